From an optimization exercise on the open Yosys and OpenROAD flow, aimed at small area; shortcuts taken in it are not production practice.
At most, simulation tests tie the RTL to the original design; equivalence was not proved.
Order is by start time. A run may have started before the one above it ended, and the first run may already hold edits.
Some runs may be left out. An edit can pass the tests and still lose a function that they never use.
The RTL of run 1 was laid out without a check of its function.
No activity file was given, so power comes from the tool's default toggle rates.

<file path="flow/config.mk">
export PLATFORM = sky130hd
export DESIGN_NAME = grabber
export DESIGN_NICKNAME = grabber
export VERILOG_FILES = /design/flow/design.v
export SDC_FILE = /design/flow/constraint.sdc
export NUM_CORES = 4
export LEC_CHECK = 0
export CAP_MARGIN = 20
export CORE_MARGIN = 2
export CORE_UTILIZATION = 30
export PLACE_DENSITY = 0.5
export SLEW_MARGIN = 20
</file>
<file path="flow/run.sh">
#!/bin/bash
# synth_recipe.tcl (not shown) runs the flow's synth.tcl, then flattens the netlist and writes it again
# the make line also repeats each setting of config.mk as NAME=value (left out here)
make -C /OpenROAD-flow-scripts/flow DESIGN_CONFIG=/design/flow/config.mk WORK_HOME=/design/flow/orfs CLKGATE_MAP_FILE= SYNTH_SCRIPT=/design/flow/synth_recipe.tcl finish
</file>
<file path="flow/design.v">
module grabber_codec (
    input  wire [27:0] word,
    output wire [23:0] data,
    output wire        spare,
    output wire        lval,
    output wire        fval,
    output wire        dval
);
    assign data[0]  = word[0];
    assign data[1]  = word[1];
    assign data[2]  = word[2];
    assign data[3]  = word[3];
    assign data[4]  = word[4];
    assign data[5]  = word[6];
    assign data[6]  = word[27];
    assign data[7]  = word[5];
    assign data[8]  = word[7];
    assign data[9]  = word[8];
    assign data[10] = word[9];
    assign data[11] = word[12];
    assign data[12] = word[13];
    assign data[13] = word[14];
    assign data[14] = word[10];
    assign data[15] = word[11];
    assign data[16] = word[15];
    assign data[17] = word[18];
    assign data[18] = word[19];
    assign data[19] = word[20];
    assign data[20] = word[21];
    assign data[21] = word[22];
    assign data[22] = word[16];
    assign data[23] = word[17];
    assign spare = word[23];
    assign lval  = word[24];
    assign fval  = word[25];
    assign dval  = word[26];
endmodule
module grabber_parser #(
    parameter W = 10
) (
    input  wire         clk,
    input  wire         rst,
    input  wire [27:0]  word,
    output wire [W-1:0] s_x,
    output wire [W-1:0] s_y,
    output wire [7:0]   s_a,
    output wire [7:0]   s_b,
    output wire [7:0]   s_c,
    output wire         s_strobe,
    output wire         s_eof
);
    wire [23:0] data;
    wire        spare, lval, fval, dval;
    grabber_codec u_codec (
        .word (word),
        .data (data),
        .spare(spare),
        .lval (lval),
        .fval (fval),
        .dval (dval)
    );
    reg [W-1:0] x;
    reg [W-1:0] y;
    reg         last_lval;
    reg         last_fval;
    assign s_x      = x;
    assign s_y      = y;
    assign s_a      = data[7:0];
    assign s_b      = data[15:8];
    assign s_c      = data[23:16];
    assign s_strobe = dval;
    assign s_eof    = ~fval;
    always @(posedge clk) begin
        if (rst) begin
            x         <= {W{1'b0}};
            y         <= {W{1'b0}};
            last_lval <= 1'b0;
            last_fval <= 1'b0;
        end else begin
            if (lval)
                x <= x + 1'b1;
            else
                x <= {W{1'b0}};
            if (!fval)
                y <= {W{1'b0}};
            else if (!lval && last_lval && last_fval)
                y <= y + 1'b1;
            last_lval <= lval;
            last_fval <= fval;
        end
    end
endmodule
module grabber_roi_engine #(
    parameter W     = 10,
    parameter SHIFT = 0,
    parameter SUM_W = 30
) (
    input  wire             clk,
    input  wire             rst,
    input  wire [W-1:0]     s_x,
    input  wire [W-1:0]     s_y,
    input  wire [7:0]       s_a,
    input  wire [7:0]       s_b,
    input  wire [7:0]       s_c,
    input  wire             s_strobe,
    input  wire             s_eof,
    input  wire             ack,
    input  wire             we,
    input  wire [1:0]       sel,
    input  wire [W-1:0]     wval,
    output wire [SUM_W-1:0] sum,
    output wire             out_strobe
);
    localparam PIXVAL_W = 10;
    localparam PV_W     = PIXVAL_W - SHIFT;
    reg [W-1:0] x0, x1, y0, y1;
    reg            x_good, y_good;
    reg            stb1;
    reg [PV_W-1:0] val1;
    reg [SUM_W-1:0] sum_r;
    reg             done;
    reg             ostb;
    assign sum        = sum_r;
    assign out_strobe = ostb;
    wire [PIXVAL_W-1:0] pixval = {2'b00, s_a} + {2'b00, s_b} + {2'b00, s_c};
    wire [PV_W-1:0]     pv     = pixval >> SHIFT;
    reg xg, yg;
    always @(*) begin
        xg = x_good;
        if (s_x == x0) xg = 1'b1;
        if (s_x == x1) xg = 1'b0;
        yg = y_good;
        if (s_y == y0) yg = 1'b1;
        if (s_y == y1) yg = 1'b0;
    end
    wire add = x_good & y_good & stb1;
    wire clr = ostb & ack;
    always @(posedge clk) begin
        if (rst) begin
            x0     <= {W{1'b0}};
            x1     <= {W{1'b0}};
            y0     <= {W{1'b0}};
            y1     <= {W{1'b0}};
            x_good <= 1'b0;
            y_good <= 1'b0;
            stb1   <= 1'b0;
            val1   <= {PV_W{1'b0}};
            sum_r  <= {SUM_W{1'b0}};
            done   <= 1'b0;
            ostb   <= 1'b0;
        end else begin
            if (we) begin
                case (sel)
                    2'd0: x0 <= wval;
                    2'd1: x1 <= wval;
                    2'd2: y0 <= wval;
                    2'd3: y1 <= wval;
                endcase
            end
            x_good <= xg;
            y_good <= yg;
            stb1   <= s_strobe;
            val1   <= pv;
            if (add) begin
                sum_r <= sum_r + val1;
                done  <= 1'b1;
            end
            if (done && s_eof)
                ostb <= 1'b1;
            if (clr) begin
                ostb  <= 1'b0;
                sum_r <= {SUM_W{1'b0}};
                done  <= 1'b0;
            end
        end
    end
endmodule
module grabber (
    input  wire                clk,
    input  wire                rst,
    input  wire [27:0]         word,
    input  wire [4*16-1:0]     hctl,
    input  wire [10*16-1:0]    hval,
    output wire [30*16-1:0]    sum_o,
    output wire [16-1:0]       out_strobe
);
    localparam N_ENG = 16;
    localparam W     = 10;
    localparam OUT_W = 30;
    wire [W-1:0] s_x, s_y;
    wire [7:0]   s_a, s_b, s_c;
    wire         s_strobe, s_eof;
    grabber_parser #(.W(W)) u_parser (
        .clk     (clk),
        .rst     (rst),
        .word    (word),
        .s_x     (s_x),
        .s_y     (s_y),
        .s_a     (s_a),
        .s_b     (s_b),
        .s_c     (s_c),
        .s_strobe(s_strobe),
        .s_eof   (s_eof)
    );
    genvar k;
    generate
        for (k = 0; k < N_ENG; k = k + 1) begin : g_eng
            localparam SHIFT = k / 4;
            localparam SUM_W = OUT_W - SHIFT;
            wire [SUM_W-1:0] sum_k;
            grabber_roi_engine #(.W(W), .SHIFT(SHIFT), .SUM_W(SUM_W)) u_eng (
                .clk       (clk),
                .rst       (rst),
                .s_x       (s_x),
                .s_y       (s_y),
                .s_a       (s_a),
                .s_b       (s_b),
                .s_c       (s_c),
                .s_strobe  (s_strobe),
                .s_eof     (s_eof),
                .ack       (hctl[4*k+3]),
                .we        (hctl[4*k+2]),
                .sel       (hctl[4*k+1:4*k]),
                .wval      (hval[W*k +: W]),
                .sum       (sum_k),
                .out_strobe(out_strobe[k])
            );
            assign sum_o[OUT_W*k +: OUT_W] = {{SHIFT{1'b0}}, sum_k};
        end
    endgenerate
endmodule
</file>
<file path="flow/constraint.sdc">
create_clock -name core_clock -period 5.0 [get_ports {clk}]
set_input_delay 1.0000 -clock core_clock [delete_from_list [all_inputs] [get_ports {clk}]]
set_output_delay 1.0000 -clock core_clock [all_outputs]
set_load 0.01 [all_outputs]
</file>
==> results_dict.tcl, run 1 <==
set metrics [dict create \
    status "timing/DRC/antenna clean" \
    clkTransAtPathRegs_ps 60 \
    io_pins 750 \
    clock_latency_ps 820 \
    grt_pass1_vias 47900 \
    nets 7910 \
    grt_pass1_wl_um 305000 \
    synth_top_area_cell "dfxtp_1" \
    dp_hpwl_um 148000 \
    path_class "register to register" \
    final_area_um2 73200 \
    first_pass_iters 5 \
    vias 50400 \
    synth_ff_type "dfxtp_1" \
    place.gp.congestion 0.851 \
    crit_path_end_kind "register" \
    viasPerCell 4.96 \
    async_flop_share_pct 0 \
    synthesis.instances 6898 \
    netlist_top_cells_area "dfxtp_1, xnor2_1, nand2_1, xor2_1, mux2i_1" \
    fmax_ghz 0.279 \
    start_kind "register" \
    max-vdd-ir-drop_v 0.000313 \
    ctsResizeCount 0 \
    placed_area_um2 68200 \
    crit_fanout 24 \
    cts-root-buf "clkbuf_16" \
    combinationalPowerShare_pct 10.6 \
    ys_ff_latch 1193 \
    grt_antenna_before_repair 24 \
    clock-sinks 1193 \
    initial_core_util_pct 30.1 \
    grt_overflow_total 0 \
    max-clock-path-buffers 3 \
    htreeDepth 4 \
    rows 162 \
    pwr-share-seq_pct 42.4 \
    cts_setup_buffers 0 \
    power_switching_uw 6230 \
    track_usage_pct 20.0 \
    synth_edf_count 0 \
    ys.warnings.count 5 \
    grt_max_degree 233 \
    hold_start "g_eng[13].u_eng.y1[7]" \
    yosysSeqAreaShare_pct 40.8 \
    port_buffers 724 \
    die_w_um 446 \
    core_um2 194000 \
    fin_crit_sh_pct 71.8 \
    leakage_uw 0.0278 \
    r2r_start "g_eng[14].u_eng.stb1" \
    fp.dieH_um 446 \
    drv_cap 0 \
    wl_per_cell_um 20.2 \
    cts_tree "built" \
    power_density_nw_per_um2 322 \
    drt-initial-drc-count 2884 \
    holdBufCountCts 0 \
    yosysTopAreaCellShare_pct 40.8 \
    worst_ep_required_time_ps 5670 \
    dieArea_um2 199000 \
    maxSlewHeadroom_pct 21.8 \
    drc 0 \
    area_growth_pct 25.1 \
    rsz0062_at_grt "no" \
    p_sw_share_pct 26.4 \
    drive_gt1_share_pct 5.28 \
    crit_start "g_eng[14].u_eng.stb1" \
    timing.setup.tns_ps 0 \
    netlist_area_um2 58500 \
    report.final.slew_viol_count 0 \
    ys_types 76 \
    cts_buffers 145 \
    finalCriticalPeriod_ps 3590 \
    antenna_left 0 \
    skew_ps 41.0 \
    syn_avg_cell_area_um2 8.49 \
    worstPathArrival_ps 4260 \
    wirelength_um 206000 \
    finalSetupViolations 0 \
    nFillCells 19700 \
    finalHoldViolCount 0 \
    power_frac_clock_pct 47.0 \
    internal_power_uw 17400 \
    worstMarginPinSlew_ps 1170 \
    hp-class "register to register" \
]
[cell usage after synthesis (all sizes together) (8+ instances only)]
cell type	n
a2111oi	24
a211oi	68
a21o	50
a21oi	586
a22o	13
a31oi	16
a41oi	34
and2	14
and3	71
and4	19
buf	127
clkbuf	252
dfxtp	1193
fa	18
ha	154
inv	98
mux2i	310
nand2	1001
nand2b	34
nand3	161
nand3b	25
nand4	128
nor2	779
nor2b	25
nor3	125
nor3b	26
nor4	155
nor4b	18
o211ai	40
o21a	28
o21ai	122
o31ai	26
o41ai	8
or2	33
or3	59
or4	37
xnor2	564
xor2	389
[cells by family (layout without fill, tap and decap cells)]
kind of cell / after synthesis / in the layout / share of synthesized area [%]
muxes: 311 / 311 / 5.32
buffers and inverters: 477 / 1154 / 3.35
xor gates and xnor gates: 953 / 953 / 14.3
other: 1 / 46 / 0.00641
adders and majority gates: 172 / 172 / 3.91
AOI/OAI and AO/OA: 1069 / 1069 / 11.0
DFF: 1193 / 1193 / 40.8
and+or+nand+nor: 2722 / 2722 / 21.4
[cell usage in the layout (no fill, tap or decap), drive strengths merged, types with 14 or more instances in the layout]
master,n
a41oi,34
nor2b,25
and2,14
a31oi,16
xnor2,564
nand2b,34
a211oi,68
dfxtp,1193
o211ai,40
clkinv,30
clkbuf,209
nor3,125
o21a,28
nand4,128
or3,59
a21o,50
a2111oi,24
or4,37
xor2,389
diode,22
clkdlybuf4s50,723
inv,105
buf,72
nor2,779
o21ai,122
nand2,1001
fa,18
conb,24
a21oi,586
o31ai,26
nor4,155
and3,71
nand3b,25
and4,19
ha,154
nor3b,26
mux2i,310
nor4b,18
nand3,161
or2,33
[power by group through the flow]
stage | sequential, uW | combinational, uW | clock, uW
floorplan | 10100 | 1560 | 0
global placement | 10200 | 2490 | 0
detailed placement | 10200 | 2510 | 0
CTS | 10000 | 2530 | 11400
global route | 10000 | 2760 | 11800
finish | 10000 | 2500 | 11100
[flip-flops by register name, indices dropped and copies added, names as in the netlist, 16 cells and up]
signal and flops:
g_eng.u_eng.y_good 16, g_eng.u_eng.ostb 16, g_eng.u_eng.y0 160, g_eng.u_eng.x_good 16, g_eng.u_eng.sum_r 456, g_eng.u_eng.y1 160, g_eng.u_eng.x0 160, g_eng.u_eng.done 16
g_eng.u_eng.x1 160
[final timing paths]
kind	to	slack (ps)	depth (start not counted)
max reg2reg	g_eng[5].u_eng.sum_r[25]	1410	6
min reg2reg	g_eng[13].u_eng.y1[7]	460	2
min	g_eng[13].u_eng.y1[7]	460	2
max	g_eng[5].u_eng.sum_r[25]	1410	6
[cell type report]
class                   instances  area, um^2  share of cell area [%]
diodes                         22        55.1                  0.0752
inverters                      98         368                   0.502
multi-input cells            5251       32900                    44.9
repair buffers                795        7810                    10.7
flip-flops and latches       1193       23900                    32.6
clock buffers                 209        4230                    5.78
clock inverters                52         771                    1.05
well taps                    2542        3180                    4.34
[layer usage]
| layer | part of all wire [%] | track usage (%) |
|---|---|---|
| met1 | 44 | 25.4 |
| met3 | 5.0 | 3.62 |
| met5 | 0 | 0 |
| met4 | 3.3 | 7.59 |
| met2 | 48 | 33.6 |
[per-stage QoR]
step	power [uW]	cells	utilization [%]	hold WS, ps	setup slack (ps)
after global placement	12700	9878	35.1	450	917
final	23600	10200	37.7	464	1410
after global routing	24600	10200	37.7	479	1030
after CTS	24000	10100	37.6	467	1280
after detailed placement	12700	9879	35.1	459	1010
after floorplan	11700	6921	-	441	1740
[critical path: stages, from the launching register on]
cell       delay, ps
dfxtp_2          800
nand3_1          480
nor3_1           510
nand4_1          700
a2111oi_0        710
xnor2_1          180
nor2_1            50
==> inputs of run 2 (changes only) <==
==> flow/design.v (replaced) <==
module grabber_codec (
    input  wire [27:0] word,
    output wire [23:0] data,
    output wire        spare,
    output wire        lval,
    output wire        fval,
    output wire        dval
);
    assign data[0]  = word[0];
    assign data[1]  = word[1];
    assign data[2]  = word[2];
    assign data[3]  = word[3];
    assign data[4]  = word[4];
    assign data[5]  = word[6];
    assign data[6]  = word[27];
    assign data[7]  = word[5];
    assign data[8]  = word[7];
    assign data[9]  = word[8];
    assign data[10] = word[9];
    assign data[11] = word[12];
    assign data[12] = word[13];
    assign data[13] = word[14];
    assign data[14] = word[10];
    assign data[15] = word[11];
    assign data[16] = word[15];
    assign data[17] = word[18];
    assign data[18] = word[19];
    assign data[19] = word[20];
    assign data[20] = word[21];
    assign data[21] = word[22];
    assign data[22] = word[16];
    assign data[23] = word[17];
    assign spare = word[23];
    assign lval  = word[24];
    assign fval  = word[25];
    assign dval  = word[26];
endmodule
module grabber_parser #(
    parameter W = 10
) (
    input  wire         clk,
    input  wire         rst,
    input  wire [27:0]  word,
    output wire [W-1:0] s_x,
    output wire [W-1:0] s_y,
    output wire [9:0]   s_val1,
    output wire         s_stb1,
    output wire         s_eof
);
    wire [23:0] data;
    wire        spare, lval, fval, dval;
    grabber_codec u_codec (
        .word (word),
        .data (data),
        .spare(spare),
        .lval (lval),
        .fval (fval),
        .dval (dval)
    );
    reg [W-1:0] x;
    reg [W-1:0] y;
    reg         last_lval;
    reg         last_fval;
    reg         stb1;
    reg [9:0]   val1;
    assign s_x    = x;
    assign s_y    = y;
    assign s_val1 = val1;
    assign s_stb1 = stb1;
    assign s_eof  = ~fval;
    always @(posedge clk) begin
        if (rst) begin
            x         <= {W{1'b0}};
            y         <= {W{1'b0}};
            last_lval <= 1'b0;
            last_fval <= 1'b0;
            stb1      <= 1'b0;
        end else begin
            if (lval)
                x <= x + 1'b1;
            else
                x <= {W{1'b0}};
            if (!fval)
                y <= {W{1'b0}};
            else if (!lval && last_lval && last_fval)
                y <= y + 1'b1;
            last_lval <= lval;
            last_fval <= fval;
            stb1      <= dval;
        end
    end
    always @(posedge clk)
        val1 <= {2'b00, data[7:0]} + {2'b00, data[15:8]} + {2'b00, data[23:16]};
endmodule
module grabber_roi_engine #(
    parameter W     = 10,
    parameter SHIFT = 0,
    parameter SUM_W = 30
) (
    input  wire             clk,
    input  wire             rst,
    input  wire [W-1:0]     s_x,
    input  wire [W-1:0]     s_y,
    input  wire [9:0]       s_val1,
    input  wire             s_stb1,
    input  wire             s_eof,
    input  wire             ack,
    input  wire             we,
    input  wire [1:0]       sel,
    input  wire [W-1:0]     wval,
    output wire [SUM_W-1:0] sum,
    output wire             out_strobe
);
    localparam PV_W = 10 - SHIFT;
    localparam HI_W = SUM_W - PV_W;
    localparam BLK  = 5;
    reg [W-1:0]    x0, x1, y0, y1;
    reg            x_good, y_good;
    reg [PV_W-1:0] lo;
    reg            cp;
    reg [HI_W-1:0] hi;
    reg            done;
    reg            ostb;
    assign out_strobe = ostb;
    wire [W-1:0] wv  = rst ? {W{1'b0}} : wval;
    wire         wx0 = rst | (we & (sel == 2'd0));
    wire         wx1 = rst | (we & (sel == 2'd1));
    wire         wy0 = rst | (we & (sel == 2'd2));
    wire         wy1 = rst | (we & (sel == 2'd3));
    always @(posedge clk) begin
        if (wx0) x0 <= wv;
        if (wx1) x1 <= wv;
        if (wy0) y0 <= wv;
        if (wy1) y1 <= wv;
    end
    wire xg = (s_x != x1) & ((s_x == x0) | x_good);
    wire yg = (s_y != y1) & ((s_y == y0) | y_good);
    wire add = x_good & y_good & s_stb1;
    wire clr = ostb & ack;
    wire zap = rst | clr;
    wire [PV_W-1:0] g = s_val1[9:SHIFT] & {PV_W{add}};
    wire [PV_W:0]   lc;
    wire [PV_W-1:0] ls;
    assign lc[0] = 1'b0;
    wire [HI_W:0]   hc;
    wire [HI_W-1:0] hs;
    assign hc[0] = cp;
    genvar i;
    generate
        for (i = 0; i < PV_W; i = i + 1) begin : g_lo
            assign ls[i]   = lo[i] ^ g[i] ^ lc[i];
            assign lc[i+1] = (lo[i] & g[i]) | (lc[i] & (lo[i] ^ g[i]));
        end
        for (i = 0; i < HI_W; i = i + 1) begin : g_hi
            assign hs[i] = hi[i] ^ hc[i];
            if ((i + 1) % BLK == 0)
                assign hc[i+1] = hc[i+1-BLK] & (&hi[i:i+1-BLK]);
            else
                assign hc[i+1] = hc[i] & hi[i];
        end
    endgenerate
    assign sum = {hs, lo};
    always @(posedge clk) begin
        if (zap) begin
            lo <= {PV_W{1'b0}};
            cp <= 1'b0;
            hi <= {HI_W{1'b0}};
        end else begin
            lo <= ls;
            cp <= lc[PV_W];
            hi <= hs;
        end
    end
    always @(posedge clk) begin
        if (rst) begin
            x_good <= 1'b0;
            y_good <= 1'b0;
            done   <= 1'b0;
            ostb   <= 1'b0;
        end else begin
            x_good <= xg;
            y_good <= yg;
            if (clr) begin
                done <= 1'b0;
                ostb <= 1'b0;
            end else begin
                done <= done | add;
                ostb <= ostb | (done & s_eof);
            end
        end
    end
endmodule
module grabber (
    input  wire                clk,
    input  wire                rst,
    input  wire [27:0]         word,
    input  wire [4*16-1:0]     hctl,
    input  wire [10*16-1:0]    hval,
    output wire [30*16-1:0]    sum_o,
    output wire [16-1:0]       out_strobe
);
    localparam N_ENG = 16;
    localparam W     = 10;
    localparam OUT_W = 30;
    wire [W-1:0] s_x, s_y;
    wire [9:0]   s_val1;
    wire         s_stb1, s_eof;
    grabber_parser #(.W(W)) u_parser (
        .clk   (clk),
        .rst   (rst),
        .word  (word),
        .s_x   (s_x),
        .s_y   (s_y),
        .s_val1(s_val1),
        .s_stb1(s_stb1),
        .s_eof (s_eof)
    );
    genvar k;
    generate
        for (k = 0; k < N_ENG; k = k + 1) begin : g_eng
            localparam SHIFT = k / 4;
            localparam SUM_W = OUT_W - SHIFT;
            wire [SUM_W-1:0] sum_k;
            grabber_roi_engine #(.W(W), .SHIFT(SHIFT), .SUM_W(SUM_W)) u_eng (
                .clk       (clk),
                .rst       (rst),
                .s_x       (s_x),
                .s_y       (s_y),
                .s_val1    (s_val1),
                .s_stb1    (s_stb1),
                .s_eof     (s_eof),
                .ack       (hctl[4*k+3]),
                .we        (hctl[4*k+2]),
                .sel       (hctl[4*k+1:4*k]),
                .wval      (hval[W*k +: W]),
                .sum       (sum_k),
                .out_strobe(out_strobe[k])
            );
            assign sum_o[OUT_W*k +: OUT_W] = {{SHIFT{1'b0}}, sum_k};
        end
    endgenerate
endmodule
==> run 2 against run 1 <==
  * Sequential share of layout area grew 13 points
  * Synthesized area decreased by 9.1%
  * Clock-buffer cell count down 6
  * Clock skew shrank 13 ps
  * Sequential power grew 14%
  * Die area is 9.0% lower
  * Non-clock buffer count rose by 1
  * Fmax fell by 23%
  * Wire length is 21% lower
  * Largest cell class is now sequential cells
  * Critical path depth increased by 12
  * Cell count is 28% lower
==> results_dict.tcl, run 2 <==
set metrics [dict create \
    status "timing/DRC/antenna clean" \
    ys.warnings.count 5 \
    dp_hpwl_um 121000 \
    top_register "g_eng.u_eng.hi" \
    nets 5489 \
    synth_common_cells "edfxtp_1, dfxtp_1, and2_1, xor2_1, xnor2_1" \
    clkTransAtPathRegs_ps 50 \
    timing.setup.tns_ps 0 \
    ctsResizeCount 0 \
    final_common_cell "clkdlybuf4s50_1" \
    yosysTopAreaCellShare_pct 36.1 \
    synth_ff_type "edfxtp_1" \
    synthesis.instances 4074 \
    initial_core_util_pct 30.2 \
    multiInputGateArea_um2 21100 \
    viasPerCell 4.41 \
    layout_common_cells "clkdlybuf4s50_1, edfxtp_1, dfxtp_1" \
    first_pass_iters 5 \
    core_um2 176000 \
    grt_pass1_vias 32700 \
    max-clock-path-buffers 3 \
    ys_types 43 \
    finalNonFillerCells 7286 \
    clock_latency_ps 810 \
    cts_tree "built" \
    wirelength_um 163000 \
    report.final.slew_viol_count 0 \
    dp.cells 7013 \
    drv_cap 0 \
    rsz0062_at_grt "no" \
    worstMarginPinSlew_ps 1140 \
    worst_ep_required_time_ps 5730 \
    cp_cell_sequence "and3_2, and2_1, ha_1, inv_1, fa_1, fa_1, inv_1, fa_1, fa_1, fa_1, fa_1, inv_1, fa_1, inv_1, fa_1, inv_1, fa_1, nor2_1" \
    cp_top_family "adder cells" \
    critical_path.max_stage_delay_ps 440 \
    worstPathArrival_ps 5380 \
    synth_top_area_cell "edfxtp_1" \
    grt_max_degree 82 \
    cp_common_cell "fa_1" \
    die_w_um 425 \
    drt-initial-drc-count 1624 \
    hp-class "register to register" \
    netlist_area_um2 53200 \
    cts-root-buf "clkbuf_16" \
    largest_register_ffs 320 \
    cts_buffers 145 \
    fmax_ghz 0.215 \
    synth_edf_count 640 \
    nFillCells 16900 \
    leakage_uw 0.0275 \
    ff_latch_area_um2 30600 \
    crit_fanout 8 \
    power_density_nw_per_um2 347 \
    vias 32100 \
    finalCriticalPeriod_ps 4660 \
    yosysSeqAreaShare_pct 57.5 \
    drc 0 \
    fp.dieH_um 425 \
    holdBufCountCts 0 \
    track_usage_pct 17.8 \
    htreeDepth 4 \
    fin_crit_sh_pct 93.1 \
    grt_antenna_before_repair 17 \
    area_growth_pct 27.4 \
    io_pins 750 \
    async_flop_share_pct 0 \
    max-vdd-ir-drop_v 0.000223 \
    finalHoldViolCount 0 \
    antenna_left 0 \
    syn_avg_cell_area_um2 13.1 \
    rows 154 \
    ys_ff_latch 1209 \
    place.gp.congestion 0.820 \
    crit_path_end_kind "register" \
    critPathBufInv 5 \
    maxSlewHeadroom_pct 23.7 \
    clock-sinks 1209 \
    port_buffers 724 \
    grt_pass1_wl_um 232000 \
    synth_most_common_cell "edfxtp_1" \
    crit_slowest_cell "fa_1" \
    start_kind "register" \
    dieArea_um2 181000 \
    netlist_top_cells_area "edfxtp_1, dfxtp_1, ha_1, xor2_1, and2_1" \
    finalSetupViolations 0 \
    wl_per_cell_um 22.4 \
    drive_gt1_share_pct 6.93 \
    cts_setup_buffers 0 \
    skew_ps 27.9 \
    path_class "register to register" \
    grt_overflow_total 0 \
]
[run 2: cell type report]
cell class,count,area share (%)
multi-input combinational,2570,31.1
timing repair buffer,796,11.7
inverter,101,0.559
clock inverter,57,1.04
tap,2340,4.32
clock buffer,203,6.07
antenna,10,0.0369
sequential,1209,45.2
[run 2: metrics by stage]
step / power, uW / cell area [um^2] / hold WS [ps] / utilization, % / setup WS, ps
after CTS: 23900 / 67700 / 473 / 38.4 / 11.2
final: 23500 / 67800 / 473 / 38.5 / 344
after floorplan: 12300 / 53300 / 441 / - / 669
after detailed placement: 13200 / 62900 / 461 / 35.7 / 78.7
after global placement: 13100 / 62900 / 450 / 35.7 / 105
after global routing: 24500 / 67800 / 507 / 38.5 / 89.5
[run 2: worst min-delay path, stage by stage, from the launching register on]
cell	delay [ps]
dfxtp_1	320
nor2_1	50
nor2_1	70
[run 2: cells by family (layout without fill, tap and decap cells)]
kind of cell | Yosys count | in the layout | share of synthesized area [%]
buffers and inverters | 318 | 1157 | 3.16
flip-flops | 1209 | 1209 | 57.5
AO/OA/AOI/OAI | 170 | 170 | 2.29
multiplexers | 1 | 1 | 0.0188
XOR/XNOR | 730 | 730 | 12.0
other | 1 | 34 | 0.00705
adder cells (fa/ha/maj) | 412 | 412 | 11.4
AND/OR/NAND/NOR | 1233 | 1233 | 13.6
[run 2: worst paths after layout]
path	cells after the start	start	end	slack, ps
worst max-delay path	18	u_parser.stb1	g_eng[2].u_eng.lo[9]	340
worst min-delay path	2	g_eng[15].u_eng.done	g_eng[15].u_eng.done	470
worst max register to register	18	u_parser.stb1	g_eng[2].u_eng.lo[9]	340
worst min register to register	2	g_eng[15].u_eng.done	g_eng[15].u_eng.done	470
[run 2: per-layer routing]
metal | global-route usage, % | share of wire (%)
met1 | 21.4 | 41
met2 | 31.2 | 50
met3 | 4.18 | 5.4
met5 | 0 | 0.021
met4 | 6.05 | 3.0
[run 2: where the power goes]
part	switching, uW	internal, uW	total [uW]	leakage [uW]
sequential	321	11100	11400	0.0109
combinational	867	645	1510	0.0142
clock	4360	6260	10600	0.00235
total	5550	18000	23500	0.0275
==> inputs of run 3 (changes only) <==
==> flow/flow/run.sh (new file) <==
#!/bin/bash
# Standard layout, with port buffers and clock tree built from small cells.
set -euo pipefail
bash standard.sh \
  "BUFFER_PORTS_ARGS=-buffer_cell sky130_fd_sc_hd__buf_1" \
  finish > flow_make.log 2>&1
==> flow/standard.sh (new file) <==
#!/bin/bash
# synth_recipe.tcl (not shown) runs the flow's synth.tcl, then flattens the netlist and writes it again
# the make line also repeats each setting of config.mk as NAME=value (left out here)
make -C /OpenROAD-flow-scripts/flow DESIGN_CONFIG=/design/flow/config.mk WORK_HOME=/design/flow/orfs CLKGATE_MAP_FILE= SYNTH_SCRIPT=/design/flow/synth_recipe.tcl "${@:-finish}"
removed: flow/run.sh
==> run 3 against run 2 <==
  * Still clean
  * Largest cell class unchanged
  * Core utilization decreased by 2.5 points
  * Sequential share of layout area increased by 3.2 points
  * Critical path depth decreased by 2
  * Power decreased by 0.26%
  * Combinational power decreased by 4%
  * Highest routed layer unchanged
  * Die area unchanged
  * Critical path type unchanged
==> results_dict.tcl, run 3 <==
set metrics [dict create \
    power_uw 23500 \
    clock_latency_ps 820 \
    die_w_um 425 \
    synth_compound_area_share_pct 2.29 \
    wirelength_um 160000 \
    ys.warnings.count 5 \
    io_pins 750 \
    synth_xor_area_share_pct 12.0 \
    grt_max_degree 58 \
    hp-class "primary input to register" \
    fin_crit_sh_pct 93.5 \
    final_common_cell "buf_1" \
    drc 0 \
    setup_ws_ps 326 \
    skew_ps 35.3 \
    antenna_left 0 \
    final_area_um2 63300 \
    post-route-util_pct 35.9 \
    synthSimpleGateAreaFrac_pct 13.6 \
    yosysTopAreaCellShare_pct 36.1 \
    finalCriticalPeriod_ps 4670 \
    report.final.slew_viol_count 0 \
    port_buffers 724 \
    finalSetupViolations 0 \
    fp.dieH_um 425 \
    cp_cell_sequence "buf_4, and3_1, and2_1, ha_1, inv_1, fa_1, inv_1, fa_1, fa_1, fa_1, fa_1, fa_1, inv_1, fa_1, fa_1, nor2_1" \
    netlist_top_cells_area "edfxtp_1, dfxtp_1, ha_1, xor2_1, and2_1" \
    worstMarginPinSlew_ps 1130 \
    async_flop_share_pct 0 \
    syn_avg_cell_area_um2 13.1 \
    cts-root-buf "clkbuf_16" \
    clock-sinks 1209 \
    rsz0062_at_grt "no" \
    crit_fanout 8 \
    cts_setup_buffers 0 \
    worst_ep_required_time_ps 5730 \
    finalHoldViolCount 0 \
    max-vdd-ir-drop_v 0.000278 \
    first_pass_iters 7 \
    cts_tree "built" \
    worstPathArrival_ps 5400 \
    layout_common_cells "buf_1, edfxtp_1, dfxtp_1" \
    crit_path_end_kind "register" \
    synth_edf_count 640 \
    critical_path.max_stage_delay_ps 460 \
    muxShareOfSynthArea_pct 0.0188 \
    maxSlewHeadroom_pct 24.6 \
    largest_register_ffs 320 \
    synth_top_area_cell "edfxtp_1" \
    path_class "register to register" \
    track_usage_pct 17.4 \
    grt_overflow_total 0 \
    grt_pass1_wl_um 227000 \
    synth_ff_type "edfxtp_1" \
    core_um2 176000 \
    drt-initial-drc-count 1806 \
    cp_common_cell "fa_1" \
    synth_most_common_cell "edfxtp_1" \
    start_kind "register" \
    yosysSeqAreaShare_pct 57.5 \
    wl_per_cell_um 21.9 \
    top_register "g_eng.u_eng.hi" \
    place.gp.congestion 0.821 \
    vias 32300 \
    grt_antenna_before_repair 21 \
    power_density_nw_per_um2 370 \
    clkTransAtPathRegs_ps 60 \
    status "timing/DRC/antenna clean" \
    nets 5494 \
    synth_comb_area_leader "simple AND/OR/NAND/NOR gates" \
    pre_cts_ws_ps -8.97 \
    cts_buffers 142 \
    ys_types 43 \
    viasPerCell 4.44 \
    synthesis.instances 4074 \
    fmax_ghz 0.214 \
    holdBufCountCts 0 \
    drv_cap 0 \
    initial_core_util_pct 30.2 \
    area_growth_pct 19.0 \
    netlist_area_um2 53200 \
    placed_area_um2 58400 \
    grt_pass1_vias 32600 \
    dp_hpwl_um 120000 \
    rows 154 \
    ys_ff_latch 1209 \
    dieArea_um2 181000 \
    leakage_uw 0.0258 \
    synth_common_cells "edfxtp_1, dfxtp_1, and2_1, xor2_1, xnor2_1" \
    drive_gt1_share_pct 7.08 \
    dp.cells 7023 \
    htreeDepth 4 \
    crit_slowest_cell "fa_1" \
    max-clock-path-buffers 3 \
    finalNonFillerCells 7291 \
    synthAdderAreaFrac_pct 11.4 \
]
run 3: logic make-up after synthesis:
group	Yosys count
xor+xnor	730
simple gates	1233
other cells	1
flops	1209
compound gates	170
mux	1
fa+ha+maj	412
buf+inv	318
run 3: repair_timing:
item	4_1_cts	5_1_grt
endpoints found under the setup margin	2	7
endpoints found under the hold margin	0	0
resized for setup	2	1
run 3: worst paths after layout:
path / from / endpoint / slack (ps) / cells past startpoint
worst max register to register: u_parser.stb1 / g_eng[7].u_eng.lo[8] / 330 / 16
worst min register to register: g_eng[10].u_eng.done / g_eng[10].u_eng.done / 470 / 2
worst max-delay path: u_parser.stb1 / g_eng[7].u_eng.lo[8] / 330 / 16
worst min-delay path: word[26] / u_parser.stb1 / 430 / 2
run 3: final cells by class:
type | instances | area, um^2
Antenna cell | 8 | 20.0
Clock buffer | 197 | 4020
Clock inverter | 62 | 817
Fill cell | 17400 | 113000
Inverter | 101 | 379
Multi-Input combinational cell | 2570 | 21100
Sequential cell | 1209 | 30600
Tap cell | 2340 | 2930
Timing Repair Buffer | 804 | 3420
run 3: where the power goes:
part           total, uW  switching, uW  internal, uW
combinational       1450            917           530
clock              10700           4350          6310
sequential         11400            290         11100
total              23500           5560         17900
run 3: through the flow:
stage          hold WS (ps)  setup TNS (ps)
3_5_place_dp            460           -17.6
5_1_grt                 379               0
6_report                429               0
4_1_cts                 359               0
2_1_floorplan           441               0
3_3_place_gp            453           -5.20
run 3: worst max-delay path, delay by kind of cell, from the launching register on:
| family | cells | cell delay [ps] |
|---|---|---|
| flops | 1 | 430 |
| fa+ha+maj | 9 | 3120 |
| simple gates | 3 | 600 |
| buf+inv | 4 | 430 |
run 3: per-layer routing:
metal	GRT usage (%)	vias to the layer above	routed length, um
met4	5.75	6	4870
met1	21.0	15900	66100
met2	30.7	832	80000
met5	0	-	38
met3	3.87	224	8810
li1	-	15400	-
==> inputs of run 4 (changes only) <==
==> flow/flow/run.sh (replaced) <==
#!/bin/bash
# Standard layout, with small port buffers and a clock tree without dummy loads.
set -euo pipefail
bash standard.sh \
  "BUFFER_PORTS_ARGS=-buffer_cell sky130_fd_sc_hd__buf_1" \
  "CTS_ARGS=-sink_clustering_enable -repair_clock_nets -dont_use_dummy_load -buf_list sky130_fd_sc_hd__clkbuf_16 -sink_clustering_size 30 -sink_clustering_max_diameter 60" \
  finish > flow_make.log 2>&1
==> run 4 against run 3 <==
  * Still clean on timing, DRC and antenna
  * Die area did not move
  * Cell count fell by 2.0%
  * Synthesized area did not move
  * Worst hold slack improved by 42 ps
  * Register-to-register slack barely moved
  * Critical path depth rose by 2
  * Via count fell by 1.2%
  * Sequential power barely moved
  * Critical endpoint is now g_eng[3].u_eng.lo[9]
  * Largest power group unchanged
==> results_dict.tcl, run 4 <==
set metrics [dict create \
    synth_most_common_cell "edfxtp_1" \
    hp-class "register to register" \
    dp_hpwl_um 120000 \
    fmax_ghz 0.215 \
    yosysTopAreaCellShare_pct 36.1 \
    cts_buffers 113 \
    netlist_area_um2 53200 \
    worstPathArrival_ps 5280 \
    fin_crit_sh_pct 93.2 \
    synth_top_area_cell "edfxtp_1" \
    final_common_cell "buf_1" \
    pre_cts_ws_ps -8.97 \
    synth_edf_count 640 \
    report.final.slew_viol_count 0 \
    crit_path_end_kind "register" \
    cts_tree "built" \
    power_switching_uw 4740 \
    top_register "g_eng.u_eng.hi" \
    cp_common_cell "fa_1" \
    drc 0 \
    skew_ps 73.8 \
    worst_ep_required_time_ps 5620 \
    first_pass_iters 7 \
    port_buffers 724 \
    ys.warnings.count 5 \
    rsz0062_at_grt "no" \
    max-clock-path-buffers 3 \
    cp_cell_sequence "and3_2, and2_1, ha_1, inv_1, fa_1, fa_1, inv_1, fa_1, fa_1, fa_1, fa_1, inv_1, fa_1, inv_1, fa_1, inv_1, fa_1, nor2_1" \
    netlist_top_cells_area "edfxtp_1, dfxtp_1, ha_1, xor2_1, and2_1" \
    drt-initial-drc-count 1628 \
    reg2reg_slack_ps 340 \
    crit_fanout 8 \
    finalSetupViolations 0 \
    drv_cap 0 \
    nFillCells 17500 \
    start_kind "register" \
    synthesis.instances 4074 \
    initial_core_util_pct 30.2 \
    crit_start "u_parser.stb1" \
    io_pins 750 \
    synth_common_cells "edfxtp_1, dfxtp_1, and2_1, xor2_1, xnor2_1" \
    maxSlewHeadroom_pct 24.6 \
    die_w_um 425 \
    place.gp.congestion 0.821 \
    wl_per_cell_um 22.2 \
    power_frac_clock_pct 36.8 \
    core_um2 176000 \
    syn_avg_cell_area_um2 13.1 \
    critical_path.max_stage_delay_ps 440 \
    hold_start "g_eng[0].u_eng.done" \
    power_density_nw_per_um2 330 \
    max-vdd-ir-drop_v 0.000270 \
    antenna_left 0 \
    rows 154 \
    multiInputGateArea_um2 21100 \
    status "timing/DRC/antenna clean" \
    grt_pass1_wl_um 224000 \
    largest_register_ffs 320 \
    ff_latch_area_um2 30600 \
    crit_slowest_cell "dfxtp_2" \
    viasPerCell 4.47 \
    holdWs_ps 471 \
    pwr-share-seq_pct 56.0 \
    wirelength_um 159000 \
    vias 31900 \
    path_class "register to register" \
    setup_ws_ps 341 \
    grt_antenna_before_repair 21 \
    clock-sinks 1209 \
    synth_ff_type "edfxtp_1" \
    htreeDepth 3 \
    p_sw_share_pct 23.4 \
    clock_latency_ps 760 \
    worstMarginPinSlew_ps 1130 \
    leakage_uw 0.0248 \
    ys_ff_latch 1209 \
    drive_gt1_share_pct 5.23 \
    track_usage_pct 17.2 \
    ys_types 43 \
    r2r_start "u_parser.stb1" \
    nets 5465 \
    fp.dieH_um 425 \
    finalHoldViolCount 0 \
    combinationalPowerShare_pct 7.2 \
    async_flop_share_pct 0 \
    clkTransAtPathRegs_ps 70 \
    dieArea_um2 181000 \
    finalCriticalPeriod_ps 4660 \
    yosysSeqAreaShare_pct 57.5 \
    internal_power_uw 15500 \
    holdBufCountCts 0 \
    layout_common_cells "buf_1, edfxtp_1, dfxtp_1" \
    cts-root-buf "clkbuf_16" \
    grt_max_degree 58 \
    grt_pass1_vias 32000 \
    area_growth_pct 15.2 \
    grt_overflow_total 0 \
]
==> run 4: cell counts after synthesis <==
Identical to the previous run, type by type.
==> run 4: worst paths after layout <==
check | to | depth (start not counted)
setup reg to reg | g_eng[3].u_eng.lo[9] | 18
hold / removal | g_eng[0].u_eng.ostb | 2
setup / recovery | g_eng[3].u_eng.lo[9] | 18
hold reg to reg | g_eng[0].u_eng.ostb | 2
==> run 4: cells by family after synthesis <==
logic type / after synthesis / share of synthesized area, %
AO/OA/AOI/OAI: 170 / 2.29
XOR/XNOR: 730 / 12.0
adder cells (fa/ha/maj): 412 / 11.4
buffers and inverters: 318 / 3.16
flip-flops: 1209 / 57.5
multiplexers: 1 / 0.0188
other: 1 / 0.00705
AND/OR/NAND/NOR: 1233 / 13.6
==> run 4: cell type report <==
cell class                      instances  area share, %
Tap cell                             2340           4.77
Clock buffer                          113           4.61
Timing Repair Buffer                  804           5.58
Multi-Input combinational cell       2570           34.4
Antenna cell                            7         0.0286
Sequential cell                      1209           50.0
Inverter                              101          0.618
==> run 4: metrics by stage <==
stage | cells | util, % | power (uW) | area (um^2) | setup TNS, ps
floorplan | 4097 | - | 12300 | 53300 | 0
global placement | 7022 | 33.1 | 13100 | 58400 | -5.20
detailed placement | 7023 | 33.1 | 13100 | 58400 | -17.6
CTS | 7136 | 34.7 | 20600 | 61200 | 0
global route | 7140 | 34.8 | 21100 | 61300 | 0
finish | 7144 | 34.8 | 20300 | 61300 | 0
==> run 4: repair_timing <==
item	CTS	global route
setup buffers	0	0
resized for setup	1	2
endpoints found under the setup margin	1	7
pin swaps	0	0
==> run 4: per-layer routing <==
metal  vias up  share of wire, %  track usage, %
met5         -             0.024               0
met4         6               3.2            5.96
met3       217               5.5            3.38
met2       814                50            30.4
met1     15700                41            20.8
li1      15200                 -               -
==> run 4: worst max-delay path: cells and delay by family (launching register included) <==
kind | cells | cell delay (ps)
adders and majority gates | 10 | 3180
buffers and inverters | 5 | 350
DFF | 1 | 440
and+or+nand+nor | 3 | 610
==> run 4: power groups by stage <==
stage | registers (uW) | logic [uW] | clock network, uW
floorplan | 11500 | 865 | 0
global placement | 11600 | 1470 | 0
detailed placement | 11600 | 1490 | 0
CTS | 11400 | 1490 | 7720
global route | 11400 | 1600 | 8090
finish | 11400 | 1450 | 7450
==> inputs of run 5 (changes only) <==
==> flow/flow/run.sh (replaced) <==
#!/bin/bash
# Standard layout, with small port buffers and a clock tree without dummy loads.
set -euo pipefail
bash standard.sh \
  "BUFFER_PORTS_ARGS=-buffer_cell sky130_fd_sc_hd__buf_1" \
  "CTS_ARGS=-sink_clustering_enable -repair_clock_nets -dont_use_dummy_load -buf_list sky130_fd_sc_hd__clkbuf_8 -sink_clustering_size 16 -sink_clustering_max_diameter 50" \
  finish > flow_make.log 2>&1
==> run 5 against run 4 <==
  * Non-clock buffer count increased by 1
  * Register-to-register slack improved by 40 ps
  * Synthesized cell count unchanged
  * Combinational power barely moved
  * Synthesized area unchanged
  * Wire length rose by 0.21%
  * Cell count up 0.45%
  * Worst setup slack improved by 40 ps
  * Critical path depth shrank 2
  * Clock skew grew 34 ps
  * Clock power shrank 21%
  * First-iteration DRC count is 6.3% higher
==> results_dict.tcl, run 5 <==
set metrics [dict create \
    status "timing/DRC/antenna clean" \
    grt_pass1_vias 32200 \
    synth_top_area_cell "edfxtp_1" \
    nFillCells 17700 \
    start_kind "register" \
    ys_ff_latch 1209 \
    grt_antenna_before_repair 22 \
    critPathBufInv 4 \
    async_flop_share_pct 0 \
    drt-initial-drc-count 1730 \
    pre_cts_ws_ps -8.97 \
    initial_core_util_pct 30.2 \
    leakage_uw 0.0244 \
    crit_slowest_cell "fa_1" \
    cts_setup_buffers 0 \
    first_pass_iters 7 \
    cts_buffers 142 \
    fmax_ghz 0.216 \
    rsz0062_at_grt "no" \
    final_area_um2 60500 \
    fp.dieH_um 425 \
    maxSlewHeadroom_pct 23.8 \
    synthesis.instances 4074 \
    vias 32000 \
    netlist_area_um2 53200 \
    finalSetupViolations 0 \
    worst_ep_required_time_ps 5830 \
    die_w_um 425 \
    viasPerCell 4.46 \
    drc 0 \
    grt_max_degree 58 \
    syn_avg_cell_area_um2 13.1 \
    timing.setup.tns_ps 0 \
    clkTransAtPathRegs_ps 80 \
    cp_cell_sequence "buf_4, and3_1, and2_1, ha_1, inv_1, fa_1, inv_1, fa_1, fa_1, fa_1, fa_1, fa_1, inv_1, fa_1, fa_1, nor2_1" \
    core_um2 176000 \
    fin_crit_sh_pct 92.4 \
    path_class "register to register" \
    critical_path.max_stage_delay_ps 460 \
    cp_top_family "adder cells" \
    cts-root-buf "clkbuf_8" \
    synth_most_common_cell "edfxtp_1" \
    largest_register_ffs 320 \
    ys.warnings.count 5 \
    grt_overflow_total 0 \
    area_growth_pct 13.6 \
    synth_ff_type "edfxtp_1" \
    port_buffers 724 \
    wl_per_cell_um 22.2 \
    place.gp.congestion 0.821 \
    crit_fanout 8 \
    rows 154 \
    hp-class "primary input to register" \
    final_common_cell "buf_1" \
    worstMarginPinSlew_ps 1140 \
    layout_common_cells "buf_1, edfxtp_1, dfxtp_1" \
    cp_common_cell "fa_1" \
    drv_cap 0 \
    report.final.slew_viol_count 0 \
    clock_latency_ps 940 \
    synth_edf_count 640 \
    nets 5495 \
    grt_pass1_wl_um 225000 \
    clock-sinks 1209 \
    htreeDepth 4 \
    worstPathArrival_ps 5450 \
    yosysSeqAreaShare_pct 57.5 \
    io_pins 750 \
    top_register "g_eng.u_eng.hi" \
    placed_area_um2 58400 \
    max-vdd-ir-drop_v 0.000220 \
    setup_ws_ps 381 \
    antenna_left 0 \
    dieArea_um2 181000 \
    wirelength_um 159000 \
    finalCriticalPeriod_ps 4620 \
    drive_gt1_share_pct 5.84 \
    ys_types 43 \
    synth_common_cells "edfxtp_1, dfxtp_1, and2_1, xor2_1, xnor2_1" \
    yosysTopAreaCellShare_pct 36.1 \
    track_usage_pct 17.3 \
    skew_ps 108 \
    netlist_top_cells_area "edfxtp_1, dfxtp_1, ha_1, xor2_1, and2_1" \
    cts_tree "built" \
    dp_hpwl_um 120000 \
    power_density_nw_per_um2 309 \
    max-clock-path-buffers 3 \
    post-route-util_pct 34.3 \
    crit_path_end_kind "register" \
    finalHoldViolCount 0 \
]
[run 5: final timing paths]
path                                           start                   end  slack, ps  depth (start not counted)
worst max register to register         u_parser.stb1  g_eng[7].u_eng.lo[8]        380                         16
worst max-delay path                   u_parser.stb1  g_eng[7].u_eng.lo[8]        380                         16
worst min-delay path                        word[26]         u_parser.stb1        390                          2
worst min register to register  g_eng[12].u_eng.done  g_eng[12].u_eng.done        470                          2
[run 5: worst reg2reg max path: stages (launching register included)]
cell and delay, ps:
dfxtp_2 430, buf_4 240, and3_1 270, and2_1 220, ha_1 170, inv_1 70, fa_1 160, inv_1 50
fa_1 420, fa_1 440, fa_1 460, fa_1 460, fa_1 420, inv_1 80, fa_1 200, fa_1 390
nor2_1 110
[run 5: power by group]
part | switching [uW] | internal [uW] | leakage, uW
registers | 289 | 11100 | 0.0109
logic | 915 | 531 | 0.0125
clock network | 3380 | 2510 | 0.00102
total | 4580 | 14100 | 0.0244
[run 5: cell type report]
| cell class | instances | area, um^2 | area share [%] |
|---|---|---|---|
| Antenna cell | 9 | 22.5 | 0.0372 |
| Clock buffer | 142 | 1950 | 3.23 |
| Inverter | 101 | 379 | 0.627 |
| Multi-Input combinational cell | 2570 | 21100 | 34.9 |
| Sequential cell | 1209 | 30600 | 50.7 |
| Tap cell | 2340 | 2930 | 4.84 |
| Timing Repair Buffer | 805 | 3430 | 5.67 |
[run 5: kinds of logic (layout without fill, tap and decap cells)]
logic type,count (synthesis),count (layout),share of synthesized area [%]
and+or+nand+nor,1233,1233,13.6
DFF,1209,1209,57.5
xor gates and xnor gates,730,730,12.0
adders and majority gates,412,412,11.4
buffers and inverters,318,1048,3.16
AOI/OAI and AO/OA,170,170,2.29
other,1,33,0.00705
muxes,1,1,0.0188
[run 5: metrics by stage]
step / hold slack, ps / total power (uW) / cells
floorplan: 441 / 12300 / 4097
finish: 391 / 18700 / 7176
global placement: 453 / 13100 / 7022
global route: 294 / 19600 / 7173
CTS: 258 / 19000 / 7165
detailed placement: 460 / 13100 / 7023
[run 5: what timing repair did]
| action | in CTS | in global routing |
|---|---|---|
| resized for setup | 1 | 3 |
| hold buffers | 0 | 0 |
| setup endpoints to repair | 1 | 6 |
[run 5: metal layers]
metal | vias to the layer above | wire length [um] | global-route usage (%)
li1 | 15300 | - | -
met2 | 808 | 79100 | 30.4
met1 | 15700 | 66000 | 20.8
met3 | 236 | 8770 | 3.82
met5 | - | 35 | 0
met4 | 6 | 5260 | 6.24
==> inputs of run 6 (changes only) <==
==> flow/flow/run.sh (replaced) <==
#!/bin/bash
# Standard layout, with small port buffers and a clock tree without dummy loads.
set -euo pipefail
bash standard.sh \
  "BUFFER_PORTS_ARGS=-buffer_cell sky130_fd_sc_hd__buf_1" \
  "CTS_ARGS=-sink_clustering_enable -repair_clock_nets -dont_use_dummy_load -buf_list sky130_fd_sc_hd__clkbuf_8 -sink_clustering_size 20 -sink_clustering_max_diameter 55" \
  finish > flow_make.log 2>&1
--- a/flow/config.mk
+++ b/flow/config.mk
@@ -5,8 +5,8 @@
 export SDC_FILE = /design/flow/constraint.sdc
 export NUM_CORES = 4
 export LEC_CHECK = 0
-export CAP_MARGIN = 20
+export CAP_MARGIN = 0
 export CORE_MARGIN = 2
 export CORE_UTILIZATION = 30
 export PLACE_DENSITY = 0.5
-export SLEW_MARGIN = 20
+export SLEW_MARGIN = 0
==> run 6 against run 5 <==
  * Still clean on timing, DRC and antenna
  * Wire length rose by 0.28%
  * Core utilization decreased by 0.12 points
  * Synthesized cell count is the same
  * Synthesized area unchanged
  * Cell count down 0.22%
  * Clock skew fell by 22 ps
  * Sequential share of layout area rose by 0.19 points
  * First-iteration DRC count is 4.3% lower
  * Power is 0.98% lower
  * Die area is the same
  * Global-route usage about the same
  * Flip-flop and latch count did not move
==> results_dict.tcl, run 6 <==
set metrics [dict create \
    dieArea_um2 181000 \
    track_usage_pct 17.4 \
    skew_ps 85.7 \
    core_um2 176000 \
    yosysTopAreaCellShare_pct 36.1 \
    holdWs_ps 399 \
    grt_overflow_total 0 \
    fp.dieH_um 425 \
    synth_common_cells "edfxtp_1, dfxtp_1, and2_1, xor2_1, xnor2_1" \
    synth_comb_area_leader "simple AND/OR/NAND/NOR gates" \
    grt_most_used_layer "met2" \
    hp-class "primary input to register" \
    worstMarginPinSlew_ps 1220 \
    viasPerCell 4.46 \
    post-route-util_pct 34.2 \
    netlist_area_um2 53200 \
    clock-sinks 1209 \
    clkTransAtPathRegs_ps 40 \
    drv_cap 0 \
    internal_power_uw 13900 \
    ys_ff_latch 1209 \
    crit_path_end_kind "register" \
    crit_fanout 8 \
    max-vdd-ir-drop_v 0.000220 \
    ff_latch_area_um2 30600 \
    wl_per_cell_um 22.3 \
    ys.warnings.count 5 \
    rows 154 \
    worstPathArrival_ps 5420 \
    cts-root-buf "clkbuf_8" \
    dp_hpwl_um 119000 \
    vias 31900 \
    yosysSeqAreaShare_pct 57.5 \
    synthesis.instances 4074 \
    report.final.slew_viol_count 0 \
    grt_pass1_wl_um 226000 \
    fin_crit_sh_pct 92.9 \
    power_density_nw_per_um2 307 \
    synth_most_common_cell "edfxtp_1" \
    fmax_ghz 0.215 \
    drc 0 \
    status "timing/DRC/antenna clean" \
    synthAdderAreaFrac_pct 11.4 \
    htreeDepth 4 \
    synth_top_area_cell "edfxtp_1" \
    finalHoldViolCount 0 \
    rsz0062_at_grt "no" \
    drt-initial-drc-count 1656 \
    place.gp.congestion 0.821 \
    multiInputGateArea_um2 21100 \
    first_pass_iters 5 \
    path_class "register to register" \
    port_buffers 724 \
    worst_ep_required_time_ps 5770 \
    clock_latency_ps 920 \
    io_pins 750 \
    die_w_um 425 \
    initial_core_util_pct 30.2 \
    grt_max_degree 58 \
    final_area_um2 60200 \
    met3_usage_pct 3.64 \
    nFillCells 17700 \
    cts_setup_buffers 0 \
    synth_ff_type "edfxtp_1" \
    netlist_top_cells_area "edfxtp_1, dfxtp_1, ha_1, xor2_1, and2_1" \
    drive_gt1_share_pct 5.42 \
    maxSlewHeadroom_pct 18.3 \
    combinationalPowerShare_pct 7.8 \
    leakage_uw 0.0243 \
    grt_pass1_vias 32200 \
    power_switching_uw 4550 \
    globalRouteMet2Util_pct 31.1 \
    synth_compound_area_share_pct 2.29 \
    layout_common_cells "buf_1, edfxtp_1, dfxtp_1" \
    syn_avg_cell_area_um2 13.1 \
    largest_register_ffs 320 \
    area_growth_pct 13.2 \
    start_kind "register" \
    p_sw_share_pct 24.6 \
    placed_area_um2 58400 \
    finalCriticalPeriod_ps 4640 \
    power_frac_clock_pct 30.9 \
    synthSimpleGateAreaFrac_pct 13.6 \
    muxShareOfSynthArea_pct 0.0188 \
    async_flop_share_pct 0 \
    max-clock-path-buffers 3 \
    synth_xor_area_share_pct 12.0 \
    pwr-share-seq_pct 61.3 \
    nets 5483 \
    synth_edf_count 640 \
    ys_types 43 \
    antenna_left 0 \
    top_register "g_eng.u_eng.hi" \
    grtUsageMet1_pct 20.8 \
    wirelength_um 160000 \
    cts_tree "built" \
    cts_buffers 133 \
    final_common_cell "buf_1" \
    grt_antenna_before_repair 15 \
    finalSetupViolations 0 \
]
run 6: cell counts after synthesis:
No cell type changed its count.
run 6: final timing paths:
| kind | slack, ps | depth (start not counted) | start | end |
|---|---|---|---|---|
| min reg2reg | 460 | 2 | g_eng[0].u_eng.done | g_eng[0].u_eng.ostb |
| min | 400 | 2 | word[26] | u_parser.stb1 |
| max reg2reg | 360 | 18 | u_parser.stb1 | g_eng[1].u_eng.lo[9] |
| max | 360 | 18 | u_parser.stb1 | g_eng[1].u_eng.lo[9] |
run 6: stage by stage:
stage	TNS (ps)	power (uW)	instances	worst slack [ps]
after floorplan	0	12300	4097	669
after global placement	-5.20	13100	7022	-5.20
after detailed placement	-6.80	13100	7022	-3.73
after CTS	0	18900	7155	25.7
after global routing	0	19300	7159	142
final	0	18500	7160	355
run 6: area by class of cell:
class	count	share of cell area (%)
Antenna cell	5	0.0208
Clock buffer	133	3.04
Inverter	101	0.629
Multi-Input combinational cell	2570	34.9
Sequential cell	1209	50.9
Tap cell	2340	4.86
Timing Repair Buffer	802	5.66
run 6: power by group through the flow:
stage                     clock network, uW  logic (uW)  registers [uW]
after floorplan                           0         865           11500
after CTS                              6000        1490           11400
after global placement                    0        1470           11600
after detailed placement                  0        1480           11600
after global routing                   6340        1590           11400
final                                  5710        1440           11300
run 6: logic make-up after synthesis:
kind of cell             count (synthesis)
AND/OR/NAND/NOR                       1233
flip-flops                            1209
XOR/XNOR                               730
adder cells (fa/ha/maj)                412
buffers and inverters                  318
AO/OA/AOI/OAI                          170
other                                    1
multiplexers                             1
run 6: metal layers:
layer / vias to the layer above / wire length, um
li1: 15200 / -
met1: 15700 / 65900
met2: 784 / 81200
met3: 191 / 8420
met4: 2 / 4040
met5: - / 14
run 6: critical path, cell delays in order, from the launching register on:
cell and delay [ps]:
dfxtp_2 430, and3_2 320, and2_1 200, ha_1 170, inv_1 70, fa_1 200, fa_1 170, inv_1 50
fa_1 430, fa_1 430, fa_1 440, fa_1 390, inv_1 80, fa_1 160, inv_1 50, fa_1 380
inv_1 80, fa_1 410, nor2_1 100
run 6: timing repair:
action | 4_1_cts | 5_1_grt
resized for setup | 0 | 4
endpoints found under the setup margin | 0 | 6
hold buffers | 0 | 0
==> inputs of run 7 (changes only) <==
==> flow/flow/run.sh (replaced) <==
#!/bin/bash
# Standard layout, with small port buffers and a clock tree without dummy loads.
set -euo pipefail
bash standard.sh \
  "BUFFER_PORTS_ARGS=-buffer_cell sky130_fd_sc_hd__buf_1" \
  "CTS_ARGS=-sink_clustering_enable -repair_clock_nets -dont_use_dummy_load -buf_list sky130_fd_sc_hd__clkbuf_16 -sink_clustering_size 30 -sink_clustering_max_diameter 50" \
  finish > flow_make.log 2>&1
--- a/flow/config.mk
+++ b/flow/config.mk
@@ -8,5 +8,5 @@
 export CAP_MARGIN = 0
 export CORE_MARGIN = 2
 export CORE_UTILIZATION = 30
-export PLACE_DENSITY = 0.5
+export PLACE_DENSITY = 0.7
 export SLEW_MARGIN = 0
==> run 7 against run 6 <==
  * Highest routed layer unchanged
  * Synthesized area is the same
  * Sequential power hardly changed
  * Wire length shrank 3.2%
  * Die area stayed put
  * Synthesized cell count unchanged
  * Worst hold slack improved by 77 ps
  * Global-route usage fell by 0.68 points
  * Worst setup slack got worse by 89 ps
  * Largest cell class unchanged
  * Cell count fell by 0.45%
  * Flip-flop and latch count stayed put
  * Still clean
==> results_dict.tcl, run 7 <==
set metrics [dict create \
    wirelength_um 154000 \
    core_um2 176000 \
    yosysSeqAreaShare_pct 57.5 \
    fp.dieH_um 425 \
    report.final.slew_viol_count 0 \
    power_switching_uw 4690 \
    skew_ps 89.1 \
    grt_overflow_total 0 \
    nFillCells 17100 \
    grt_antenna_before_repair 17 \
    cts_setup_buffers 0 \
    synth_top_area_cell "edfxtp_1" \
    initial_core_util_pct 30.2 \
    holdWs_ps 475 \
    dp.cells 7005 \
    die_w_um 425 \
    drt-initial-drc-count 1977 \
    timing.setup.tns_ps 0 \
    setup_ws_ps 266 \
    synth_compound_area_share_pct 2.29 \
    drc 0 \
    cts-root-buf "clkbuf_16" \
    first_pass_iters 7 \
    crit_path_end_kind "register" \
    track_usage_pct 16.7 \
    synthesis.instances 4074 \
    clock-sinks 1209 \
    synth_xor_area_share_pct 12.0 \
    grt_max_degree 74 \
    drive_gt1_share_pct 4.89 \
    synthSimpleGateAreaFrac_pct 13.6 \
    netlist_top_cells_area "edfxtp_1, dfxtp_1, ha_1, xor2_1, and2_1" \
    grt_pass1_vias 32900 \
    dieArea_um2 181000 \
    finalSetupViolations 0 \
    final_common_cell "buf_1" \
    area_growth_pct 15.1 \
    nets 5453 \
    holdBufCountCts 0 \
    synth_comb_area_leader "simple AND/OR/NAND/NOR gates" \
    htreeDepth 3 \
    clkTransAtPathRegs_ps 80 \
    start_kind "register" \
    rows 154 \
    clock_latency_ps 760 \
    drv_cap 0 \
    fmax_ghz 0.211 \
    hp-class "register to register" \
    vias 32700 \
    synth_common_cells "edfxtp_1, dfxtp_1, and2_1, xor2_1, xnor2_1" \
    finalNonFillerCells 7128 \
    synth_most_common_cell "edfxtp_1" \
    worst_ep_required_time_ps 5660 \
    p_sw_share_pct 23.0 \
    dp_hpwl_um 115000 \
    synthAdderAreaFrac_pct 11.4 \
    ys.warnings.count 5 \
    worstPathArrival_ps 5390 \
    ff_latch_area_um2 30600 \
    syn_avg_cell_area_um2 13.1 \
    antenna_left 0 \
    worstMarginPinSlew_ps 1130 \
    pre_cts_ws_ps 30.8 \
    io_pins 750 \
    finalCriticalPeriod_ps 4730 \
    finalHoldViolCount 0 \
    combinationalPowerShare_pct 6.8 \
    ys_types 43 \
    place.gp.congestion 0.860 \
    power_density_nw_per_um2 333 \
    max-vdd-ir-drop_v 0.000279 \
    top_register "g_eng.u_eng.hi" \
    rsz0062_at_grt "no" \
    grt_pass1_wl_um 220000 \
    leakage_uw 0.0248 \
    crit_fanout 8 \
    max-clock-path-buffers 3 \
    synth_ff_type "edfxtp_1" \
    fin_crit_sh_pct 94.7 \
    maxSlewHeadroom_pct 24.2 \
    viasPerCell 4.58 \
    multiInputGateArea_um2 21100 \
    async_flop_share_pct 0 \
    ys_ff_latch 1209 \
    layout_common_cells "buf_1, edfxtp_1, dfxtp_1" \
    muxShareOfSynthArea_pct 0.0188 \
    path_class "register to register" \
    pwr-share-seq_pct 55.9 \
    power_frac_clock_pct 37.3 \
    status "timing/DRC/antenna clean" \
    cts_buffers 120 \
    synth_edf_count 640 \
    yosysTopAreaCellShare_pct 36.1 \
    largest_register_ffs 320 \
    wl_per_cell_um 21.7 \
    internal_power_uw 15700 \
    port_buffers 724 \
    cts_tree "built" \
    netlist_area_um2 53200 \
]
## run 7: cell type report
cell class              count  area share (%)
flip-flops and latches   1209            50.0
well taps                2340            4.78
clock buffers             120            4.90
diodes                      3          0.0123
multi-input cells        2570            34.4
inverters                 101           0.619
repair buffers            785            5.29
## run 7: repair_timing
item | CTS | global route
setup endpoints to repair | 1 | 8
gates resized for setup | 1 | 3
hold endpoints to repair | 0 | 0
gates cloned | 0 | 0
## run 7: power groups by stage
stage | logic (uW) | clock network, uW | registers (uW)
final | 1380 | 7620 | 11400
after global routing | 1510 | 8150 | 11500
after CTS | 1410 | 7820 | 11500
after detailed placement | 1410 | 0 | 11700
after floorplan | 865 | 0 | 11500
after global placement | 1370 | 0 | 11600
## run 7: through the flow
step           power [uW]  util, %  area [um^2]
3_3_place_gp        13000     33.0        58300
5_1_grt             21200     34.8        61300
4_1_cts             20700     34.7        61300
6_report            20400     34.8        61300
3_5_place_dp        13100     33.0        58300
2_1_floorplan       12300        -        53300
## run 7: kinds of logic (layout without fill, tap and decap cells)
family,Yosys count,after routing
compound gates,170,170
xor+xnor,730,730
buf+inv,318,1006
other cells,1,27
flops,1209,1209
mux,1,1
simple gates,1233,1233
fa+ha+maj,412,412
## run 7: worst paths after layout
check	start	depth (start not counted)	to	slack [ps]
max	u_parser.stb1	16	g_eng[7].u_eng.lo[8]	270
min	g_eng[1].u_eng.done	2	g_eng[1].u_eng.done	480
max reg2reg	u_parser.stb1	16	g_eng[7].u_eng.lo[8]	270
min reg2reg	g_eng[1].u_eng.done	2	g_eng[1].u_eng.done	480
## run 7: per-layer routing
layer	up-vias	share of wire [%]	GRT usage, %
met4	6	3.9	6.54
met5	-	0.030	0
met2	997	52	30.6
met3	260	5.6	3.14
met1	16200	39	19.0
li1	15200	-	-
## run 7: critical path, stage by stage (launching register included)
cell and delay, ps:
dfxtp_2 410, buf_4 190, and3_1 260, and2_1 210
ha_1 180, inv_1 70, fa_1 180, inv_1 60
fa_1 420, fa_1 440, fa_1 480, fa_1 470
fa_1 430, inv_1 90, fa_1 210, fa_1 420
nor2_1 110
==> inputs of run 8 (changes only) <==
==> flow/flow/run.sh (replaced) <==
#!/bin/bash
# Standard layout, with small port buffers and a clock tree without dummy loads.
set -euo pipefail
bash standard.sh \
  "BUFFER_PORTS_ARGS=-buffer_cell sky130_fd_sc_hd__buf_1" \
  "CTS_ARGS=-sink_clustering_enable -repair_clock_nets -dont_use_dummy_load -buf_list sky130_fd_sc_hd__clkbuf_4 -sink_clustering_size 10 -sink_clustering_max_diameter 40" \
  finish > flow_make.log 2>&1
--- a/flow/config.mk
+++ b/flow/config.mk
@@ -8,5 +8,5 @@
 export CAP_MARGIN = 0
 export CORE_MARGIN = 2
 export CORE_UTILIZATION = 30
-export PLACE_DENSITY = 0.7
+export PLACE_DENSITY = 0.5
 export SLEW_MARGIN = 0
==> run 8 against run 7 <==
  * Sequential share of layout area is 0.11 points higher
  * Flip-flop and latch count stayed put
  * Highest routed layer unchanged
  * Largest power group unchanged
  * Die area stayed put
  * Register-to-register slack better by 60 ps
  * Power is 11% lower
  * Fmax is 1.3% higher
  * Clock-buffer cell count is 93 higher
  * Clock skew is 43 ps higher
==> results_dict.tcl, run 8 <==
set metrics [dict create \
    status "timing/DRC/antenna clean" \
    wl_per_cell_um 21.8 \
    grt_pass1_vias 33100 \
    timing.setup.tns_ps 0 \
    dp_hpwl_um 119000 \
    crit_slowest_cell "dfxtp_2" \
    synth_common_cells "edfxtp_1, dfxtp_1, and2_1, xor2_1, xnor2_1" \
    final_common_cell "buf_1" \
    antenna_left 0 \
    worstMarginPinSlew_ps 1180 \
    port_buffers 724 \
    cp_common_cell "fa_1" \
    cp_top_family "adder cells" \
    drc 0 \
    crit_fanout 8 \
    synth_most_common_cell "edfxtp_1" \
    finalSetupViolations 0 \
    r2r_start "u_parser.stb1" \
    core_um2 176000 \
    power_uw 18200 \
    grt_pass1_wl_um 227000 \
    grt_antenna_before_repair 19 \
    finalHoldViolCount 0 \
    viasPerCell 4.45 \
    crit_start "u_parser.stb1" \
    nets 5673 \
    maxSlewHeadroom_pct 21.2 \
    skew_ps 132 \
    ff_latch_area_um2 30600 \
    rsz0062_at_grt "no" \
    leakage_uw 0.0248 \
    worstPathArrival_ps 5770 \
    ys_types 43 \
    place.gp.congestion 0.821 \
    netlist_area_um2 53200 \
    cts_buffers 213 \
    drive_gt1_share_pct 6.79 \
    yosysTopAreaCellShare_pct 36.1 \
    async_flop_share_pct 0 \
    layout_common_cells "buf_1, edfxtp_1, dfxtp_1" \
    post-route-util_pct 34.7 \
    wirelength_um 161000 \
    cp_cell_sequence "and3_2, and2_1, ha_1, inv_1, fa_1, fa_1, inv_1, fa_1, fa_1, fa_1, fa_1, inv_1, fa_1, inv_1, fa_1, inv_1, fa_1, nor2_1" \
    max-vdd-ir-drop_v 0.000229 \
    cts_tree "built" \
    clkTransAtPathRegs_ps 100 \
    crit_path_end_kind "register" \
    htreeDepth 4 \
    hold_start "hval[126]" \
    fp.dieH_um 425 \
    power_density_nw_per_um2 297 \
    ys.warnings.count 5 \
    grt_overflow_total 0 \
    syn_avg_cell_area_um2 13.1 \
    worst_ep_required_time_ps 6090 \
    cts-root-buf "clkbuf_4" \
    grt_max_degree 58 \
    fin_crit_sh_pct 93.5 \
    synth_edf_count 640 \
    vias 32800 \
    ys_ff_latch 1209 \
    drv_cap 0 \
    critPathBufInv 5 \
    netlist_top_cells_area "edfxtp_1, dfxtp_1, ha_1, xor2_1, and2_1" \
    die_w_um 425 \
    initial_core_util_pct 30.2 \
    synth_top_area_cell "edfxtp_1" \
    nFillCells 17700 \
    max-clock-path-buffers 3 \
    drt-initial-drc-count 1637 \
    rows 154 \
    clock_latency_ps 1280 \
    start_kind "register" \
    report.final.slew_viol_count 0 \
    path_class "register to register" \
    yosysSeqAreaShare_pct 57.5 \
    area_growth_pct 14.8 \
    io_pins 750 \
    synth_ff_type "edfxtp_1" \
    clock-sinks 1209 \
    critical_path.max_stage_delay_ps 440 \
    finalCriticalPeriod_ps 4680 \
    placed_area_um2 58400 \
    fmax_ghz 0.214 \
    largest_register_ffs 320 \
    final_area_um2 61100 \
    multiInputGateArea_um2 21100 \
    first_pass_iters 5 \
    track_usage_pct 17.5 \
    dieArea_um2 181000 \
    hp-class "primary input to register" \
    top_register "g_eng.u_eng.hi" \
    synthesis.instances 4074 \
]
run 8: worst reg2reg max path, delay by kind of cell, from the launching register on:
kind	cells	cell delay (ps)
fa+ha+maj	10	3170
simple gates	3	640
flops	1	440
buf+inv	5	350
run 8: path summary, 6_finish.rpt:
| path | cells after the start | slack [ps] | endpoint |
|---|---|---|---|
| setup / recovery | 18 | 320 | g_eng[3].u_eng.lo[9] |
| hold / removal | 2 | 200 | g_eng[12].u_eng.y1[6] |
| setup reg to reg | 18 | 320 | g_eng[3].u_eng.lo[9] |
| hold reg to reg | 2 | 470 | g_eng[5].u_eng.ostb |
run 8: cells by family after synthesis:
logic type / count (synthesis) / synth area share (%)
muxes: 1 / 0.0188
DFF: 1209 / 57.5
xor gates and xnor gates: 730 / 12.0
other: 1 / 0.00705
and+or+nand+nor: 1233 / 13.6
adders and majority gates: 412 / 11.4
AOI/OAI and AO/OA: 170 / 2.29
buffers and inverters: 318 / 3.16
run 8: what timing repair did:
item                                    CTS  global route
hold buffers                            110             0
setup buffers                             0             0
gates resized for setup                   0             3
endpoints found under the setup margin    0             5
hold endpoints to repair                338             0
run 8: layout make-up:
| class | instances | share of cell area [%] |
|---|---|---|
| Timing Repair Buffer | 912 | 7.38 |
| Multi-Input combinational cell | 2570 | 34.4 |
| Clock buffer | 213 | 2.62 |
| Tap cell | 2340 | 4.79 |
| Inverter | 101 | 0.620 |
| Antenna cell | 10 | 0.0409 |
| Sequential cell | 1209 | 50.1 |
run 8: per-stage QoR:
| step | worst slack [ps] | instances | hold slack, ps |
|---|---|---|---|
| 6_report | 325 | 7355 | 203 |
| 4_1_cts | 8.89 | 7345 | 0.116 |
| 2_1_floorplan | 669 | 4097 | 441 |
| 3_3_place_gp | -5.20 | 7022 | 453 |
| 3_5_place_dp | -3.73 | 7022 | 460 |
| 5_1_grt | 144 | 7352 | 70.8 |
run 8: power breakdown:
part	internal (uW)	total [uW]	switching (uW)
combinational	583	1520	933
clock	1920	5300	3370
sequential	11100	11300	292
total	13600	18200	4600
run 8: layer usage:
metal | part of all wire [%] | GRT usage, % | routed length, um
met2 | 50 | 30.5 | 79700
met5 | 0.037 | 0 | 59
met3 | 5.4 | 3.87 | 8650
met4 | 3.9 | 7.23 | 6210
met1 | 41 | 20.7 | 65900
==> inputs of run 9 (changes only) <==
==> flow/flow/run.sh (replaced) <==
#!/bin/bash
# Standard layout, with small port buffers and a clock tree without dummy loads.
set -euo pipefail
bash standard.sh \
  "BUFFER_PORTS_ARGS=-buffer_cell sky130_fd_sc_hd__buf_1" \
  "CTS_ARGS=-sink_clustering_enable -repair_clock_nets -dont_use_dummy_load -buf_list sky130_fd_sc_hd__clkbuf_8 -sink_clustering_size 20 -sink_clustering_max_diameter 55" \
  finish > flow_make.log 2>&1
--- a/flow/config.mk
+++ b/flow/config.mk
@@ -7,6 +7,6 @@
 export LEC_CHECK = 0
 export CAP_MARGIN = 0
 export CORE_MARGIN = 2
-export CORE_UTILIZATION = 30
-export PLACE_DENSITY = 0.5
+export CORE_UTILIZATION = 38
+export PLACE_DENSITY = 0.55
 export SLEW_MARGIN = 0
==> run 9 against run 8 <==
  * Worst setup slack lost 8.3 ps
  * Non-clock buffer count shrank 129
  * Cell count shrank 9.3%
  * Die area shrank 21%
  * Still clean on timing, DRC and antenna
  * Combinational power shrank 13%
  * Critical path depth is the same
  * First-iteration DRC count grew 6.9%
  * Clock-buffer cell count shrank 94
  * Power shrank 0.60%
==> results_dict.tcl, run 9 <==
set metrics [dict create \
    drc 0 \
    dp_hpwl_um 113000 \
    pwr-share-seq_pct 63.2 \
    finalNonFillerCells 6672 \
    initial_core_util_pct 38.2 \
    synth_ff_type "edfxtp_1" \
    ys_types 43 \
    syn_avg_cell_area_um2 13.1 \
    rows 137 \
    viasPerCell 4.81 \
    async_flop_share_pct 0 \
    start_kind "register" \
    report.final.slew_viol_count 0 \
    dp.cells 6539 \
    muxShareOfSynthArea_pct 0.0188 \
    netlist_top_cells_area "edfxtp_1, dfxtp_1, ha_1, xor2_1, and2_1" \
    reg2reg_slack_ps 320 \
    finalCriticalPeriod_ps 4680 \
    grt_max_degree 74 \
    combinationalPowerShare_pct 7.3 \
    min_to "g_eng[1].u_eng.ostb" \
    status "timing/DRC/antenna clean" \
    drv_cap 0 \
    cts_setup_buffers 0 \
    drt-initial-drc-count 1750 \
    fin_crit_sh_pct 93.7 \
    wl_per_cell_um 22.6 \
    grt_overflow_total 0 \
    finalHoldViolCount 0 \
    synthAdderAreaFrac_pct 11.4 \
    top_register "g_eng.u_eng.hi" \
    clock-sinks 1209 \
    track_usage_pct 20.7 \
    cts_buffers 119 \
    crit_fanout 8 \
    power_density_nw_per_um2 304 \
    synth_top_area_cell "edfxtp_1" \
    crit_slowest_cell "dfxtp_2" \
    ys.warnings.count 5 \
    yosysSeqAreaShare_pct 57.5 \
    power_frac_clock_pct 29.5 \
    die_w_um 378 \
    clock_latency_ps 890 \
    clkTransAtPathRegs_ps 90 \
    p_sw_share_pct 24.4 \
    hold_start "g_eng[1].u_eng.done" \
    critical_path.max_stage_delay_ps 440 \
    synthSimpleGateAreaFrac_pct 13.6 \
    holdWs_ps 436 \
    yosysTopAreaCellShare_pct 36.1 \
    hp-class "register to register" \
    max-clock-path-buffers 3 \
    path_class "register to register" \
    rsz0062_at_grt "no" \
    cp_top_family "adder cells" \
    cts_tree "built" \
    leakage_uw 0.0241 \
    internal_power_uw 13600 \
    grt_pass1_vias 31600 \
    drive_gt1_share_pct 4.73 \
    maxSlewHeadroom_pct 21.3 \
    critPathBufInv 5 \
    worstPathArrival_ps 5430 \
    ys_ff_latch 1209 \
    worstMarginPinSlew_ps 1180 \
    nets 5450 \
    io_pins 750 \
    cp_common_cell "fa_1" \
    holdBufCountCts 0 \
    largest_register_ffs 320 \
    grt_antenna_before_repair 18 \
    vias 32100 \
    timing.setup.tns_ps 0 \
    grt_pass1_wl_um 216000 \
    worst_ep_required_time_ps 5740 \
    skew_ps 133 \
    synth_most_common_cell "edfxtp_1" \
    netlist_area_um2 53200 \
    fp.dieH_um 378 \
    core_um2 139000 \
    dieArea_um2 143000 \
    ctsResizeCount 0 \
    synthesis.instances 4074 \
    area_growth_pct 11.4 \
    rr_worst_depth 18 \
    synth_xor_area_share_pct 12.0 \
    layout_common_cells "buf_1, edfxtp_1, dfxtp_1" \
    final_common_cell "buf_1" \
    antenna_left 0 \
    fmax_ghz 0.214 \
    port_buffers 724 \
    place.gp.congestion 0.818 \
    min_path_cells 2 \
    r2r_start "u_parser.stb1" \
    cts-root-buf "clkbuf_8" \
    wirelength_um 151000 \
    first_pass_iters 5 \
    cp_cell_sequence "and3_1, and2_1, ha_1, inv_1, fa_1, fa_1, inv_1, fa_1, fa_1, fa_1, fa_1, inv_1, fa_1, inv_1, fa_1, inv_1, fa_1, nor2_1" \
    synth_comb_area_leader "simple AND/OR/NAND/NOR gates" \
    synth_common_cells "edfxtp_1, dfxtp_1, and2_1, xor2_1, xnor2_1" \
    finalSetupViolations 0 \
    synth_compound_area_share_pct 2.29 \
    reg2reg_to "g_eng[1].u_eng.lo[9]" \
    crit_path_end_kind "register" \
    htreeDepth 3 \
    power_switching_uw 4400 \
    max-vdd-ir-drop_v 0.000184 \
    synth_edf_count 640 \
]
==> run 9: cell types whose count changed in the layout (fill, tap and decap cells not counted) <==
cell           change
clkbuf_8         +119
a21oi_1            -1
and3_2             -2
buf_12             -5
buf_4             -14
clkbuf_4         -213
dlygate4sd3_1    -110
diode_2            +4
and3_1             +2
a21oi_2            +1
==> run 9: layout make-up <==
type                       instances  area (um^2)
fill                           13300        79900
multi-input combinational       2570        21100
sequential                      1209        30600
clock buffer                     119         1640
antenna                           14         35.0
timing repair buffer             783         3200
inverter                         101          379
tap                             1876         2350
==> run 9: worst max path at each step <==
stage                   from               endpoint  depth (start not counted)
2_1_floorplan  u_parser.stb1   g_eng[2].u_eng.lo[9]                         19
3_3_place_gp   u_parser.stb1   g_eng[3].u_eng.lo[9]                         18
3_5_place_dp   u_parser.stb1  g_eng[11].u_eng.lo[7]                         12
4_1_cts        u_parser.stb1   g_eng[3].u_eng.lo[9]                         18
5_1_grt        u_parser.stb1   g_eng[0].u_eng.lo[9]                         18
6_report       u_parser.stb1   g_eng[1].u_eng.lo[9]                         18
==> run 9: kinds of logic after synthesis <==
family                     after synthesis
DFF                                   1209
xor gates and xnor gates               730
muxes                                    1
buffers and inverters                  318
AOI/OAI and AO/OA                      170
and+or+nand+nor                       1233
adders and majority gates              412
other                                    1
==> run 9: layer usage <==
metal	vias to the layer above	GRT usage [%]	wire [um]
met1	15900	25.6	62000
met2	813	35.9	74200
met5	-	0	55
met3	206	5.45	10900
li1	15200	-	-
met4	8	4.92	3310
==> run 9: worst min-delay path: stages (launching register included) <==
cell,delay (ps)
dfxtp_1,350
a21oi_1,70
nor2_1,70
==> run 9: power groups by stage <==
stage	registers [uW]	clock network [uW]	logic [uW]
after floorplan	11500	0	865
after global placement	11600	0	1330
after detailed placement	11700	0	1340
after CTS	11400	5540	1350
after global routing	11500	5870	1450
final	11400	5320	1320
==> run 9: per-stage QoR <==
| stage | power (uW) | setup slack (ps) | utilization, % | cell area (um^2) |
|---|---|---|---|---|
| floorplan | 12300 | 669 | - | 53300 |
| finish | 18000 | 316 | 42.6 | 59300 |
| CTS | 18300 | 98.8 | 42.6 | 59300 |
| detailed placement | 13000 | 90.8 | 41.4 | 57600 |
| global route | 18800 | 56.9 | 42.6 | 59300 |
| global placement | 13000 | 173 | 41.4 | 57600 |
==> inputs of run 10 (changes only) <==
--- a/flow/config.mk
+++ b/flow/config.mk
@@ -7,6 +7,6 @@
 export LEC_CHECK = 0
 export CAP_MARGIN = 0
 export CORE_MARGIN = 2
-export CORE_UTILIZATION = 38
-export PLACE_DENSITY = 0.55
+export CORE_UTILIZATION = 44
+export PLACE_DENSITY = 0.6
 export SLEW_MARGIN = 0
==> run 10 against run 9 <==
  * Still clean on timing, DRC and antenna
  * Die area shrank 13%
  * Clock skew shrank 37 ps
  * Worst setup slack gained 9.0 ps
  * Combinational power shrank 6%
  * Critical path depth is the same
  * Via count grew 0.12%
  * Sequential power is essentially flat
  * Synthesized cell count is the same
  * Final area shrank 0.59%
  * Wire length shrank 4.2%
  * Sequential share of layout area grew 0.30 points
  * Largest power group unchanged
==> results_dict.tcl, run 10 <==
set metrics [dict create \
    synth_most_common_cell "edfxtp_1" \
    max-clock-path-buffers 3 \
    place.gp.congestion 0.800 \
    rows 127 \
    finalNonFillerCells 6407 \
    drt-initial-drc-count 1808 \
    crit_path_end_kind "register" \
    final_common_cell "buf_1" \
    ys_ff_latch 1209 \
    grt_pass1_wl_um 207000 \
    track_usage_pct 22.8 \
    ys_types 43 \
    fmax_ghz 0.214 \
    rsz0062_at_grt "no" \
    ys.warnings.count 5 \
    viasPerCell 5.01 \
    synth_edf_count 640 \
    cts_setup_buffers 0 \
    nets 5453 \
    grt_pass1_vias 31300 \
    cts-root-buf "clkbuf_8" \
    io_pins 750 \
    status "timing/DRC/antenna clean" \
    clock-sinks 1209 \
    port_buffers 724 \
    clkTransAtPathRegs_ps 50 \
    finalSetupViolations 0 \
    finalCriticalPeriod_ps 4670 \
    top_register "g_eng.u_eng.hi" \
    power_density_nw_per_um2 304 \
    netlist_top_cells_area "edfxtp_1, dfxtp_1, ha_1, xor2_1, and2_1" \
    drv_cap 0 \
    wl_per_cell_um 22.5 \
    hp-class "register to register" \
    synth_common_cells "edfxtp_1, dfxtp_1, and2_1, xor2_1, xnor2_1" \
    ctsResizeCount 1 \
    holdWs_ps 472 \
    maxSlewHeadroom_pct 16.0 \
    placed_area_um2 57300 \
    netlist_area_um2 53200 \
    drive_gt1_share_pct 4.72 \
    drc 0 \
    clock_latency_ps 810 \
    path_class "register to register" \
    finalHoldViolCount 0 \
    synth_top_area_cell "edfxtp_1" \
    report.final.slew_viol_count 0 \
    grt_overflow_total 0 \
    fp.dieH_um 352 \
    worstPathArrival_ps 5320 \
    vias 32100 \
    power_uw 17900 \
    timing.setup.tns_ps 0 \
    core_um2 120000 \
    synth_ff_type "edfxtp_1" \
    initial_core_util_pct 44.4 \
    synthesis.instances 4074 \
    dieArea_um2 124000 \
    async_flop_share_pct 0 \
    start_kind "register" \
    layout_common_cells "buf_1, edfxtp_1, dfxtp_1" \
    cts_buffers 118 \
    dp_hpwl_um 108000 \
    crit_fanout 9 \
    nFillCells 10800 \
    worst_ep_required_time_ps 5650 \
    max-vdd-ir-drop_v 0.000198 \
    final_area_um2 58900 \
    wirelength_um 144000 \
    holdBufCountCts 0 \
    cts_tree "built" \
    area_growth_pct 10.7 \
    die_w_um 352 \
    grt_max_degree 91 \
    leakage_uw 0.0241 \
    skew_ps 96.1 \
    yosysSeqAreaShare_pct 57.5 \
    antenna_left 0 \
    fin_crit_sh_pct 93.5 \
    yosysTopAreaCellShare_pct 36.1 \
    worstMarginPinSlew_ps 1260 \
    first_pass_iters 5 \
    dp.cells 6279 \
    htreeDepth 3 \
    largest_register_ffs 320 \
    syn_avg_cell_area_um2 13.1 \
    grt_antenna_before_repair 21 \
]
-- run 10: cell count changes in the layout (fill, tap and decap cells not counted), sizes merged --
| cell | previous run | this run |
|---|---|---|
| buf | 782 | 786 |
| diode | 14 | 10 |
| clkbuf | 120 | 119 |
-- run 10: where the power goes --
group	internal [uW]	total [uW]	switching (uW)
logic	494	1240	749
clock network	2080	5230	3150
registers	11100	11500	415
total	13600	17900	4320
-- run 10: per-stage QoR --
stage	utilization, %	worst slack, ps
4_1_cts	49.1	246
2_1_floorplan	-	669
3_5_place_dp	47.8	2.22
3_3_place_gp	47.8	23.5
6_report	49.1	325
5_1_grt	49.1	83.2
-- run 10: cells by family after synthesis --
family / after synthesis / synth area share, %
buf+inv: 318 / 3.16
xor+xnor: 730 / 12.0
fa+ha+maj: 412 / 11.4
mux: 1 / 0.0188
compound gates: 170 / 2.29
flops: 1209 / 57.5
other cells: 1 / 0.00705
simple gates: 1233 / 13.6
-- run 10: routing by layer --
metal	vias up	track usage, %	part of all wire (%)
met5	-	0	0.028
met4	6	6.46	2.8
met3	190	4.75	7.0
met2	879	38.8	48
met1	15900	29.4	42
li1	15200	-	-
-- run 10: area by class of cell --
| class | count | area, um^2 | area share, % |
|---|---|---|---|
| sequential | 1209 | 30600 | 52.0 |
| multi-input combinational | 2570 | 21000 | 35.7 |
| timing repair buffer | 787 | 3220 | 5.46 |
| tap | 1612 | 2020 | 3.42 |
| clock buffer | 118 | 1620 | 2.76 |
| inverter | 101 | 379 | 0.643 |
| antenna | 10 | 25.0 | 0.0425 |
-- run 10: final timing paths --
path                              from                   end  slack [ps]  depth (start not counted)
hold / removal    g_eng[14].u_eng.done  g_eng[14].u_eng.done         470                          2
hold reg to reg   g_eng[14].u_eng.done  g_eng[14].u_eng.done         470                          2
setup reg to reg         u_parser.stb1  g_eng[0].u_eng.lo[9]         330                         18
setup / recovery         u_parser.stb1  g_eng[0].u_eng.lo[9]         330                         18
-- run 10: critical path, stage by stage (launching register included) --
cell     delay [ps]
dfxtp_2         470
and3_1          290
and2_1          180
ha_1            170
inv_1            70
fa_1            200
fa_1            200
inv_1            60
fa_1            410
fa_1            430
fa_1            430
fa_1            400
inv_1            80
fa_1            160
inv_1            50
fa_1            380
inv_1            90
fa_1            410
nor2_1          110

==> separate check: timing with driven ports <==
The flow's constraints put no driver on any port. The routed layouts listed below were extracted and timed again, unchanged, in two steps. Step 1, drivers: a clkbuf_16 drives clk and a buf_2 each remaining input, both assumed. Step 2 also shifts input and output timing later by t, the mid clock arrival at the registers, as if the neighbouring blocks saw the same clock. a / b / c = no drivers / after step 1 / after step 2; a / b = the first two.
run	shift t [ns]	setup WS [ns]	hold WS [ns]
run 1	0.882	1.410 / 1.410 / 0.961	0.464 / 0.464 / 0.464
run 2	0.863	0.344 / 0.344 / 0.344	0.473 / 0.473 / 0.473
run 3	0.864	0.326 / 0.326 / 0.326	0.429 / 0.422 / 0.474
run 4	0.808	0.341 / 0.341 / 0.341	0.471 / 0.471 / 0.471
run 5	0.954	0.381 / 0.381 / 0.381	0.391 / 0.389 / 0.469
run 6	0.930	0.355 / 0.355 / 0.355	0.399 / 0.398 / 0.463
run 7	0.790	0.266 / 0.266 / 0.266	0.475 / 0.475 / 0.475
run 8	1.282	0.325 / 0.325 / 0.325	0.203 / 0.152 / 0.466
run 9	0.900	0.316 / 0.316 / 0.316	0.436 / 0.436 / 0.436
run 10	0.835	0.325 / 0.325 / 0.325	0.472 / 0.472 / 0.472
After both steps every run listed still meets setup and hold. The setup slack of run 1, which loses most, moves by 0.000 ns with the drivers and by -0.449 ns with both steps.
